Background: an optimization exercise with open tools, aiming at a short achievable clock period and few clock cycles. Do not read the settings as production practice. At most, simulation tests tie the RTL to the original design; equivalence was not proved. Order is by start time. A run may have started before the one above it ended, and the first run may already hold edits. Some runs may be left out. An edit can pass the tests and still lose a function that they never use. The RTL of run 1 was laid out without a check of its function.

==> flow/config.mk <==
export PLATFORM = sky130hd
export DESIGN_NAME = raster_block
export DESIGN_NICKNAME = raster_block
export VERILOG_FILES = /design/flow/design.v
export SDC_FILE = /design/flow/constraint.sdc
export NUM_CORES = 4
export LEC_CHECK = 0
export CAP_MARGIN = 20
export CORE_MARGIN = 2
export CORE_UTILIZATION = 40
export PLACE_DENSITY = 0.6
export SLEW_MARGIN = 20
==> flow/constraint.sdc <==
create_clock -name core_clock -period 11.0 [get_ports {clk}]
set_input_delay 2.2000 -clock core_clock [delete_from_list [all_inputs] [get_ports {clk}]]
set_output_delay 2.2000 -clock core_clock [all_outputs]
set_load 0.01 [all_outputs]
==> flow/design.v <==
module raster_block (
    input  wire        clk,
    input  wire        rst,           
    input  wire        reg_valid,
    input  wire        reg_write,
    input  wire [5:0]  reg_addr,
    input  wire [31:0] reg_wdata,
    output reg  [31:0] reg_rdata,
    output wire        reg_berr,
    output wire        pix_re,
    output wire [15:0] pix_addr,
    input  wire [7:0]  pix_rdata,
    output wire        bmp_re,
    output wire        bmp_we,
    output wire [12:0] bmp_addr,
    output wire [7:0]  bmp_wdata,
    input  wire [7:0]  bmp_rdata,
    output wire        out_we,
    output wire [14:0] out_addr,
    output wire [7:0]  out_wdata,
    output wire        busy_o
);
    localparam [31:0] PIX_CAP = 32'd65536;
    localparam [31:0] BMP_CAP = 32'd8192;
    localparam [31:0] OUT_CAP = 32'd16400;
    localparam [5:0] A_CMD = 6'h00, A_STATUS = 6'h04, A_ERR = 6'h08,
                     A_WIDTH = 6'h0C, A_HEIGHT = 6'h10, A_THRESH = 6'h14,
                     A_BMPW = 6'h18, A_BMPH = 6'h1C, A_BPR = 6'h20,
                     A_OUTLEN = 6'h24, A_PIXCAP = 6'h28, A_BMPCAP = 6'h2C,
                     A_OUTCAP = 6'h30;
    localparam [7:0] K_INVALID = 8'd1, K_INVARIANT = 8'd3, K_CAPACITY = 8'd4,
                     K_ILLEGAL = 8'd5;
    localparam [7:0] D_THRESH = 8'h01, D_WZERO = 8'h02, D_WALIGN = 8'h03,
                     D_HZERO = 8'h04, D_PIXCAP = 8'h05, D_BMPCAP = 8'h06,
                     D_BWZERO = 8'h11, D_BWALIGN = 8'h12, D_BHZERO = 8'h13,
                     D_BMPLEN = 8'h14, D_XRANGE = 8'h21, D_YRANGE = 8'h22,
                     D_OUTCAP = 8'h31, D_BADOP = 8'hF0, D_RSVD = 8'hF1;
    localparam [4:0] S_IDLE   = 5'd0,
                     S_DECODE = 5'd1,
                     S_MUL    = 5'd2,
                     S_CHK    = 5'd3,
                     S_R_RD   = 5'd4,
                     S_R_ACC  = 5'd5,
                     S_R_WR   = 5'd6,
                     S_E_HDR  = 5'd7,
                     S_E_RD   = 5'd8,
                     S_E_WR   = 5'd9,
                     S_E_TAIL = 5'd10,
                     S_Z_BCD  = 5'd11,
                     S_Z_LEN  = 5'd12,
                     S_Z_LCHK = 5'd13,
                     S_Z_HDR  = 5'd14,
                     S_Z_NUM  = 5'd15,
                     S_Z_MID  = 5'd16,
                     S_Z_RD   = 5'd17,
                     S_Z_HI   = 5'd18,
                     S_Z_LO   = 5'd19,
                     S_Z_TAIL = 5'd20;
    reg        busy, done, errf, ovr;
    reg [15:0] err;
    reg [31:0] width, height, thresh, bmp_w, bmp_h, out_len;
    reg [31:0] pending;
    reg [4:0]  state;
    reg [63:0] prod;           
    reg [13:0] t_len;          
    reg [13:0] b_len;          
    reg [15:0] pix_ptr;        
    reg [13:0] j;              
    reg [2:0]  k;              
    reg [7:0]  acc;            
    reg [14:0] optr;           
    reg [4:0]  idx;            
    reg [1:0]  nsel;           
    reg [15:0] zlen;           
    reg [1:0]  bcd_sel;        
    reg [4:0]  bcd_cnt;
    reg [16:0] bcd_bin;
    reg [19:0] bcd_acc;
    reg [19:0] dec_w, dec_t, dec_b;
    wire [7:0] op = pending[7:0];
    wire       op_rast = (op == 8'h01);
    wire       op_esc  = (op == 8'h02);
    wire addr_ok = (reg_addr[1:0] == 2'b00) && (reg_addr <= A_OUTCAP);
    assign reg_berr = reg_valid && !addr_ok;
    wire wr = reg_valid && reg_write && addr_ok;
    always @(*) begin
        case (reg_addr)
            A_STATUS: reg_rdata = {28'd0, ovr, errf, done, busy};
            A_ERR:    reg_rdata = {16'd0, err};
            A_WIDTH:  reg_rdata = width;
            A_HEIGHT: reg_rdata = height;
            A_THRESH: reg_rdata = thresh;
            A_BMPW:   reg_rdata = bmp_w;
            A_BMPH:   reg_rdata = bmp_h;
            A_BPR:    reg_rdata = {3'd0, bmp_w[31:3]};
            A_OUTLEN: reg_rdata = out_len;
            A_PIXCAP: reg_rdata = PIX_CAP;
            A_BMPCAP: reg_rdata = BMP_CAP;
            A_OUTCAP: reg_rdata = OUT_CAP;
            default:  reg_rdata = 32'd0;
        endcase
    end
    function [7:0] hex_char(input [3:0] n);
        hex_char = (n < 4'd10) ? (8'h30 + {4'd0, n}) : (8'h37 + {4'd0, n});
    endfunction
    function [2:0] ndig(input [19:0] d);
        if (d[19:16] != 0)      ndig = 3'd5;
        else if (d[15:12] != 0) ndig = 3'd4;
        else if (d[11:8] != 0)  ndig = 3'd3;
        else if (d[7:4] != 0)   ndig = 3'd2;
        else                    ndig = 3'd1;
    endfunction
    function [3:0] digit(input [19:0] d, input [2:0] i);
        case (i)
            3'd0: digit = d[3:0];
            3'd1: digit = d[7:4];
            3'd2: digit = d[11:8];
            3'd3: digit = d[15:12];
            default: digit = d[19:16];
        endcase
    endfunction
    function [19:0] bcd_step(input [19:0] a);
        integer n;
        begin
            bcd_step = a;
            for (n = 0; n < 5; n = n + 1)
                if (bcd_step[4*n +: 4] >= 4'd5)
                    bcd_step[4*n +: 4] = bcd_step[4*n +: 4] + 4'd3;
        end
    endfunction
    function [7:0] esc_hdr(input [4:0] i, input [13:0] b, input [31:0] h);
        case (i)
            5'd0:  esc_hdr = 8'h1B;
            5'd1:  esc_hdr = 8'h40;
            5'd2:  esc_hdr = 8'h1B;
            5'd3:  esc_hdr = 8'h61;
            5'd4:  esc_hdr = 8'h01;
            5'd5:  esc_hdr = 8'h1D;
            5'd6:  esc_hdr = 8'h76;
            5'd7:  esc_hdr = 8'h30;
            5'd8:  esc_hdr = 8'h00;
            5'd9:  esc_hdr = b[7:0];
            5'd10: esc_hdr = {2'd0, b[13:8]};
            5'd11: esc_hdr = h[7:0];
            default: esc_hdr = h[15:8];
        endcase
    endfunction
    function [7:0] esc_tail(input [4:0] i);
        case (i)
            5'd0, 5'd1, 5'd2: esc_tail = 8'h0A;
            5'd3: esc_tail = 8'h1D;
            5'd4: esc_tail = 8'h56;
            default: esc_tail = 8'h00;
        endcase
    endfunction
    function [7:0] zpl_hdr(input [4:0] i);
        case (i)
            5'd0: zpl_hdr = 8'h5E;
            5'd1: zpl_hdr = 8'h58;
            5'd2: zpl_hdr = 8'h41;
            5'd3: zpl_hdr = 8'h0A;
            5'd4: zpl_hdr = 8'h5E;
            5'd5: zpl_hdr = 8'h50;
            default: zpl_hdr = 8'h57;
        endcase
    endfunction
    function [7:0] zpl_mid(input [4:0] i);
        case (i)
            5'd0:  zpl_mid = 8'h0A;
            5'd1:  zpl_mid = 8'h5E;
            5'd2:  zpl_mid = 8'h4C;
            5'd3:  zpl_mid = 8'h48;
            5'd4:  zpl_mid = 8'h30;
            5'd5:  zpl_mid = 8'h2C;
            5'd6:  zpl_mid = 8'h30;
            5'd7:  zpl_mid = 8'h0A;
            5'd8:  zpl_mid = 8'h5E;
            5'd9:  zpl_mid = 8'h46;
            5'd10: zpl_mid = 8'h4F;
            5'd11: zpl_mid = 8'h30;
            5'd12: zpl_mid = 8'h2C;
            5'd13: zpl_mid = 8'h30;
            5'd14: zpl_mid = 8'h0A;
            5'd15: zpl_mid = 8'h5E;
            5'd16: zpl_mid = 8'h47;
            5'd17: zpl_mid = 8'h46;
            5'd18: zpl_mid = 8'h41;
            default: zpl_mid = 8'h2C;
        endcase
    endfunction
    function [7:0] zpl_tail(input [4:0] i);
        case (i)
            5'd0: zpl_tail = 8'h0A;
            5'd1: zpl_tail = 8'h5E;
            5'd2: zpl_tail = 8'h58;
            default: zpl_tail = 8'h5A;
        endcase
    endfunction
    wire [19:0] bcd_adj = bcd_step(bcd_acc);
    wire [19:0] num_dec = (nsel == 2'd0) ? dec_w :
                          (nsel == 2'd3) ? dec_b : dec_t;
    wire [2:0]  num_nd  = ndig(num_dec);
    wire [7:0]  num_char = (idx[2:0] == num_nd) ? 8'h2C :
                           (8'h30 + {4'd0, digit(num_dec, num_nd - 3'd1 - idx[2:0])});
    wire [31:0] mul_a = op_rast ? width  : bmp_w;
    wire [31:0] mul_b = op_rast ? height : bmp_h;
    wire [60:0] t_full = prod[63:3];      
    assign pix_re   = (state == S_R_RD);
    assign pix_addr = pix_ptr;
    assign bmp_re    = (state == S_E_RD) || (state == S_Z_RD);
    assign bmp_we    = (state == S_R_WR);
    assign bmp_addr  = j[12:0];
    assign bmp_wdata = acc;
    assign out_we = (state == S_E_HDR) || (state == S_E_WR) || (state == S_E_TAIL) ||
                    (state == S_Z_HDR) || (state == S_Z_NUM) || (state == S_Z_MID) ||
                    (state == S_Z_HI) || (state == S_Z_LO) || (state == S_Z_TAIL);
    assign out_addr = optr;
    assign busy_o   = busy;
    reg [7:0] out_byte;
    always @(*) begin
        case (state)
            S_E_HDR:  out_byte = esc_hdr(idx, b_len, bmp_h);
            S_E_WR:   out_byte = bmp_rdata;
            S_E_TAIL: out_byte = esc_tail(idx);
            S_Z_HDR:  out_byte = zpl_hdr(idx);
            S_Z_NUM:  out_byte = num_char;
            S_Z_MID:  out_byte = zpl_mid(idx);
            S_Z_HI:   out_byte = hex_char(bmp_rdata[7:4]);
            S_Z_LO:   out_byte = hex_char(acc[3:0]);
            default:  out_byte = zpl_tail(idx);
        endcase
    end
    assign out_wdata = out_byte;
    task fail(input [7:0] kind, input [7:0] detail);
        begin
            busy  <= 1'b0;
            errf  <= 1'b1;
            err   <= {detail, kind};
            if ((op == 8'h02 || op == 8'h03) && pending[31:8] == 24'd0)
                out_len <= 32'd0;
            state <= S_IDLE;
        end
    endtask
    task succeed;
        begin
            busy  <= 1'b0;
            done  <= 1'b1;
            state <= S_IDLE;
        end
    endtask
    always @(posedge clk) begin
        if (rst) begin
            busy    <= 1'b0;
            done    <= 1'b0;
            errf    <= 1'b0;
            ovr     <= 1'b0;
            err     <= 16'd0;
            width   <= 32'd0;
            height  <= 32'd0;
            thresh  <= 32'd0;
            bmp_w   <= 32'd0;
            bmp_h   <= 32'd0;
            out_len <= 32'd0;
            pending <= 32'd0;
            state   <= S_IDLE;
        end else begin
            if (wr) begin
                case (reg_addr)
                    A_CMD:
                        if (busy) begin
                            ovr <= 1'b1;
                        end else begin
                            pending <= reg_wdata;
                            busy    <= 1'b1;
                            done    <= 1'b0;
                            errf    <= 1'b0;
                            err     <= 16'd0;
                            state   <= S_DECODE;
                        end
                    A_STATUS: begin
                        if (reg_wdata[1]) done <= 1'b0;
                        if (reg_wdata[2]) errf <= 1'b0;
                        if (reg_wdata[3]) ovr  <= 1'b0;
                    end
                    A_WIDTH:  if (!busy) width  <= reg_wdata;
                    A_HEIGHT: if (!busy) height <= reg_wdata;
                    A_THRESH: if (!busy) thresh <= reg_wdata;
                    A_BMPW:   if (!busy) bmp_w  <= reg_wdata;
                    A_BMPH:   if (!busy) bmp_h  <= reg_wdata;
                    default: ;
                endcase
            end
            case (state)
                S_IDLE: ;
                S_DECODE: begin
                    if (pending[31:8] != 24'd0)
                        fail(K_ILLEGAL, D_RSVD);
                    else if (op == 8'h01 || op == 8'h02 || op == 8'h03)
                        state <= S_MUL;
                    else
                        fail(K_ILLEGAL, D_BADOP);
                end
                S_MUL: begin
                    prod  <= mul_a * mul_b;
                    state <= S_CHK;
                end
                S_CHK: begin
                    if (op_rast) begin
                        if (thresh > 32'd255)           fail(K_INVALID, D_THRESH);
                        else if (width == 32'd0)        fail(K_INVALID, D_WZERO);
                        else if (width[2:0] != 3'd0)    fail(K_INVALID, D_WALIGN);
                        else if (height == 32'd0)       fail(K_INVALID, D_HZERO);
                        else if (prod > {32'd0, PIX_CAP}) fail(K_CAPACITY, D_PIXCAP);
                        else if (t_full > {29'd0, BMP_CAP}) fail(K_CAPACITY, D_BMPCAP);
                        else begin
                            t_len   <= t_full[13:0];
                            pix_ptr <= 16'd0;
                            j       <= 14'd0;
                            k       <= 3'd0;
                            state   <= S_R_RD;
                        end
                    end else begin
                        if (bmp_w == 32'd0)             fail(K_INVALID, D_BWZERO);
                        else if (bmp_w[2:0] != 3'd0)    fail(K_INVARIANT, D_BWALIGN);
                        else if (bmp_h == 32'd0)        fail(K_INVALID, D_BHZERO);
                        else if (t_full > {29'd0, BMP_CAP}) fail(K_INVARIANT, D_BMPLEN);
                        else if (op_esc) begin
                            if (bmp_w[31:3] > 29'd65535)     fail(K_INVALID, D_XRANGE);
                            else if (bmp_h > 32'd65535)      fail(K_INVALID, D_YRANGE);
                            else if (t_full + 61'd19 > {29'd0, OUT_CAP}) fail(K_CAPACITY, D_OUTCAP);
                            else begin
                                t_len <= t_full[13:0];
                                b_len <= bmp_w[16:3];
                                j     <= 14'd0;
                                idx   <= 5'd0;
                                optr  <= 15'd0;
                                state <= S_E_HDR;
                            end
                        end else begin
                            t_len   <= t_full[13:0];
                            b_len   <= bmp_w[16:3];
                            bcd_sel <= 2'd0;
                            bcd_cnt <= 5'd0;
                            bcd_bin <= bmp_w[16:0];
                            bcd_acc <= 20'd0;
                            state   <= S_Z_BCD;
                        end
                    end
                end
                S_R_RD: state <= S_R_ACC;
                S_R_ACC: begin
                    acc     <= {acc[6:0], ({24'd0, pix_rdata} < thresh)};
                    pix_ptr <= pix_ptr + 16'd1;
                    k       <= k + 3'd1;
                    state   <= (k == 3'd7) ? S_R_WR : S_R_RD;
                end
                S_R_WR: begin
                    j <= j + 14'd1;
                    if (j + 14'd1 == t_len) begin
                        bmp_w <= width;
                        bmp_h <= height;
                        succeed;
                    end else begin
                        state <= S_R_RD;
                    end
                end
                S_E_HDR: begin
                    optr <= optr + 15'd1;
                    if (idx == 5'd12) begin
                        idx   <= 5'd0;
                        state <= S_E_RD;
                    end else begin
                        idx <= idx + 5'd1;
                    end
                end
                S_E_RD: state <= S_E_WR;
                S_E_WR: begin
                    optr <= optr + 15'd1;
                    j    <= j + 14'd1;
                    state <= (j + 14'd1 == t_len) ? S_E_TAIL : S_E_RD;
                end
                S_E_TAIL: begin
                    optr <= optr + 15'd1;
                    if (idx == 5'd5) begin
                        out_len <= {18'd0, t_len} + 32'd19;
                        succeed;
                    end else begin
                        idx <= idx + 5'd1;
                    end
                end
                S_Z_BCD: begin
                    if (bcd_cnt == 5'd17) begin
                        case (bcd_sel)
                            2'd0: begin
                                dec_w   <= bcd_acc;
                                bcd_sel <= 2'd1;
                                bcd_bin <= {3'd0, t_len};
                            end
                            2'd1: begin
                                dec_t   <= bcd_acc;
                                bcd_sel <= 2'd2;
                                bcd_bin <= {3'd0, b_len};
                            end
                            default: begin
                                dec_b <= bcd_acc;
                                state <= S_Z_LEN;
                            end
                        endcase
                        bcd_cnt <= 5'd0;
                        bcd_acc <= 20'd0;
                    end else begin
                        bcd_acc <= {bcd_adj[18:0], bcd_bin[16]};
                        bcd_bin <= {bcd_bin[15:0], 1'b0};
                        bcd_cnt <= bcd_cnt + 5'd1;
                    end
                end
                S_Z_LEN: begin
                    zlen  <= 16'd34 + {13'd0, ndig(dec_w)} + {12'd0, ndig(dec_t), 1'b0} +
                             {13'd0, ndig(dec_b)} + {1'b0, t_len, 1'b0};
                    state <= S_Z_LCHK;
                end
                S_Z_LCHK: begin
                    if ({16'd0, zlen} > OUT_CAP) begin
                        fail(K_CAPACITY, D_OUTCAP);
                    end else begin
                        j     <= 14'd0;
                        idx   <= 5'd0;
                        optr  <= 15'd0;
                        state <= S_Z_HDR;
                    end
                end
                S_Z_HDR: begin
                    optr <= optr + 15'd1;
                    if (idx == 5'd6) begin
                        idx   <= 5'd0;
                        nsel  <= 2'd0;
                        state <= S_Z_NUM;
                    end else begin
                        idx <= idx + 5'd1;
                    end
                end
                S_Z_NUM: begin
                    optr <= optr + 15'd1;
                    if (nsel == 2'd0 && idx[2:0] == num_nd - 3'd1) begin
                        idx   <= 5'd0;
                        state <= S_Z_MID;
                    end else if (nsel != 2'd0 && idx[2:0] == num_nd) begin
                        idx <= 5'd0;
                        if (nsel == 2'd3)
                            state <= S_Z_RD;
                        else
                            nsel <= nsel + 2'd1;
                    end else begin
                        idx <= idx + 5'd1;
                    end
                end
                S_Z_MID: begin
                    optr <= optr + 15'd1;
                    if (idx == 5'd19) begin
                        idx   <= 5'd0;
                        nsel  <= 2'd1;
                        state <= S_Z_NUM;
                    end else begin
                        idx <= idx + 5'd1;
                    end
                end
                S_Z_RD: state <= S_Z_HI;
                S_Z_HI: begin
                    acc   <= bmp_rdata;
                    optr  <= optr + 15'd1;
                    state <= S_Z_LO;
                end
                S_Z_LO: begin
                    optr <= optr + 15'd1;
                    j    <= j + 14'd1;
                    state <= (j + 14'd1 == t_len) ? S_Z_TAIL : S_Z_RD;
                end
                S_Z_TAIL: begin
                    optr <= optr + 15'd1;
                    if (idx == 5'd3) begin
                        out_len <= {16'd0, zlen};
                        succeed;
                    end else begin
                        idx <= idx + 5'd1;
                    end
                end
                default: state <= S_IDLE;
            endcase
        end
    end
endmodule
==> flow/run.sh <==
#!/bin/bash
# synth_recipe.tcl (not shown) runs the flow's synth.tcl, then flattens the netlist and writes it again
# the make line also repeats each setting of config.mk as NAME=value (left out here)
make -C /OpenROAD-flow-scripts/flow DESIGN_CONFIG=/design/flow/config.mk WORK_HOME=/design/flow/orfs CLKGATE_MAP_FILE= SYNTH_SCRIPT=/design/flow/synth_recipe.tcl finish
==> results.cfg, run 1 <==
[place]
dp_cells = 8885
dp_slack_ps = 591
hpwl_microns = 171000
gp_congestion = 0.979
place.port_buffers = 155
place_area_sq_mm = 0.0647

[run]
maxCapViolCount = 0

[sta]
fin_crit_ps = 10660
maxSlewHeadroom = 0.220
slew_violations = 0
setup_tns_ps = 0
period_share = 0.969
finClkSkew_ps = 50.0
final-hold-violation-count = 0
max_slew.worst_pin.slew_ps = 1140
rsz0062_at_grt = false
fin_ws_ps = 343
fmax_mhz = 93.8
setup-violations-final = 0

[yosys]
syn-cell-area_sq_mm = 0.0605
syn_area_per_cell_sq_um = 8.76
ys_warn_count = 1
ys_ff_latch = 515
ys_types = 109
netlist_instances = 6908
yosysSeqAreaShare = 0.216
synth_edf_count = 275
synth_flop_cell = edfxtp_1
async_flop_share = 0
synth.net_count = 8184

[critical_path]
reg2regPathDepth = 28
cp_top_family = adder cells
slowest_stage = mux2i_1
path_depth = 28
start_kind = flop
crit_required_ps = 11410
arrival_ps = 11060
worst-path-buf-inv = 5
path_class = reg2reg
critPathCaptureType = flop
max_stage_delay_ps = 1010
crit_fanout = 33
path_common_cell = fa_1

[clocking]
path_clk_slew_ps = 70
tritoncts = done
clk_latency_ps = 700
clockRootBuffer = clkbuf_16
clockBufferDepth = 3
cts_buffers = 58
numClockSinks = 515
cts-htree-levels = 2
postCtsSetupBuffers = 0

[routing]
ant_nets = 0
via_count = 51100
firstDrtPassIters = 8
wl_per_cell_microns = 24.2
drt_iter0_drc = 5610
vias_per_cell = 5.68
drt-total-wl_microns = 218000
drc = 0

[finish]
final_layout_size_suffix_gt1_frac = 0.0599
instances_no_fill = 8998
area_delta_synth_final_pct = 10.5
nNetsFinal = 8206
seq_area_sq_mm = 0.0131
final_cell_mix = 1,088 x nand2_1, 977 x inv_1, 925 x nor2_1
fill_cells = 14700
final_common_cell = nand2_1
multi_input_area_sq_mm = 0.0426
final_cell_area_sq_mm = 0.0669

[global_routing]
grt-ovfl-total = 0
grt_antenna_before_repair = 2
grt_max_degree = 106
track_usage = 0.284
grt_pass1_vias = 50900
grt_pass1_wl_microns = 329000

[min_path]
min_path_cells = 2
hp-class = reg2reg

[floorplan]
die_area_sq_mm = 0.154
coreArea_sq_mm = 0.150
fp-row-count = 142
die_width_microns = 393
io_pins = 156
start_util = 0.403
die_y_microns = 393

[run_status]
status = no timing/DRC/antenna violations
flip-flops by register name, summed over array words and instances, names as in the netlist, 32 cells and up, named ones only:
register and count:
bmp_w 32, pending 32, width 32, prod 64, height 32, bmp_h 32
thresh 32
routing by layer:
| layer | up-vias | wire (microns) | global-route usage |
|---|---|---|---|
| met5 | - | 124 | 0.00510 |
| met4 | 4 | 10100 | 0.111 |
| met3 | 480 | 23100 | 0.0658 |
| met2 | 2717 | 94500 | 0.428 |
| met1 | 25500 | 89800 | 0.394 |
| li1 | 22400 | - | - |
timing repair:
action                     in CTS  in global routing
hold buffers                    0                  0
gates resized for setup         0                  1
setup endpoints to repair       0                  2
layout make-up:
class / instances / share of cell area
flip-flops and latches: 515 / 0.195
well taps: 2016 / 0.0377
inverters: 980 / 0.0551
repair buffers: 329 / 0.0434
multi-input cells: 5046 / 0.637
clock buffers: 77 / 0.0249
diodes: 2 / 0.0000748
clock inverters: 33 / 0.00625
per-stage QoR:
step / util / hold slack, ps
4_1_cts: 0.445 / 458
3_5_place_dp: 0.431 / 444
3_3_place_gp: 0.431 / 442
2_1_floorplan: - / 430
6_report: 0.445 / 456
5_1_grt: 0.445 / 478
worst reg2reg max path, delay by kind of cell, from the launching register on:
family	cells	cell delay, ps
simple gates	5	1820
mux	1	1040
buf+inv	5	620
compound gates	8	2080
flops	1	320
fa+ha+maj	9	4460
cells in the mapped netlist (25+ instances only):
cell type	count	area [sq um]
a211oi_1	85	638
a21o_1	43	323
a21oi_1	329	1650
a22oi_1	105	788
and2_1	37	231
and3_1	40	250
clkbuf_1	321	1200
dfxtp_1	240	4800
edfxtp_1	275	8260
fa_1	901	18000
ha_1	317	3970
inv_1	977	3670
mux2i_1	163	1630
nand2_1	1093	4100
nand2b_1	36	225
nand3_1	96	480
nand4_1	69	432
nor2_1	931	3490
nor2b_1	25	156
nor3_1	54	270
nor4_1	85	532
o21ai_0	125	626
xnor2_1	92	806
xor2_1	70	613
path summary, 6_finish.rpt:
| check | from | end | slack [ps] |
|---|---|---|---|
| worst max-delay path | pending[5]$_SDFFE_PP0P_ | prod[61]$_DFFE_PP_ | 340 |
| worst min-delay path | pending[23]$_SDFFE_PP0P_ | pending[23]$_SDFFE_PP0P_ | 460 |
| worst max register to register | pending[5]$_SDFFE_PP0P_ | prod[61]$_DFFE_PP_ | 340 |
| worst min register to register | pending[23]$_SDFFE_PP0P_ | pending[23]$_SDFFE_PP0P_ | 460 |
cell families after synthesis:
kind of cell    Yosys count  share of synthesized area
buf+inv                1347                     0.0855
compound gates          884                     0.0942
fa+ha+maj              1219                      0.364
simple gates           2590                      0.184
mux                     191                     0.0329
xor+xnor                162                     0.0234
flops                   515                      0.216
Power of run 1 is not shown: the default activity estimate is doubtful for this run.
==> run 2: changes to the inputs <==
==> flow/design.v (replaced) <==
module raster_block (
    input  wire        clk,
    input  wire        rst,           
    input  wire        reg_valid,
    input  wire        reg_write,
    input  wire [5:0]  reg_addr,
    input  wire [31:0] reg_wdata,
    output reg  [31:0] reg_rdata,
    output wire        reg_berr,
    output wire        pix_re,
    output wire [15:0] pix_addr,
    input  wire [7:0]  pix_rdata,
    output wire        bmp_re,
    output wire        bmp_we,
    output wire [12:0] bmp_addr,
    output wire [7:0]  bmp_wdata,
    input  wire [7:0]  bmp_rdata,
    output wire        out_we,
    output wire [14:0] out_addr,
    output wire [7:0]  out_wdata,
    output wire        busy_o
);
    localparam [31:0] PIX_CAP = 32'd65536;
    localparam [31:0] BMP_CAP = 32'd8192;
    localparam [31:0] OUT_CAP = 32'd16400;
    localparam [5:0] A_CMD = 6'h00, A_STATUS = 6'h04, A_ERR = 6'h08,
                     A_WIDTH = 6'h0C, A_HEIGHT = 6'h10, A_THRESH = 6'h14,
                     A_BMPW = 6'h18, A_BMPH = 6'h1C, A_BPR = 6'h20,
                     A_OUTLEN = 6'h24, A_PIXCAP = 6'h28, A_BMPCAP = 6'h2C,
                     A_OUTCAP = 6'h30;
    localparam [7:0] K_INVALID = 8'd1, K_INVARIANT = 8'd3, K_CAPACITY = 8'd4,
                     K_ILLEGAL = 8'd5;
    localparam [7:0] D_THRESH = 8'h01, D_WZERO = 8'h02, D_WALIGN = 8'h03,
                     D_HZERO = 8'h04, D_PIXCAP = 8'h05, D_BMPCAP = 8'h06,
                     D_BWZERO = 8'h11, D_BWALIGN = 8'h12, D_BHZERO = 8'h13,
                     D_BMPLEN = 8'h14, D_XRANGE = 8'h21, D_YRANGE = 8'h22,
                     D_OUTCAP = 8'h31, D_BADOP = 8'hF0, D_RSVD = 8'hF1;
    localparam [3:0] S_IDLE  = 4'd0,
                     S_CHK   = 4'd1,
                     S_RAST  = 4'd2,
                     S_EHDR  = 4'd3,
                     S_EDAT  = 4'd4,
                     S_ETAIL = 4'd5,
                     S_ZHDR  = 4'd6,
                     S_ZNUM  = 4'd7,
                     S_ZMID  = 4'd8,
                     S_ZHEX  = 4'd9,
                     S_ZTAIL = 4'd10,
                     S_FIN   = 4'd11;
    localparam [2:0] CHK_LAST = 3'd6;
    reg        busy, done, errf, ovr;
    reg [15:0] err;
    reg [31:0] width, height, thresh, bmp_w, bmp_h;
    reg [14:0] out_len;        
    reg [31:0] pending;
    wire [7:0] op = pending[7:0];
    wire addr_ok = (reg_addr[1:0] == 2'b00) && (reg_addr <= A_OUTCAP);
    assign reg_berr = reg_valid && !addr_ok;
    wire wr = reg_valid && reg_write && addr_ok;
    always @(*) begin
        case (reg_addr[5:2])
            4'd1:  reg_rdata = {28'd0, ovr, errf, done, busy};
            4'd2:  reg_rdata = {16'd0, err};
            4'd3:  reg_rdata = width;
            4'd4:  reg_rdata = height;
            4'd5:  reg_rdata = thresh;
            4'd6:  reg_rdata = bmp_w;
            4'd7:  reg_rdata = bmp_h;
            4'd8:  reg_rdata = {3'd0, bmp_w[31:3]};
            4'd9:  reg_rdata = {17'd0, out_len};
            4'd10: reg_rdata = PIX_CAP;
            4'd11: reg_rdata = BMP_CAP;
            4'd12: reg_rdata = OUT_CAP;
            default: reg_rdata = 32'd0;
        endcase
    end
    function [7:0] hex_char(input [3:0] n);
        hex_char = (n < 4'd10) ? (8'h30 + {4'd0, n}) : (8'h37 + {4'd0, n});
    endfunction
    function [2:0] ndig(input [16:0] n);
        if (n >= 17'd10000)     ndig = 3'd5;
        else if (n >= 17'd1000) ndig = 3'd4;
        else if (n >= 17'd100)  ndig = 3'd3;
        else if (n >= 17'd10)   ndig = 3'd2;
        else                    ndig = 3'd1;
    endfunction
    function [36:0] dd(input [36:0] s);
        integer n;
        reg [19:0] b;
        begin
            b = s[36:17];
            for (n = 0; n < 5; n = n + 1)
                if (b[4*n +: 4] >= 4'd5)
                    b[4*n +: 4] = b[4*n +: 4] + 4'd3;
            dd = {b[18:0], s[16:0], 1'b0};
        end
    endfunction
    function [19:0] bcd_norm(input [19:0] d, input [2:0] nd);
        case (nd)
            3'd1:    bcd_norm = {d[3:0], 16'd0};
            3'd2:    bcd_norm = {d[7:0], 12'd0};
            3'd3:    bcd_norm = {d[11:0], 8'd0};
            3'd4:    bcd_norm = {d[15:0], 4'd0};
            default: bcd_norm = d;
        endcase
    endfunction
    function [7:0] esc_hdr(input [3:0] i, input [13:0] b, input [15:0] h);
        case (i)
            4'd0:  esc_hdr = 8'h1B;
            4'd1:  esc_hdr = 8'h40;
            4'd2:  esc_hdr = 8'h1B;
            4'd3:  esc_hdr = 8'h61;
            4'd4:  esc_hdr = 8'h01;
            4'd5:  esc_hdr = 8'h1D;
            4'd6:  esc_hdr = 8'h76;
            4'd7:  esc_hdr = 8'h30;
            4'd8:  esc_hdr = 8'h00;
            4'd9:  esc_hdr = b[7:0];
            4'd10: esc_hdr = {2'd0, b[13:8]};
            4'd11: esc_hdr = h[7:0];
            default: esc_hdr = h[15:8];
        endcase
    endfunction
    function [7:0] esc_tail(input [4:0] i);
        case (i)
            5'd0, 5'd1, 5'd2: esc_tail = 8'h0A;
            5'd3: esc_tail = 8'h1D;
            5'd4: esc_tail = 8'h56;
            default: esc_tail = 8'h00;
        endcase
    endfunction
    function [7:0] zpl_hdr(input [4:0] i);
        case (i)
            5'd0: zpl_hdr = 8'h5E;
            5'd1: zpl_hdr = 8'h58;
            5'd2: zpl_hdr = 8'h41;
            5'd3: zpl_hdr = 8'h0A;
            5'd4: zpl_hdr = 8'h5E;
            5'd5: zpl_hdr = 8'h50;
            default: zpl_hdr = 8'h57;
        endcase
    endfunction
    function [7:0] zpl_mid(input [4:0] i);
        case (i)
            5'd0:  zpl_mid = 8'h0A;
            5'd1:  zpl_mid = 8'h5E;
            5'd2:  zpl_mid = 8'h4C;
            5'd3:  zpl_mid = 8'h48;
            5'd4:  zpl_mid = 8'h30;
            5'd5:  zpl_mid = 8'h2C;
            5'd6:  zpl_mid = 8'h30;
            5'd7:  zpl_mid = 8'h0A;
            5'd8:  zpl_mid = 8'h5E;
            5'd9:  zpl_mid = 8'h46;
            5'd10: zpl_mid = 8'h4F;
            5'd11: zpl_mid = 8'h30;
            5'd12: zpl_mid = 8'h2C;
            5'd13: zpl_mid = 8'h30;
            5'd14: zpl_mid = 8'h0A;
            5'd15: zpl_mid = 8'h5E;
            5'd16: zpl_mid = 8'h47;
            5'd17: zpl_mid = 8'h46;
            5'd18: zpl_mid = 8'h41;
            default: zpl_mid = 8'h2C;
        endcase
    endfunction
    function [7:0] zpl_tail(input [4:0] i);
        case (i)
            5'd0: zpl_tail = 8'h0A;
            5'd1: zpl_tail = 8'h5E;
            5'd2: zpl_tail = 8'h58;
            default: zpl_tail = 8'h5A;
        endcase
    endfunction
    reg        r_thr, r_wz, r_wa, r_hz, r_big1, r_big2, r_big3;
    reg [17:0] r_pp0, r_pp1, r_pp2;
    reg [15:0] r_pp3;
    reg [21:0] r_sa;
    reg [19:0] r_sb;
    reg [27:0] r_prod;
    reg        r_cap;
    reg [12:0] r_tlast;        
    reg [15:0] r_lastp;        
    always @(posedge clk) begin
        r_thr  <= (thresh[31:8] != 24'd0);
        r_wz   <= (width == 32'd0);
        r_wa   <= (width[2:0] != 3'd0);
        r_hz   <= (height == 32'd0);
        r_big1 <= (width[31:3] > 29'd8192) || (height > 32'd8192);
        r_pp0  <= {4'd0, width[16:3]} * {14'd0, height[3:0]};
        r_pp1  <= {4'd0, width[16:3]} * {14'd0, height[7:4]};
        r_pp2  <= {4'd0, width[16:3]} * {14'd0, height[11:8]};
        r_pp3  <= {2'd0, width[16:3]} * {14'd0, height[13:12]};
        r_big2 <= r_big1;
        r_sa   <= {4'd0, r_pp0} + {r_pp1, 4'd0};
        r_sb   <= {4'd0, r_pp2} + {r_pp3, 4'd0};
        r_big3 <= r_big2;
        r_prod <= {6'd0, r_sa} + {r_sb, 8'd0};
        r_cap   <= r_big3 || (r_prod > 28'd8192);
        r_tlast <= r_prod[12:0] - 13'd1;
        r_lastp <= {r_prod[12:0] - 13'd1, 3'b111};
    end
    reg        e_wz, e_wa, e_hz, e_big1, e_big2, e_big3;
    reg [17:0] e_pp0, e_pp1, e_pp2;
    reg [15:0] e_pp3;
    reg [21:0] e_sa;
    reg [19:0] e_sb;
    reg [27:0] e_prod;
    reg        e_cap;
    reg [13:0] e_t;            
    reg [12:0] e_tlast;        
    reg [2:0]  e_dw, e_db, e_dt;
    reg [14:0] e_lesc;         
    reg [15:0] e_lzpl;         
    reg        e_zfail;
    always @(posedge clk) begin
        e_wz   <= (bmp_w == 32'd0);
        e_wa   <= (bmp_w[2:0] != 3'd0);
        e_hz   <= (bmp_h == 32'd0);
        e_big1 <= (bmp_w[31:3] > 29'd8192) || (bmp_h > 32'd8192);
        e_pp0  <= {4'd0, bmp_w[16:3]} * {14'd0, bmp_h[3:0]};
        e_pp1  <= {4'd0, bmp_w[16:3]} * {14'd0, bmp_h[7:4]};
        e_pp2  <= {4'd0, bmp_w[16:3]} * {14'd0, bmp_h[11:8]};
        e_pp3  <= {2'd0, bmp_w[16:3]} * {14'd0, bmp_h[13:12]};
        e_dw   <= ndig(bmp_w[16:0]);
        e_db   <= ndig({3'd0, bmp_w[16:3]});
        e_big2 <= e_big1;
        e_sa   <= {4'd0, e_pp0} + {e_pp1, 4'd0};
        e_sb   <= {4'd0, e_pp2} + {e_pp3, 4'd0};
        e_big3 <= e_big2;
        e_prod <= {6'd0, e_sa} + {e_sb, 8'd0};
        e_cap   <= e_big3 || (e_prod > 28'd8192);
        e_t     <= e_prod[13:0];
        e_tlast <= e_prod[12:0] - 13'd1;
        e_dt    <= ndig({3'd0, e_prod[13:0]});
        e_lesc  <= {1'b0, e_t} + 15'd19;
        e_lzpl  <= 16'd34 + {13'd0, e_dw} + {12'd0, e_dt, 1'b0} + {13'd0, e_db} +
                   {1'b0, e_t, 1'b0};
        e_zfail <= (e_lzpl > OUT_CAP[15:0]);
    end
    reg [36:0] w_s1, w_s2, w_s3, w_s4, w_s5;
    reg [36:0] b_s1, b_s2, b_s3, b_s4;
    reg [36:0] t_s1, t_s2, t_s3, t_s4;
    reg [19:0] norm_w, norm_b, norm_t;
    always @(posedge clk) begin
        w_s1 <= dd(dd(dd(dd({20'd0, bmp_w[16:0]}))));
        w_s2 <= dd(dd(dd(dd(w_s1))));
        w_s3 <= dd(dd(dd(w_s2)));
        w_s4 <= dd(dd(dd(w_s3)));
        w_s5 <= dd(dd(dd(w_s4)));
        norm_w <= bcd_norm(w_s5[36:17], e_dw);
        b_s1 <= dd(dd(dd(dd({20'd0, bmp_w[16:3], 3'd0}))));
        b_s2 <= dd(dd(dd(dd(b_s1))));
        b_s3 <= dd(dd(dd(b_s2)));
        b_s4 <= dd(dd(dd(b_s3)));
        norm_b <= bcd_norm(b_s4[36:17], e_db);
        t_s1 <= dd(dd(dd(dd({20'd0, e_t, 3'd0}))));
        t_s2 <= dd(dd(dd(dd(t_s1))));
        t_s3 <= dd(dd(dd(t_s2)));
        t_s4 <= dd(dd(dd(t_s3)));
        norm_t <= bcd_norm(t_s4[36:17], e_dt);
    end
    reg [3:0]  state;
    reg [2:0]  cw;             
    reg        pix_re_q;
    reg [15:0] pa;
    reg        rv;             
    reg [2:0]  k;
    reg [6:0]  acc;
    reg [12:0] bj;             
    reg        bwe, bre, blast;
    reg [12:0] baddr;
    reg [7:0]  wb;
    reg        owe;
    reg [14:0] oa;
    reg [7:0]  od;
    reg [4:0]  idx;
    reg [12:0] dj;             
    reg [1:0]  nsel;           
    reg [19:0] nsr;            
    reg [2:0]  nrem;           
    reg        hl;             
    reg [7:0]  lo_char;
    wire pbit = (pix_rdata < thresh[7:0]);
    wire is_enc = (pending[31:8] == 24'd0) && (op == 8'h02 || op == 8'h03);
    assign pix_re    = pix_re_q;
    assign pix_addr  = pa;
    assign bmp_re    = bre;
    assign bmp_we    = bwe;
    assign bmp_addr  = baddr;
    assign bmp_wdata = wb;
    assign out_we    = owe;
    assign out_addr  = oa;
    assign out_wdata = od;
    assign busy_o    = busy;
    task fail(input [7:0] kind, input [7:0] detail);
        begin
            busy     <= 1'b0;
            errf     <= 1'b1;
            err      <= {detail, kind};
            if (is_enc)
                out_len <= 15'd0;
            state    <= S_IDLE;
            pix_re_q <= 1'b0;
        end
    endtask
    task succeed;
        begin
            busy  <= 1'b0;
            done  <= 1'b1;
            state <= S_IDLE;
        end
    endtask
    task emit(input [7:0] b);
        begin
            owe <= 1'b1;
            od  <= b;
        end
    endtask
    always @(posedge clk) begin
        if (rst) begin
            busy     <= 1'b0;
            done     <= 1'b0;
            errf     <= 1'b0;
            ovr      <= 1'b0;
            err      <= 16'd0;
            width    <= 32'd0;
            height   <= 32'd0;
            thresh   <= 32'd0;
            bmp_w    <= 32'd0;
            bmp_h    <= 32'd0;
            out_len  <= 15'd0;
            pending  <= 32'd0;
            state    <= S_IDLE;
            pix_re_q <= 1'b0;
            rv       <= 1'b0;
            bwe      <= 1'b0;
            bre      <= 1'b0;
            owe      <= 1'b0;
        end else begin
            bwe <= 1'b0;
            bre <= 1'b0;
            owe <= 1'b0;
            if (owe)
                oa <= oa + 15'd1;
            if (wr) begin
                case (reg_addr)
                    A_STATUS: begin
                        if (reg_wdata[1]) done <= 1'b0;
                        if (reg_wdata[2]) errf <= 1'b0;
                        if (reg_wdata[3]) ovr  <= 1'b0;
                    end
                    A_WIDTH:  if (!busy) width  <= reg_wdata;
                    A_HEIGHT: if (!busy) height <= reg_wdata;
                    A_THRESH: if (!busy) thresh <= reg_wdata;
                    A_BMPW:   if (!busy) bmp_w  <= reg_wdata;
                    A_BMPH:   if (!busy) bmp_h  <= reg_wdata;
                    default: ;
                endcase
            end
            rv <= pix_re_q;
            if (pix_re_q) begin
                pa <= pa + 16'd1;
                if (state == S_RAST && pa == r_lastp)
                    pix_re_q <= 1'b0;
            end
            if (rv) begin
                acc <= {acc[5:0], pbit};
                k   <= k + 3'd1;
                if (k == 3'd7) begin
                    wb    <= {acc, pbit};
                    bwe   <= (state == S_RAST);
                    baddr <= bj;
                    blast <= (bj == r_tlast);
                    bj    <= bj + 13'd1;
                end
            end
            case (state)
                S_IDLE: ;
                S_CHK: begin
                    cw <= cw + 3'd1;
                    if (cw == CHK_LAST) begin
                        if (pending[31:8] != 24'd0)
                            fail(K_ILLEGAL, D_RSVD);
                        else if (op == 8'h01) begin
                            if (r_thr)      fail(K_INVALID, D_THRESH);
                            else if (r_wz)  fail(K_INVALID, D_WZERO);
                            else if (r_wa)  fail(K_INVALID, D_WALIGN);
                            else if (r_hz)  fail(K_INVALID, D_HZERO);
                            else if (r_cap) fail(K_CAPACITY, D_PIXCAP);
                            else            state <= S_RAST;
                        end else if (op == 8'h02 || op == 8'h03) begin
                            if (e_wz)       fail(K_INVALID, D_BWZERO);
                            else if (e_wa)  fail(K_INVARIANT, D_BWALIGN);
                            else if (e_hz)  fail(K_INVALID, D_BHZERO);
                            else if (e_cap) fail(K_INVARIANT, D_BMPLEN);
                            else if (op == 8'h03 && e_zfail) fail(K_CAPACITY, D_OUTCAP);
                            else begin
                                state <= (op == 8'h02) ? S_EHDR : S_ZHDR;
                                idx   <= 5'd0;
                                oa    <= 15'd0;
                                dj    <= 13'd0;
                            end
                        end else
                            fail(K_ILLEGAL, D_BADOP);
                    end
                end
                S_RAST: begin
                    if (bwe && blast) begin
                        bmp_w <= width;
                        bmp_h <= height;
                        succeed;
                    end
                end
                S_EHDR: begin
                    emit(esc_hdr(idx[3:0], bmp_w[16:3], bmp_h[15:0]));
                    idx <= idx + 5'd1;
                    if (idx == 5'd11) begin
                        bre   <= 1'b1;
                        baddr <= 13'd0;
                    end
                    if (idx == 5'd12) begin
                        state <= S_EDAT;
                        if (e_tlast != 13'd0) begin
                            bre   <= 1'b1;
                            baddr <= 13'd1;
                        end
                    end
                end
                S_EDAT: begin
                    emit(bmp_rdata);
                    dj <= dj + 13'd1;
                    if (bre && baddr != e_tlast) begin
                        bre   <= 1'b1;
                        baddr <= baddr + 13'd1;
                    end
                    if (dj == e_tlast) begin
                        idx   <= 5'd0;
                        state <= S_ETAIL;
                    end
                end
                S_ETAIL: begin
                    emit(esc_tail(idx));
                    idx <= idx + 5'd1;
                    if (idx == 5'd5)
                        state <= S_FIN;
                end
                S_ZHDR: begin
                    emit(zpl_hdr(idx));
                    idx <= idx + 5'd1;
                    if (idx == 5'd6) begin
                        nsel  <= 2'd0;
                        nsr   <= norm_w;
                        nrem  <= e_dw;
                        state <= S_ZNUM;
                    end
                end
                S_ZNUM: begin
                    if (nsel != 2'd0 && nrem == 3'd1)
                        emit(8'h2C);
                    else
                        emit({4'h3, nsr[19:16]});
                    nsr  <= {nsr[15:0], 4'd0};
                    nrem <= nrem - 3'd1;
                    if (nsel == 2'd3 && nrem == 3'd2) begin
                        bre   <= 1'b1;
                        baddr <= 13'd0;
                    end
                    if (nrem == 3'd1) begin
                        case (nsel)
                            2'd0: begin
                                idx   <= 5'd0;
                                state <= S_ZMID;
                            end
                            2'd1: begin
                                nsel <= 2'd2;
                                nsr  <= norm_t;
                                nrem <= e_dt + 3'd1;
                            end
                            2'd2: begin
                                nsel <= 2'd3;
                                nsr  <= norm_b;
                                nrem <= e_db + 3'd1;
                            end
                            default: begin
                                hl    <= 1'b0;
                                state <= S_ZHEX;
                            end
                        endcase
                    end
                end
                S_ZMID: begin
                    emit(zpl_mid(idx));
                    idx <= idx + 5'd1;
                    if (idx == 5'd19) begin
                        nsel  <= 2'd1;
                        nsr   <= norm_t;
                        nrem  <= e_dt + 3'd1;
                        state <= S_ZNUM;
                    end
                end
                S_ZHEX: begin
                    hl <= !hl;
                    if (!hl) begin
                        emit(hex_char(bmp_rdata[7:4]));
                        lo_char <= hex_char(bmp_rdata[3:0]);
                        if (dj != e_tlast) begin
                            bre   <= 1'b1;
                            baddr <= dj + 13'd1;
                        end
                    end else begin
                        emit(lo_char);
                        dj <= dj + 13'd1;
                        if (dj == e_tlast) begin
                            idx   <= 5'd0;
                            state <= S_ZTAIL;
                        end
                    end
                end
                S_ZTAIL: begin
                    emit(zpl_tail(idx));
                    idx <= idx + 5'd1;
                    if (idx == 5'd3)
                        state <= S_FIN;
                end
                S_FIN: begin
                    out_len <= (op == 8'h02) ? e_lesc : e_lzpl[14:0];
                    succeed;
                end
                default: state <= S_IDLE;
            endcase
            if (wr && reg_addr == A_CMD) begin
                if (busy) begin
                    ovr <= 1'b1;
                end else begin
                    pending  <= reg_wdata;
                    busy     <= 1'b1;
                    done     <= 1'b0;
                    errf     <= 1'b0;
                    err      <= 16'd0;
                    state    <= S_CHK;
                    cw       <= 3'd0;
                    pix_re_q <= (reg_wdata == 32'd1);
                    pa       <= 16'd0;
                    k        <= 3'd0;
                    bj       <= 13'd0;
                end
            end
        end
    end
endmodule
==> run 2 against run 1 <==
  * Still clean
  * Maximum frequency grew 37%
  * Flip-flop and latch count grew 466
  * Non-clock buffer count shrank 85
==> results.cfg, run 2 <==
[run_status]
status = no timing/DRC/antenna violations

[routing]
drt-total-wl_microns = 172000
via_count = 47700
wl_per_cell_microns = 20.0
drc = 0
ant_nets = 0
drt_iter0_drc = 3877
vias_per_cell = 5.55
firstDrtPassIters = 8

[yosys]
ys_types = 95
syn-cell-area_sq_mm = 0.0577
synth_simple_gate_area_frac = 0.191
syn_area_per_cell_sq_um = 8.78
synth_mux_area_frac = 0.0258
synth.net_count = 7219
netlist_instances = 6571
synth_fa_ha_area_frac = 0.149
yosysMostFrequentCell = nand2_1
yosys-top-cells-count = 855 x nand2_1, 843 x dfxtp_1, 470 x a21oi_1
synth_comb_area_leader = simple AND/OR/NAND/NOR gates
ys_ff_latch = 981
synthXorXnorAreaFrac = 0.0621
synth_compound_area_frac = 0.159
async_flop_share = 0
synth_top_area_share = 0.293
yosysSeqAreaShare = 0.365
yosysTopAreaCell = dfxtp_1
synth_edf_count = 138
synth_flop_cell = dfxtp_1
ys_warn_count = 1
ys_top_cells_by_area = dfxtp_1 29%, ha_1 9.4%, edfxtp_1 7.2%

[finish]
seq_area_sq_mm = 0.0210
area_delta_synth_final_pct = 12.6
instances_no_fill = 8590
fill_cells = 13800
final_cell_mix = 855 x nand2_1, 842 x dfxtp_1, 470 x a21oi_1
final_layout_size_suffix_gt1_frac = 0.0558
final_common_cell = nand2_1
multi_input_area_sq_mm = 0.0339
final_core_utilization = 0.453
nNetsFinal = 7246

[sta]
fin_crit_ps = 7810
fmax_mhz = 128
setup_tns_ps = 0
slew_violations = 0
max_slew.worst_pin.slew_ps = 1160
finClkSkew_ps = 32.7
rsz0062_at_grt = false
period_share = 0.710
maxSlewHeadroom = 0.224
final-hold-violation-count = 0
setup-violations-final = 0

[floorplan]
die_area_sq_mm = 0.147
io_pins = 156
coreArea_sq_mm = 0.143
die_y_microns = 384
fp-row-count = 139
die_width_microns = 384
start_util = 0.402

[clocking]
ctsResizeCount = 0
ctsHoldBuffers = 0
postCtsSetupBuffers = 0
clockBufferDepth = 3
cts-htree-levels = 3
cts_buffers = 108
path_clk_slew_ps = 60
tritoncts = done
clk_latency_ps = 740
clockRootBuffer = clkbuf_16
numClockSinks = 981

[critical_path]
critPathCaptureType = primary output
arrival_ps = 5610
start_kind = input port
path_class = in2out
crit_required_ps = 8800
crit_fanout = 28

[place]
gp_congestion = 0.953
place.port_buffers = 155
dp_cells = 8390
hpwl_microns = 126000

[global_routing]
grt_pass1_wl_microns = 266000
grt_pass1_vias = 45700
grt_antenna_before_repair = 3
track_usage = 0.229
grt_max_degree = 98
grt-ovfl-total = 0

[run]
maxCapViolCount = 0

[min_path]
hp-class = reg2reg
## run 2: path summary, 6_finish.rpt
kind	from	to	slack, ps	depth (start not counted)
setup / recovery	reg_addr[4]	reg_rdata[4]	3190	7
hold / removal	w_s3[12]$_DFF_P_	w_s4[15]$_DFF_P_	320	0
setup reg to reg	height[3]$_SDFFE_PP0P_	r_pp0[17]$_DFF_P_	6130	13
hold reg to reg	w_s3[12]$_DFF_P_	w_s4[15]$_DFF_P_	320	0
## run 2: worst max-delay path, stage by stage
cell and delay [ps]:
clkdlybuf4s50_1 740, nor2b_1 530, and2_2 700, buf_4 440
a222oi_1 140, nand3_1 240, clkdlybuf4s50_1 600
## run 2: final cells by class
| class | count | share of cell area |
|---|---|---|
| multi-input combinational | 4843 | 0.521 |
| sequential | 981 | 0.324 |
| clock buffer | 134 | 0.0461 |
| tap | 1903 | 0.0367 |
| timing repair buffer | 244 | 0.0342 |
| inverter | 420 | 0.0243 |
| clock inverter | 64 | 0.0138 |
| antenna | 1 | 0.0000385 |
## run 2: routing by layer
metal	vias to the layer above	routed length, microns	global-route usage
met4	0	6300	0.0791
met5	-	0	0
met3	308	12100	0.0424
li1	23000	-	-
met1	22800	75800	0.304
met2	1575	77800	0.372
## run 2: kinds of logic (layout without fill, tap and decap cells)
logic type / count (synthesis) / after routing
DFF: 981 / 981
other: 0 / 1
xor gates and xnor gates: 409 / 409
buffers and inverters: 747 / 862
adders and majority gates: 593 / 593
and+or+nand+nor: 2323 / 2323
muxes: 142 / 142
AOI/OAI and AO/OA: 1376 / 1376
## run 2: through the flow
stage | setup WS [ps] | area, sq um | hold WS, ps
2_1_floorplan | 5050 | 57700 | 310
3_3_place_gp | 3270 | 61000 | 310
3_5_place_dp | 3250 | 61000 | 312
4_1_cts | 3240 | 64900 | 318
5_1_grt | 3050 | 64900 | 322
6_report | 3190 | 64900 | 317
Testbench counts for the RTL of run 2, summed over its fixed seeds: cycles 1,102,940.
Power of run 2 is not shown: the default activity estimate is doubtful for this run.
==> run 3: changes to the inputs <==
--- a/flow/config.mk
+++ b/flow/config.mk
@@ -7,2 +7,3 @@
 export LEC_CHECK = 0
+export ABC_CLOCK_PERIOD_IN_PS = 5000
 export CAP_MARGIN = 20
@@ -11,2 +12,3 @@
 export PLACE_DENSITY = 0.6
+export SETUP_SLACK_MARGIN = 5
 export SLEW_MARGIN = 20
==> run 3 against run 2 <==
  * Flip-flop and latch count did not move
  * Synthesized area did not move
  * First-iteration DRC count fell by 3.2%
  * Maximum frequency rose by 30%
  * Global-route usage rose by 0.18 points
==> results.cfg, run 3 <==
[yosys]
ys_ff_latch = 981
ys_warn_count = 1
syn_area_per_cell_sq_um = 8.78
synth_flop_cell = dfxtp_1
syn-cell-area_sq_mm = 0.0577
async_flop_share = 0
yosysSeqAreaShare = 0.365
ys_types = 95
yosysTopAreaCell = dfxtp_1
netlist_instances = 6571
synth_top_area_share = 0.293
synth.net_count = 7219
ys_top_cells_by_area = dfxtp_1 29%, ha_1 9.4%, edfxtp_1 7.2%
synth_edf_count = 138
yosys-top-cells-count = 855 x nand2_1, 843 x dfxtp_1, 470 x a21oi_1
yosysMostFrequentCell = nand2_1

[critical_path]
start_kind = input port
path_class = in2out
arrival_ps = 3800
r2r_start = height[3]$_SDFFE_PP0P_
crit_required_ps = 8800
rr_endpoint = r_pp0[17]$_DFF_P_
r2r_setup_slack_ps = 6140
reg2regPathDepth = 13
critPathCaptureType = primary output
crit_fanout = 8

[clocking]
cts_buffers = 108
clockBufferDepth = 3
clk_latency_ps = 740
cts-htree-levels = 3
numClockSinks = 981
path_clk_slew_ps = 60
tritoncts = done
clockRootBuffer = clkbuf_16

[global_routing]
grt_max_degree = 98
grt_antenna_before_repair = 2
grt-ovfl-total = 0
track_usage = 0.230
grt_pass1_wl_microns = 268000
grt_pass1_vias = 45900

[floorplan]
die_width_microns = 384
fp-row-count = 139
die_area_sq_mm = 0.147
die_y_microns = 384
coreArea_sq_mm = 0.143
io_pins = 156
start_util = 0.402

[sta]
fmax_mhz = 167
setup-violations-final = 0
slew_violations = 0
fin_crit_ps = 6000
setup_tns_ps = 0
rsz0062_at_grt = true
period_share = 0.545
final-hold-violation-count = 0
finClkSkew_ps = 32.3
max_slew.worst_pin.slew_ps = 1180
maxSlewHeadroom = 0.214

[routing]
vias_per_cell = 5.57
drt-total-wl_microns = 173000
drt_iter0_drc = 3753
ant_nets = 0
via_count = 48000
firstDrtPassIters = 8
drc = 0
wl_per_cell_microns = 20.1

[finish]
final_common_cell = nand2_1
final_cell_area_sq_mm = 0.0654
area_delta_synth_final_pct = 13.4
final_layout_size_suffix_gt1_frac = 0.0668
nNetsFinal = 7278
final_cell_mix = 854 x nand2_1, 842 x dfxtp_1, 470 x a21oi_1
fill_cells = 13800
multi_input_area_sq_mm = 0.0340
final_core_utilization = 0.456
seq_area_sq_mm = 0.0210
instances_no_fill = 8623

[run_status]
status = no timing/DRC/antenna violations

[run]
maxCapViolCount = 0

[place]
place_area_sq_mm = 0.0610
gp_congestion = 0.953
place.port_buffers = 155
dp_cells = 8390
hpwl_microns = 126000

[min_path]
hp-class = reg2reg
hold_end = w_s4[15]$_DFF_P_
min_path_cells = 0
min_from = w_s3[12]$_DFF_P_
-- run 3: cell counts after synthesis --
No cell type changed its count.
-- run 3: worst max path at each step --
stage	from	to	slack, ps
after floorplan	reg_addr[4]	reg_rdata[10]	5050
after global placement	reg_addr[4]	reg_rdata[13]	3270
after detailed placement	reg_addr[4]	reg_rdata[13]	3250
after CTS	reg_addr[5]	reg_rdata[0]	4940
after global routing	reg_addr[2]	reg_rdata[0]	4970
final	reg_addr[3]	reg_rdata[0]	5000
-- run 3: repair_timing --
action,CTS,global route
resized for setup,125,32
setup buffers,25,0
hold buffers,0,0
pin swaps,29,20
setup endpoints to repair,33,25
cloned,6,1
-- run 3: through the flow --
step	setup slack [ps]	hold WS [ps]
after CTS	4940	318
after floorplan	5050	310
after detailed placement	3250	312
final	5000	317
after global placement	3270	310
after global routing	4970	322
-- run 3: cells by family after synthesis --
logic type,after synthesis,synth area share
compound gates,1376,0.159
buf+inv,747,0.0493
xor+xnor,409,0.0621
simple gates,2323,0.191
fa+ha+maj,593,0.149
flops,981,0.365
mux,142,0.0258
-- run 3: cell type report --
class / count / area share
Antenna cell: 2 / 0.0000765
Clock buffer: 134 / 0.0458
Clock inverter: 64 / 0.0137
Inverter: 420 / 0.0241
Multi-Input combinational cell: 4846 / 0.520
Sequential cell: 981 / 0.321
Tap cell: 1903 / 0.0364
Timing Repair Buffer: 273 / 0.0380
-- run 3: critical path, stage by stage --
cell	delay, ps
buf_4	130
buf_12	130
or2_4	250
nor2_4	140
buf_6	110
buf_6	140
buf_4	140
a22o_1	140
a221oi_2	40
nand3_1	190
buf_2	170
-- run 3: per-layer routing --
metal / vias to the layer above / share of wire / global-route usage
li1: 23000 / - / -
met1: 23000 / 0.44 / 0.306
met2: 1676 / 0.45 / 0.373
met3: 347 / 0.071 / 0.0431
met4: 2 / 0.039 / 0.0831
met5: - / 0.000058 / 0
Power of run 3 is not shown: the default activity estimate is doubtful for this run.
==> run 4: changes to the inputs <==
--- a/flow/design.v
+++ b/flow/design.v
@@ -49,3 +49,3 @@
                      S_FIN   = 4'd11;
-    localparam [2:0] CHK_LAST = 3'd6;
+    localparam [2:0] CHK_LAST = 3'd7;
     reg        busy, done, errf, ovr;
@@ -86,2 +86,5 @@
     endfunction
+    function [15:0] pp2(input [13:0] b, input [1:0] h);
+        pp2 = (h[0] ? {2'd0, b} : 16'd0) + (h[1] ? {1'b0, b, 1'b0} : 16'd0);
+    endfunction
     function [36:0] dd(input [36:0] s);
@@ -174,7 +177,7 @@
     endfunction
-    reg        r_thr, r_wz, r_wa, r_hz, r_big1, r_big2, r_big3;
-    reg [17:0] r_pp0, r_pp1, r_pp2;
-    reg [15:0] r_pp3;
-    reg [21:0] r_sa;
-    reg [19:0] r_sb;
+    reg        r_thr, r_wz, r_wa, r_hz, r_big1, r_big2, r_big3, r_big4;
+    reg [15:0] r_pp0, r_pp1, r_pp2, r_pp3, r_pp4, r_pp5, r_pp6;
+    reg [17:0] r_q0, r_q1, r_q2;
+    reg [15:0] r_q3;
+    reg [21:0] r_u0, r_u1;
     reg [27:0] r_prod;
@@ -189,12 +192,20 @@
         r_big1 <= (width[31:3] > 29'd8192) || (height > 32'd8192);
-        r_pp0  <= {4'd0, width[16:3]} * {14'd0, height[3:0]};
-        r_pp1  <= {4'd0, width[16:3]} * {14'd0, height[7:4]};
-        r_pp2  <= {4'd0, width[16:3]} * {14'd0, height[11:8]};
-        r_pp3  <= {2'd0, width[16:3]} * {14'd0, height[13:12]};
+        r_pp0  <= pp2(width[16:3], height[1:0]);
+        r_pp1  <= pp2(width[16:3], height[3:2]);
+        r_pp2  <= pp2(width[16:3], height[5:4]);
+        r_pp3  <= pp2(width[16:3], height[7:6]);
+        r_pp4  <= pp2(width[16:3], height[9:8]);
+        r_pp5  <= pp2(width[16:3], height[11:10]);
+        r_pp6  <= pp2(width[16:3], height[13:12]);
         r_big2 <= r_big1;
-        r_sa   <= {4'd0, r_pp0} + {r_pp1, 4'd0};
-        r_sb   <= {4'd0, r_pp2} + {r_pp3, 4'd0};
+        r_q0   <= {2'd0, r_pp0} + {r_pp1, 2'd0};
+        r_q1   <= {2'd0, r_pp2} + {r_pp3, 2'd0};
+        r_q2   <= {2'd0, r_pp4} + {r_pp5, 2'd0};
+        r_q3   <= r_pp6;
         r_big3 <= r_big2;
-        r_prod <= {6'd0, r_sa} + {r_sb, 8'd0};
-        r_cap   <= r_big3 || (r_prod > 28'd8192);
+        r_u0   <= {4'd0, r_q0} + {r_q1, 4'd0};
+        r_u1   <= {4'd0, r_q2} + {2'd0, r_q3, 4'd0};
+        r_big4 <= r_big3;
+        r_prod <= {6'd0, r_u0} + {r_u1[19:0], 8'd0};
+        r_cap   <= r_big4 || (r_prod > 28'd8192);
         r_tlast <= r_prod[12:0] - 13'd1;
@@ -202,7 +213,7 @@
     end
-    reg        e_wz, e_wa, e_hz, e_big1, e_big2, e_big3;
-    reg [17:0] e_pp0, e_pp1, e_pp2;
-    reg [15:0] e_pp3;
-    reg [21:0] e_sa;
-    reg [19:0] e_sb;
+    reg        e_wz, e_wa, e_hz, e_big1, e_big2, e_big3, e_big4;
+    reg [15:0] e_pp0, e_pp1, e_pp2, e_pp3, e_pp4, e_pp5, e_pp6;
+    reg [17:0] e_q0, e_q1, e_q2;
+    reg [15:0] e_q3;
+    reg [21:0] e_u0, e_u1;
     reg [27:0] e_prod;
@@ -220,6 +231,9 @@
         e_big1 <= (bmp_w[31:3] > 29'd8192) || (bmp_h > 32'd8192);
-        e_pp0  <= {4'd0, bmp_w[16:3]} * {14'd0, bmp_h[3:0]};
-        e_pp1  <= {4'd0, bmp_w[16:3]} * {14'd0, bmp_h[7:4]};
-        e_pp2  <= {4'd0, bmp_w[16:3]} * {14'd0, bmp_h[11:8]};
-        e_pp3  <= {2'd0, bmp_w[16:3]} * {14'd0, bmp_h[13:12]};
+        e_pp0  <= pp2(bmp_w[16:3], bmp_h[1:0]);
+        e_pp1  <= pp2(bmp_w[16:3], bmp_h[3:2]);
+        e_pp2  <= pp2(bmp_w[16:3], bmp_h[5:4]);
+        e_pp3  <= pp2(bmp_w[16:3], bmp_h[7:6]);
+        e_pp4  <= pp2(bmp_w[16:3], bmp_h[9:8]);
+        e_pp5  <= pp2(bmp_w[16:3], bmp_h[11:10]);
+        e_pp6  <= pp2(bmp_w[16:3], bmp_h[13:12]);
         e_dw   <= ndig(bmp_w[16:0]);
@@ -227,7 +241,12 @@
         e_big2 <= e_big1;
-        e_sa   <= {4'd0, e_pp0} + {e_pp1, 4'd0};
-        e_sb   <= {4'd0, e_pp2} + {e_pp3, 4'd0};
+        e_q0   <= {2'd0, e_pp0} + {e_pp1, 2'd0};
+        e_q1   <= {2'd0, e_pp2} + {e_pp3, 2'd0};
+        e_q2   <= {2'd0, e_pp4} + {e_pp5, 2'd0};
+        e_q3   <= e_pp6;
         e_big3 <= e_big2;
-        e_prod <= {6'd0, e_sa} + {e_sb, 8'd0};
-        e_cap   <= e_big3 || (e_prod > 28'd8192);
+        e_u0   <= {4'd0, e_q0} + {e_q1, 4'd0};
+        e_u1   <= {4'd0, e_q2} + {2'd0, e_q3, 4'd0};
+        e_big4 <= e_big3;
+        e_prod <= {6'd0, e_u0} + {e_u1[19:0], 8'd0};
+        e_cap   <= e_big4 || (e_prod > 28'd8192);
         e_t     <= e_prod[13:0];
@@ -264,2 +283,3 @@
     reg [2:0]  cw;             
+    reg        lp_ok;          
     reg        pix_re_q;
@@ -363,3 +383,3 @@
                 pa <= pa + 16'd1;
-                if (state == S_RAST && pa == r_lastp)
+                if (lp_ok && pa == r_lastp)
                     pix_re_q <= 1'b0;
@@ -381,2 +401,4 @@
                     cw <= cw + 3'd1;
+                    if (cw == 3'd4)
+                        lp_ok <= 1'b1;
                     if (cw == CHK_LAST) begin
@@ -542,2 +564,3 @@
                     cw       <= 3'd0;
+                    lp_ok    <= 1'b0;
                     pix_re_q <= (reg_wdata == 32'd1);
==> run 4 against run 3 <==
  * Sequential share of layout area is 2.2 points higher
  * Non-clock buffer count stayed put
  * Via count is 13% higher
  * Highest routed layer unchanged
  * Critical endpoint is now reg_rdata[12]
  * Critical path type unchanged
  * Design area is 14% higher
  * Still clean on timing, DRC and antenna
==> results.cfg, run 4 <==
[floorplan]
die_area_sq_mm = 0.167
start_util = 0.402
die_width_microns = 408
io_pins = 156
die_y_microns = 408
coreArea_sq_mm = 0.162
fp-row-count = 148

[global_routing]
globalRouteMet1Util = 0.307
use_met3 = 0.0420
gr-usage-met2 = 0.369
grt-ovfl-total = 0
track_usage = 0.230
grt_pass1_vias = 52000
grt_pass1_wl_microns = 302000
grt_antenna_before_repair = 10
grt_busiest_layer = met2
grt_max_degree = 102

[yosys]
syn-cell-area_sq_mm = 0.0653
async_flop_share = 0
netlist_instances = 7405
synth_flop_cell = dfxtp_1
ys_warn_count = 1
syn_area_per_cell_sq_um = 8.82
ys_types = 92
yosysSeqAreaShare = 0.392
yosys-top-cells-count = 1,069 x dfxtp_1, 700 x nand2_1, 554 x nor2_1
yosysTopAreaCell = dfxtp_1
ys_ff_latch = 1208
yosysMostFrequentCell = dfxtp_1
ys_top_cells_by_area = dfxtp_1 33%, ha_1 10%, edfxtp_1 6.4%
synth_top_area_share = 0.328
synth.net_count = 8037
synth_edf_count = 139

[sta]
fin_crit_ps = 6060
maxSlewHeadroom = 0.245
period_share = 0.551
final-hold-violation-count = 0
max_slew.worst_pin.slew_ps = 1130
setup_tns_ps = 0
fin_ws_ps = 4940
setup-violations-final = 0
fmax_mhz = 165
rsz0062_at_grt = true
slew_violations = 0
finClkSkew_ps = 33.3

[critical_path]
slowest_stage = dlygate4sd2_1
arrival_ps = 3860
path_class = in2out
path_common_cell = buf_4
crit_fanout = 16
crit_required_ps = 8800
path_cells = buf_6 > nand2b_4 > buf_4 > nor2_4 > buf_4 > buf_12 > a22oi_1 > nand4_1 > dlygate4sd2_1
max_stage_delay_ps = 360
start_kind = input port
r2r_start = state[3]$_SDFF_PP0_
reg2regPathDepth = 10
r2r_setup_slack_ps = 6540
critPathCaptureType = primary output

[finish]
multi_input_area_sq_mm = 0.0372
nNetsFinal = 8141
fill_cells = 15600
seq_area_sq_mm = 0.0256
final_common_cell = dfxtp_1
final_layout_size_suffix_gt1_frac = 0.0652
area_delta_synth_final_pct = 14.0
final_cell_mix = 1,065 x dfxtp_1, 697 x nand2_1, 546 x nor2_1

[place]
place.port_buffers = 155
gp_congestion = 0.968
hpwl_microns = 142000
dp_slack_ps = 3260

[routing]
wl_per_cell_microns = 20.1
via_count = 54400
drc = 0
drt_iter0_drc = 4995
drt-total-wl_microns = 197000
firstDrtPassIters = 7
vias_per_cell = 5.55
ant_nets = 0

[min_path]
hp-class = reg2reg
min_from = e_q2[2]$_DFF_P_
hold_end = e_u1[2]$_DFF_P_
min_path_cells = 0

[clocking]
numClockSinks = 1208
clockBufferDepth = 3
cts-htree-levels = 4
path_clk_slew_ps = 50
clockRootBuffer = clkbuf_16
tritoncts = done
cts_buffers = 139
clk_latency_ps = 780
ctsHoldBuffers = 0

[run_status]
status = no timing/DRC/antenna violations

[run]
maxCapViolCount = 0
-- run 4: area by class of cell --
cell class / instances / share of cell area
diodes: 1 / 0.0000336
clock buffers: 199 / 0.0550
clock inverters: 60 / 0.0112
inverters: 400 / 0.0202
multi-input cells: 5487 / 0.500
flip-flops and latches: 1208 / 0.343
well taps: 2175 / 0.0365
repair buffers: 273 / 0.0340
-- run 4: timing repair --
item | 4_1_cts | 5_1_grt
pin swaps | 12 | 10
gates cloned | 4 | 1
endpoints found under the setup margin | 33 | 15
gates resized for setup | 89 | 27
setup buffers | 20 | 6
hold endpoints to repair | 0 | 0
-- run 4: how the worst max path moves through the flow --
stage           startpoint       endpoint  slack (ps)  depth (start not counted)
3_3_place_gp   reg_addr[5]   reg_rdata[9]        3240                          7
6_report       reg_addr[5]  reg_rdata[12]        4940                          9
2_1_floorplan  reg_addr[5]   reg_rdata[8]        5040                          8
3_5_place_dp   reg_addr[5]   reg_rdata[9]        3260                          7
4_1_cts        reg_addr[3]   reg_rdata[9]        4880                          8
5_1_grt        reg_addr[5]  reg_rdata[31]        4900                          9
-- run 4: cell families after synthesis --
| group | after synthesis | synth area share |
|---|---|---|
| xor+xnor | 530 | 0.0711 |
| buf+inv | 712 | 0.0415 |
| flops | 1208 | 0.392 |
| fa+ha+maj | 574 | 0.113 |
| compound gates | 1663 | 0.167 |
| simple gates | 2591 | 0.195 |
| mux | 127 | 0.0203 |
-- run 4: per-stage QoR --
stage	hold slack, ps	utilization	std cells	cell area [sq um]
final	306	0.459	9803	74500
after global routing	309	0.459	9802	74500
after CTS	310	0.458	9794	74300
after detailed placement	312	0.426	9511	69100
after global placement	310	0.426	9510	69100
after floorplan	310	-	7405	65300
-- run 4: per-layer routing --
metal	wire length, microns	up-vias
met5	22	-
met2	88100	1776
met4	7040	4
met1	87700	25900
li1	-	26300
met3	14100	390
-- run 4: critical path, delay by kind of cell --
family	cells	cell delay, ps
buffers and inverters	5	940
AO/OA/AOI/OAI	1	210
AND/OR/NAND/NOR	3	480
Testbench counts for the RTL of run 4, summed over its fixed seeds: cycles 1,103,036.
Power of run 4 is not shown: the default activity estimate is doubtful for this run.
==> run 5: changes to the inputs <==
==> flow/flow/run.sh (new file) <==
#!/bin/bash
set -euo pipefail
bash standard.sh SETUP_SLACK_MARGIN=6.5 finish > standard_flow.log 2>&1
==> flow/standard.sh (new file) <==
#!/bin/bash
# synth_recipe.tcl (not shown) runs the flow's synth.tcl, then flattens the netlist and writes it again
# the make line also repeats each setting of config.mk as NAME=value (left out here)
make -C /OpenROAD-flow-scripts/flow DESIGN_CONFIG=/design/flow/config.mk WORK_HOME=/design/flow/orfs CLKGATE_MAP_FILE= SYNTH_SCRIPT=/design/flow/synth_recipe.tcl "${@:-finish}"
--- a/flow/config.mk
+++ b/flow/config.mk
@@ -12,3 +12,2 @@
 export PLACE_DENSITY = 0.6
-export SETUP_SLACK_MARGIN = 5
 export SLEW_MARGIN = 20
removed: flow/run.sh
==> run 5 against run 4 <==
  * Worst setup slack improved by 200 ps
  * First-iteration DRC count decreased by 3.7%
  * Maximum frequency up 3.4%
  * Core utilization up 0.54 points
  * Synthesized area did not move
  * Die area stayed put
  * Design area is 1.2% higher
  * Largest cell class unchanged
  * Critical endpoint is now reg_rdata[3]
==> results.cfg, run 5 <==
[run_status]
status = no timing/DRC/antenna violations

[min_path]
hp-class = reg2reg

[place]
place.port_buffers = 155
dp_slack_ps = 3230
hpwl_microns = 143000
gp_congestion = 0.946

[yosys]
yosys-top-cells-count = 1,069 x dfxtp_1, 700 x nand2_1, 554 x nor2_1
async_flop_share = 0
synth_top_area_share = 0.328
ys_top_cells_by_area = dfxtp_1 33%, ha_1 10%, edfxtp_1 6.4%
synth_edf_count = 139
synth_flop_cell = dfxtp_1
netlist_instances = 7405
syn-cell-area_sq_mm = 0.0653
ys_types = 92
ys_warn_count = 1
yosysTopAreaCell = dfxtp_1
synth.net_count = 8037
yosysSeqAreaShare = 0.392
yosysMostFrequentCell = dfxtp_1
ys_ff_latch = 1208
syn_area_per_cell_sq_um = 8.82

[routing]
ant_nets = 0
drt_iter0_drc = 4812
vias_per_cell = 5.56
firstDrtPassIters = 9
wl_per_cell_microns = 20.1
drc = 0
drt-total-wl_microns = 198000
via_count = 54800

[floorplan]
start_util = 0.402
coreArea_sq_mm = 0.162
die_y_microns = 408
die_width_microns = 408
fp-row-count = 148
die_area_sq_mm = 0.167
io_pins = 156

[clocking]
clk_latency_ps = 770
tritoncts = done
path_clk_slew_ps = 60
clockRootBuffer = clkbuf_16
cts_buffers = 139
ctsHoldBuffers = 0
clockBufferDepth = 3
cts-htree-levels = 4
numClockSinks = 1208

[sta]
fin_crit_ps = 5860
finClkSkew_ps = 35.2
period_share = 0.532
rsz0062_at_grt = true
maxSlewHeadroom = 0.237
setup-violations-final = 0
final-hold-violation-count = 0
slew_violations = 0
fin_ws_ps = 5140
setup_tns_ps = 0
max_slew.worst_pin.slew_ps = 1140
fmax_mhz = 171

[finish]
nNetsFinal = 8196
final_cell_mix = 1,064 x dfxtp_1, 693 x nand2_1, 545 x nor2_1, 545 x ha_1, 543 x a21oi_1
area_delta_synth_final_pct = 15.4
final_common_cell = dfxtp_1
final_layout_size_suffix_gt1_frac = 0.0810
final_core_utilization = 0.464

[critical_path]
arrival_ps = 3660
critPathCaptureType = primary output
max_stage_delay_ps = 390
path_common_cell = buf_12
path_cells = buf_12 > or2_4 > nor2_4 > buf_12 > a222oi_1 > nand3_1 > a221o_1 > buf_6
crit_required_ps = 8800
start_kind = input port
crit_fanout = 7
path_class = in2out
slowest_stage = a221o_1

[global_routing]
grt_max_degree = 100
grt_antenna_before_repair = 10
grt_pass1_wl_microns = 302000
grt-ovfl-total = 0
track_usage = 0.230
grt_pass1_vias = 51600

[run]
maxCapViolCount = 0
[run 5: layer usage]
metal,vias up,global-route usage,wire length (microns)
met1,26100,0.312,88400
met5,-,0,13
li1,26400,-,-
met2,1834,0.364,87300
met4,2,0.0911,7700
met3,408,0.0366,14300
[run 5: final cells by class]
class                           count  area (sq um)
Clock buffer                      188          4110
Timing Repair Buffer              325          3160
Multi-Input combinational cell   5490         37500
Antenna cell                        4          10.0
Tap cell                         2175          2720
Fill cell                       15500         87100
Clock inverter                     56           781
Sequential cell                  1208         25600
Inverter                          400          1500
[run 5: cells by family after synthesis]
logic type,count (synthesis),synth area share
simple gates,2591,0.195
compound gates,1663,0.167
flops,1208,0.392
buf+inv,712,0.0415
fa+ha+maj,574,0.113
xor+xnor,530,0.0711
mux,127,0.0203
[run 5: worst max-delay path, delay by kind of cell]
kind	cells	cell delay [ps]
buffers and inverters	3	400
AND/OR/NAND/NOR	3	340
AO/OA/AOI/OAI	2	700
[run 5: what timing repair did]
item                       in CTS  in global routing
pin swaps                      62                 37
cloned                          8                  4
resized for setup             252                 43
setup endpoints to repair     284                164
setup buffers                  67                 15
[run 5: final timing paths]
path,start,to,slack (ps),cells past startpoint
setup / recovery,reg_addr[3],reg_rdata[3],5140,8
hold / removal,r_q0[0]$_DFF_P_,r_u0[0]$_DFF_P_,320,0
setup reg to reg,state[0]$_SDFF_PP0_,flop,6940,10
hold reg to reg,r_q0[0]$_DFF_P_,r_u0[0]$_DFF_P_,320,0
[run 5: through the flow]
step                area (sq um)  instances  hold WS, ps
floorplan                  65500       7405          310
global placement           69100       9504          310
detailed placement         69100       9504          312
CTS                        75000       9823          321
global route               75300       9843          321
finish                     75300       9846          317
Power of run 5 is not shown: the default activity estimate is doubtful for this run.
==> run 6: changes to the inputs <==
==> flow/flow/run.sh (replaced) <==
#!/bin/bash
set -euo pipefail
bash standard.sh SETUP_SLACK_MARGIN=6.5 \
  "PLACE_PINS_ARGS=-group_pins {reg_valid reg_berr reg_addr* reg_rdata*}" \
  finish > standard_flow.log 2>&1
==> run 6 against run 5 <==
  * Non-clock buffer count grew 25
  * Via count rose by 0.70%
  * Core utilization barely moved
  * Highest routed layer unchanged
  * Sequential share of layout area hardly changed
  * Global-route usage increased by 0.58 points
  * Flip-flop and latch count unchanged
  * Die area is the same
  * Routed wire length increased by 2.2%
  * Register-to-register slack got worse by 90 ps
  * Worst hold slack improved by 2.0 ps
==> results.cfg, run 6 <==
[place]
place.port_buffers = 155
gp_congestion = 0.969
place_area_sq_mm = 0.0691
hpwl_microns = 147000

[clocking]
clockRootBuffer = clkbuf_16
cts-htree-levels = 4
clk_latency_ps = 820
clockBufferDepth = 3
path_clk_slew_ps = 60
numClockSinks = 1208
cts_buffers = 140
tritoncts = done

[sta]
finClkSkew_ps = 48.8
max_slew.worst_pin.slew_ps = 1130
rsz0062_at_grt = true
period_share = 0.536
final-hold-violation-count = 0
fmax_mhz = 170
slew_violations = 0
maxSlewHeadroom = 0.244
setup_tns_ps = 0
fin_crit_ps = 5900
setup-violations-final = 0

[yosys]
ys_ff_latch = 1208
netlist_instances = 7405
synth.net_count = 8037
async_flop_share = 0
yosysSeqAreaShare = 0.392
synth_edf_count = 139
synthXorXnorAreaFrac = 0.0711
yosysMostFrequentCell = dfxtp_1
synth_simple_gate_area_frac = 0.195
ys_types = 92
syn-cell-area_sq_mm = 0.0653
synth_comb_area_leader = simple AND/OR/NAND/NOR gates
ys_top_cells_by_area = dfxtp_1 33%, ha_1 10%, edfxtp_1 6.4%
synth_compound_area_frac = 0.167
synth_fa_ha_area_frac = 0.113
yosysTopAreaCell = dfxtp_1
ys_warn_count = 1
synth_mux_area_frac = 0.0203
syn_area_per_cell_sq_um = 8.82
synth_flop_cell = dfxtp_1
synth_top_area_share = 0.328
yosys-top-cells-count = 1,069 x dfxtp_1, 700 x nand2_1, 554 x nor2_1

[floorplan]
die_area_sq_mm = 0.167
coreArea_sq_mm = 0.162
die_width_microns = 408
fp-row-count = 148
start_util = 0.402
die_y_microns = 408
io_pins = 156

[global_routing]
grt_antenna_before_repair = 18
grt-ovfl-total = 0
track_usage = 0.236
grt_pass1_wl_microns = 309000
grt_max_degree = 87
grt_pass1_vias = 52000

[finish]
seq_area_sq_mm = 0.0256
fill_cells = 15500
final_core_utilization = 0.464
final_cell_mix = 1,067 x dfxtp_1, 696 x nand2_1, 546 x nor2_1
multi_input_area_sq_mm = 0.0375
final_layout_size_suffix_gt1_frac = 0.0812
area_delta_synth_final_pct = 15.4
final_common_cell = dfxtp_1
final_cell_area_sq_mm = 0.0754
nNetsFinal = 8223

[routing]
drc = 0
drt-total-wl_microns = 202000
drt_iter0_drc = 4560
vias_per_cell = 5.58
ant_nets = 0
firstDrtPassIters = 10
via_count = 55100
wl_per_cell_microns = 20.5

[critical_path]
crit_fanout = 15
path_class = in2out
arrival_ps = 3700
start_kind = input port
critPathCaptureType = primary output
crit_required_ps = 8800

[run]
maxCapViolCount = 0

[min_path]
hp-class = reg2reg

[run_status]
status = no timing/DRC/antenna violations
## run 6: what timing repair did
item | CTS | global route
endpoints found under the setup margin | 284 | 45
cloned | 11 | 1
pin swaps | 53 | 38
hold buffers | 0 | 0
setup buffers | 72 | 30
resized for setup | 249 | 37
## run 6: per-layer routing
metal / track usage / wire (microns)
met5: 0 / 70
met4: 0.104 / 9390
met3: 0.0420 / 14500
met2: 0.382 / 91500
met1: 0.306 / 86700
## run 6: final timing paths
check                           slack (ps)               end  cells after the start        startpoint
worst max-delay path                  5100      reg_rdata[0]                      9       reg_addr[3]
worst min-delay path                   320  w_s4[16]$_DFF_P_                      0  w_s3[13]$_DFF_P_
worst max register to register        6850  w_s2[25]$_DFF_P_                     17  b_s1[17]$_DFF_P_
worst min register to register         320  w_s4[16]$_DFF_P_                      0  w_s3[13]$_DFF_P_
## run 6: cell families after synthesis
kind of cell | count (synthesis)
compound gates | 1663
xor+xnor | 530
fa+ha+maj | 574
buf+inv | 712
flops | 1208
mux | 127
simple gates | 2591
## run 6: through the flow
step | hold slack (ps) | setup slack, ps | std cells
finish | 319 | 5100 | 9881
global route | 326 | 5120 | 9876
CTS | 322 | 5190 | 9844
detailed placement | 312 | 3040 | 9510
global placement | 310 | 3040 | 9510
floorplan | 310 | 5470 | 7405
## run 6: final cells by class
class	count	share of cell area
Antenna cell	6	0.000199
Clock inverter	69	0.0118
Tap cell	2175	0.0361
Timing Repair Buffer	350	0.0442
Multi-Input combinational cell	5491	0.497
Sequential cell	1208	0.339
Inverter	400	0.0199
Clock buffer	182	0.0515
## run 6: worst max-delay path: stages
cell     delay, ps
buf_12         120
or2_4          290
buf_6          130
nor2_4          90
buf_12         160
a22oi_1         90
nand3_1        100
a221o_1        300
buf_2          200
Power of run 6 is not shown: the default activity estimate is doubtful for this run.
==> run 7: changes to the inputs <==
--- a/flow/design.v
+++ b/flow/design.v
@@ -56,2 +56,5 @@
     wire [7:0] op = pending[7:0];
+    reg [31:0] p_width, p_height, p_bmp_w, p_bmp_h;
+    reg [7:0]  p_thresh;
+    reg        p_thr;
     wire addr_ok = (reg_addr[1:0] == 2'b00) && (reg_addr <= A_OUTCAP);
@@ -59,17 +62,27 @@
     wire wr = reg_valid && reg_write && addr_ok;
+    reg [31:0] rd_g0, rd_g1, rd_g2;
     always @(*) begin
-        case (reg_addr[5:2])
-            4'd1:  reg_rdata = {28'd0, ovr, errf, done, busy};
-            4'd2:  reg_rdata = {16'd0, err};
-            4'd3:  reg_rdata = width;
-            4'd4:  reg_rdata = height;
-            4'd5:  reg_rdata = thresh;
-            4'd6:  reg_rdata = bmp_w;
-            4'd7:  reg_rdata = bmp_h;
-            4'd8:  reg_rdata = {3'd0, bmp_w[31:3]};
-            4'd9:  reg_rdata = {17'd0, out_len};
-            4'd10: reg_rdata = PIX_CAP;
-            4'd11: reg_rdata = BMP_CAP;
-            4'd12: reg_rdata = OUT_CAP;
-            default: reg_rdata = 32'd0;
+        case (reg_addr[3:2])
+            2'd0: rd_g0 = 32'd0;
+            2'd1: rd_g0 = {28'd0, ovr, errf, done, busy};
+            2'd2: rd_g0 = {16'd0, err};
+            default: rd_g0 = width;
+        endcase
+        case (reg_addr[3:2])
+            2'd0: rd_g1 = height;
+            2'd1: rd_g1 = thresh;
+            2'd2: rd_g1 = bmp_w;
+            default: rd_g1 = bmp_h;
+        endcase
+        case (reg_addr[3:2])
+            2'd0: rd_g2 = {3'd0, bmp_w[31:3]};
+            2'd1: rd_g2 = {17'd0, out_len};
+            2'd2: rd_g2 = PIX_CAP;
+            default: rd_g2 = BMP_CAP;
+        endcase
+        case (reg_addr[5:4])
+            2'd0: reg_rdata = rd_g0;
+            2'd1: reg_rdata = rd_g1;
+            2'd2: reg_rdata = rd_g2;
+            default: reg_rdata = OUT_CAP;
         endcase
@@ -177,3 +190,3 @@
     endfunction
-    reg        r_thr, r_wz, r_wa, r_hz, r_big1, r_big2, r_big3, r_big4;
+    reg        r_wz, r_wa, r_hz, r_big1, r_big2, r_big3, r_big4;
     reg [15:0] r_pp0, r_pp1, r_pp2, r_pp3, r_pp4, r_pp5, r_pp6;
@@ -187,14 +200,13 @@
     always @(posedge clk) begin
-        r_thr  <= (thresh[31:8] != 24'd0);
-        r_wz   <= (width == 32'd0);
-        r_wa   <= (width[2:0] != 3'd0);
-        r_hz   <= (height == 32'd0);
-        r_big1 <= (width[31:3] > 29'd8192) || (height > 32'd8192);
-        r_pp0  <= pp2(width[16:3], height[1:0]);
-        r_pp1  <= pp2(width[16:3], height[3:2]);
-        r_pp2  <= pp2(width[16:3], height[5:4]);
-        r_pp3  <= pp2(width[16:3], height[7:6]);
-        r_pp4  <= pp2(width[16:3], height[9:8]);
-        r_pp5  <= pp2(width[16:3], height[11:10]);
-        r_pp6  <= pp2(width[16:3], height[13:12]);
+                r_wz   <= (p_width == 32'd0);
+        r_wa   <= (p_width[2:0] != 3'd0);
+        r_hz   <= (p_height == 32'd0);
+        r_big1 <= (p_width[31:3] > 29'd8192) || (p_height > 32'd8192);
+        r_pp0  <= pp2(p_width[16:3], p_height[1:0]);
+        r_pp1  <= pp2(p_width[16:3], p_height[3:2]);
+        r_pp2  <= pp2(p_width[16:3], p_height[5:4]);
+        r_pp3  <= pp2(p_width[16:3], p_height[7:6]);
+        r_pp4  <= pp2(p_width[16:3], p_height[9:8]);
+        r_pp5  <= pp2(p_width[16:3], p_height[11:10]);
+        r_pp6  <= pp2(p_width[16:3], p_height[13:12]);
         r_big2 <= r_big1;
@@ -227,15 +239,15 @@
     always @(posedge clk) begin
-        e_wz   <= (bmp_w == 32'd0);
-        e_wa   <= (bmp_w[2:0] != 3'd0);
-        e_hz   <= (bmp_h == 32'd0);
-        e_big1 <= (bmp_w[31:3] > 29'd8192) || (bmp_h > 32'd8192);
-        e_pp0  <= pp2(bmp_w[16:3], bmp_h[1:0]);
-        e_pp1  <= pp2(bmp_w[16:3], bmp_h[3:2]);
-        e_pp2  <= pp2(bmp_w[16:3], bmp_h[5:4]);
-        e_pp3  <= pp2(bmp_w[16:3], bmp_h[7:6]);
-        e_pp4  <= pp2(bmp_w[16:3], bmp_h[9:8]);
-        e_pp5  <= pp2(bmp_w[16:3], bmp_h[11:10]);
-        e_pp6  <= pp2(bmp_w[16:3], bmp_h[13:12]);
-        e_dw   <= ndig(bmp_w[16:0]);
-        e_db   <= ndig({3'd0, bmp_w[16:3]});
+        e_wz   <= (p_bmp_w == 32'd0);
+        e_wa   <= (p_bmp_w[2:0] != 3'd0);
+        e_hz   <= (p_bmp_h == 32'd0);
+        e_big1 <= (p_bmp_w[31:3] > 29'd8192) || (p_bmp_h > 32'd8192);
+        e_pp0  <= pp2(p_bmp_w[16:3], p_bmp_h[1:0]);
+        e_pp1  <= pp2(p_bmp_w[16:3], p_bmp_h[3:2]);
+        e_pp2  <= pp2(p_bmp_w[16:3], p_bmp_h[5:4]);
+        e_pp3  <= pp2(p_bmp_w[16:3], p_bmp_h[7:6]);
+        e_pp4  <= pp2(p_bmp_w[16:3], p_bmp_h[9:8]);
+        e_pp5  <= pp2(p_bmp_w[16:3], p_bmp_h[11:10]);
+        e_pp6  <= pp2(p_bmp_w[16:3], p_bmp_h[13:12]);
+        e_dw   <= ndig(p_bmp_w[16:0]);
+        e_db   <= ndig({3'd0, p_bmp_w[16:3]});
         e_big2 <= e_big1;
@@ -264,3 +276,3 @@
     always @(posedge clk) begin
-        w_s1 <= dd(dd(dd(dd({20'd0, bmp_w[16:0]}))));
+        w_s1 <= dd(dd(dd(dd({20'd0, p_bmp_w[16:0]}))));
         w_s2 <= dd(dd(dd(dd(w_s1))));
@@ -270,3 +282,3 @@
         norm_w <= bcd_norm(w_s5[36:17], e_dw);
-        b_s1 <= dd(dd(dd(dd({20'd0, bmp_w[16:3], 3'd0}))));
+        b_s1 <= dd(dd(dd(dd({20'd0, p_bmp_w[16:3], 3'd0}))));
         b_s2 <= dd(dd(dd(dd(b_s1))));
@@ -303,3 +315,3 @@
     reg [7:0]  lo_char;
-    wire pbit = (pix_rdata < thresh[7:0]);
+    wire pbit = (pix_rdata < p_thresh);
     wire is_enc = (pending[31:8] == 24'd0) && (op == 8'h02 || op == 8'h03);
@@ -407,3 +419,3 @@
                         else if (op == 8'h01) begin
-                            if (r_thr)      fail(K_INVALID, D_THRESH);
+                            if (p_thr)      fail(K_INVALID, D_THRESH);
                             else if (r_wz)  fail(K_INVALID, D_WZERO);
@@ -437,3 +449,3 @@
                 S_EHDR: begin
-                    emit(esc_hdr(idx[3:0], bmp_w[16:3], bmp_h[15:0]));
+                    emit(esc_hdr(idx[3:0], p_bmp_w[16:3], p_bmp_h[15:0]));
                     idx <= idx + 5'd1;
@@ -558,2 +570,8 @@
                     pending  <= reg_wdata;
+                    p_width  <= width;
+                    p_height <= height;
+                    p_thresh <= thresh[7:0];
+                    p_thr    <= (thresh[31:8] != 24'd0);
+                    p_bmp_w  <= bmp_w;
+                    p_bmp_h  <= bmp_h;
                     busy     <= 1'b1;
==> run 7 against run 6 <==
  * Worst setup slack better by 160 ps
  * Register-to-register slack improved by 190 ps
  * Critical path depth is 1 lower
  * Clock skew is 2.8 ps higher
  * Flip-flop and latch count grew 136
  * Non-clock buffer count decreased by 97
  * Highest routed layer is now met4
==> results.cfg, run 7 <==
[finish]
seq_area_sq_mm = 0.0297
fill_cells = 16500
final_common_cell = dfxtp_1
final_layout_size_suffix_gt1_frac = 0.0799
multi_input_area_sq_mm = 0.0378
area_delta_synth_final_pct = 14.4
nNetsFinal = 8170
instances_no_fill = 9992
final_cell_mix = 1,066 x dfxtp_1, 596 x nand2_1, 564 x nor2_1

[yosys]
async_flop_share = 0
yosys-top-cells-count = 1,068 x dfxtp_1, 608 x nand2_1, 575 x nor2_1
ys_top_cells_by_area = dfxtp_1 31%, edfxtp_1 12%, ha_1 9.8%
yosysMostFrequentCell = dfxtp_1
ys_warn_count = 1
syn-cell-area_sq_mm = 0.0696
syn_area_per_cell_sq_um = 9.40
yosysSeqAreaShare = 0.426
ys_types = 99
ys_ff_latch = 1344
yosysTopAreaCell = dfxtp_1
synth_flop_cell = dfxtp_1
synth_edf_count = 276
synth_top_area_share = 0.307
netlist_instances = 7412
synth.net_count = 8043

[sta]
setup_tns_ps = 0
max_slew.worst_pin.slew_ps = 1180
fin_crit_ps = 5740
period_share = 0.522
maxSlewHeadroom = 0.212
slew_violations = 0
finClkSkew_ps = 51.6
holdWs_ps = 300
setup-violations-final = 0
final-hold-violation-count = 0
fmax_mhz = 174
rsz0062_at_grt = true

[floorplan]
die_area_sq_mm = 0.177
start_util = 0.402
die_width_microns = 421
coreArea_sq_mm = 0.173
io_pins = 156
fp-row-count = 153
die_y_microns = 421

[run_status]
status = no timing/DRC/antenna violations

[place]
dp_cells = 9666
place.port_buffers = 155
hpwl_microns = 149000
gp_congestion = 0.943

[global_routing]
track_usage = 0.220
grt-ovfl-total = 0
grt_max_degree = 97
grt_pass1_vias = 51600
grt_pass1_wl_microns = 305000
grt_antenna_before_repair = 8

[clocking]
tritoncts = done
clockRootBuffer = clkbuf_16
clockBufferDepth = 3
path_clk_slew_ps = 70
cts_buffers = 148
clk_latency_ps = 800
cts-htree-levels = 4
ctsHoldBuffers = 0
numClockSinks = 1344

[routing]
drt_iter0_drc = 4386
firstDrtPassIters = 9
wl_per_cell_microns = 20.3
drc = 0
vias_per_cell = 5.50
drt-total-wl_microns = 202000
via_count = 55000
ant_nets = 0

[critical_path]
crit_fanout = 12
start_kind = input port
critPathCaptureType = primary output
crit_required_ps = 8800
arrival_ps = 3540
path_class = in2out

[run]
maxCapViolCount = 0

[min_path]
hp-class = reg2reg
-- run 7: changes by cell type in the layout (fill, tap and decap cells not counted), sizes merged, moves of 42 or more --
cell | previous run | this run
a211oi | 55 | 97
a22oi | 129 | 76
a311oi | 77 | 6
buf | 229 | 134
edfxtp | 139 | 276
mux2i | 88 | 162
nand2 | 700 | 608
nand3 | 232 | 152
o21ai | 298 | 343
-- run 7: metrics by stage --
step | instance area, sq um | worst slack, ps | util
2_1_floorplan | 69900 | 5260 | -
3_3_place_gp | 73500 | 3620 | 0.424
3_5_place_dp | 73500 | 3600 | 0.424
4_1_cts | 79500 | 5270 | 0.458
5_1_grt | 79700 | 5220 | 0.459
6_report | 79700 | 5260 | 0.459
-- run 7: area by class of cell --
class | instances | share of cell area
Multi-Input combinational cell | 5384 | 0.475
Sequential cell | 1344 | 0.372
Clock buffer | 205 | 0.0534
Tap cell | 2325 | 0.0365
Timing Repair Buffer | 253 | 0.0313
Inverter | 408 | 0.0192
Clock inverter | 69 | 0.0125
Antenna cell | 4 | 0.000126
-- run 7: worst paths after layout --
| path | from | endpoint | slack (ps) | depth (start not counted) |
|---|---|---|---|---|
| max | reg_addr[2] | reg_rdata[4] | 5260 | 8 |
| min | r_big2$_DFF_P_ | r_big3$_DFF_P_ | 300 | 0 |
| max reg2reg | t_s1[18]$_DFF_P_ | t_s2[23]$_DFF_P_ | 7040 | 17 |
| min reg2reg | r_big2$_DFF_P_ | r_big3$_DFF_P_ | 300 | 0 |
-- run 7: timing repair --
item | CTS | global route
setup buffers | 31 | 6
gates resized for setup | 232 | 31
pin swaps | 44 | 33
endpoints found under the setup margin | 291 | 117
cloned | 11 | 0
-- run 7: metal layers --
layer	GRT usage	vias up	wire (microns)
li1	-	26500	-
met1	0.292	26300	89400
met2	0.353	1751	91400
met3	0.0292	433	11500
met4	0.106	0	10200
met5	0	-	0
-- run 7: cell families (layout without fill, tap and decap cells) --
kind of cell / count (synthesis) / in the layout / synth area share
compound gates: 1610 / 1610 / 0.150
xor+xnor: 520 / 520 / 0.0654
fa+ha+maj: 574 / 574 / 0.106
buf+inv: 685 / 935 / 0.0379
flops: 1344 / 1344 / 0.426
mux: 235 / 235 / 0.0403
other cells: 0 / 4 / 0
simple gates: 2444 / 2445 / 0.175
-- run 7: worst max-delay path, cell delays in order --
cell and delay, ps:
buf_6 120, buf_12 150, nand2b_1 200, nor3_1 170, buf_4 270, a22oi_1 100, nand3_1 160, buf_2 160
Testbench counts for the RTL of run 7, summed over its fixed seeds: cycles 1,103,036.
Power of run 7 is not shown: the default activity estimate is doubtful for this run.
==> run 8: changes to the inputs <==
--- a/flow/design.v
+++ b/flow/design.v
@@ -62,28 +62,22 @@
     wire wr = reg_valid && reg_write && addr_ok;
-    reg [31:0] rd_g0, rd_g1, rd_g2;
+    wire [15:0] rsel;
+    genvar gi;
+    generate
+        for (gi = 0; gi < 16; gi = gi + 1) begin : g_rsel
+            assign rsel[gi] = (reg_addr[5:2] == gi);
+        end
+    endgenerate
     always @(*) begin
-        case (reg_addr[3:2])
-            2'd0: rd_g0 = 32'd0;
-            2'd1: rd_g0 = {28'd0, ovr, errf, done, busy};
-            2'd2: rd_g0 = {16'd0, err};
-            default: rd_g0 = width;
-        endcase
-        case (reg_addr[3:2])
-            2'd0: rd_g1 = height;
-            2'd1: rd_g1 = thresh;
-            2'd2: rd_g1 = bmp_w;
-            default: rd_g1 = bmp_h;
-        endcase
-        case (reg_addr[3:2])
-            2'd0: rd_g2 = {3'd0, bmp_w[31:3]};
-            2'd1: rd_g2 = {17'd0, out_len};
-            2'd2: rd_g2 = PIX_CAP;
-            default: rd_g2 = BMP_CAP;
-        endcase
-        case (reg_addr[5:4])
-            2'd0: reg_rdata = rd_g0;
-            2'd1: reg_rdata = rd_g1;
-            2'd2: reg_rdata = rd_g2;
-            default: reg_rdata = OUT_CAP;
-        endcase
+        reg_rdata = ({32{rsel[1]}}  & {28'd0, ovr, errf, done, busy}) |
+                    ({32{rsel[2]}}  & {16'd0, err}) |
+                    ({32{rsel[3]}}  & width) |
+                    ({32{rsel[4]}}  & height) |
+                    ({32{rsel[5]}}  & thresh) |
+                    ({32{rsel[6]}}  & bmp_w) |
+                    ({32{rsel[7]}}  & bmp_h) |
+                    ({32{rsel[8]}}  & {3'd0, bmp_w[31:3]}) |
+                    ({32{rsel[9]}}  & {17'd0, out_len}) |
+                    ({32{rsel[10]}} & PIX_CAP) |
+                    ({32{rsel[11]}} & BMP_CAP) |
+                    ({32{rsel[12]}} & OUT_CAP);
     end
==> run 8 against run 7 <==
  * Cell count grew 1.3%
  * Count of clock-buffer cells in the layout shrank 8
  * Non-clock buffer count grew 41
  * Core utilization grew 0.48 points
  * Critical endpoint is now reg_rdata[16]
  * Still clean
  * Via count grew 1.5%
  * Clock skew shrank 5.3 ps
  * Synthesized area shrank 0.33%
  * Synthesized cell count grew 1.6%
  * Routed wire length grew 1.8%
  * First-iteration DRC count grew 9.8%
  * Worst hold slack gained 19 ps
  * Global-route usage grew 0.74 points
==> results.cfg, run 8 <==
[critical_path]
path_class = in2out
cp_top_family = buffers and inverters
slowest_stage = a222oi_1
start_kind = input port
path_cells = buf_12 > buf_16 > and3_4 > buf_4 > buf_12 > a222oi_1 > o21ai_1 > a21o_1 > buf_2
r2r_start = e_dw[1]$_SDFF_PP0_
r2r_setup_slack_ps = 6780
critPathCaptureType = primary output
worst-path-buf-inv = 5
path_common_cell = buf_12
max_stage_delay_ps = 290
crit_required_ps = 8800
arrival_ps = 3650
rr_endpoint = e_lzpl[11]$_DFF_P_
crit_fanout = 7
reg2regPathDepth = 13

[sta]
max_slew.worst_pin.slew_ps = 1170
finClkSkew_ps = 46.3
final-hold-violation-count = 0
setup_tns_ps = 0
setup-violations-final = 0
slew_violations = 0
fin_ws_ps = 5150
rsz0062_at_grt = true
maxSlewHeadroom = 0.221
period_share = 0.532
holdWs_ps = 319
fmax_mhz = 171
fin_crit_ps = 5850

[routing]
drc = 0
drt_iter0_drc = 4815
vias_per_cell = 5.51
firstDrtPassIters = 9
via_count = 55800
wl_per_cell_microns = 20.4
drt-total-wl_microns = 206000
ant_nets = 0

[global_routing]
grt_max_degree = 199
track_usage = 0.227
grt_pass1_wl_microns = 310000
grt-ovfl-total = 0
grt_pass1_vias = 52300
grt_antenna_before_repair = 15

[yosys]
synth_edf_count = 276
synth_simple_gate_area_frac = 0.181
async_flop_share = 0
synth_compound_area_frac = 0.158
synth_mux_area_frac = 0.0215
synth_flop_cell = dfxtp_1
yosysTopAreaCell = dfxtp_1
syn_area_per_cell_sq_um = 9.22
synth.net_count = 8163
yosysMostFrequentCell = dfxtp_1
ys_warn_count = 1
ys_ff_latch = 1344
syn-cell-area_sq_mm = 0.0694
synth_comb_area_leader = simple AND/OR/NAND/NOR gates
ys_types = 90
netlist_instances = 7532
yosysSeqAreaShare = 0.427
synthXorXnorAreaFrac = 0.0670
synth_fa_ha_area_frac = 0.107
yosys-top-cells-count = 1,068 x dfxtp_1, 680 x nand2_1, 566 x a21oi_1
synth_top_area_share = 0.308
ys_top_cells_by_area = dfxtp_1 31%, edfxtp_1 12%, ha_1 9.8%

[min_path]
min_path_cells = 0
min_from = r_pp6[2]$_DFF_P_
hold_end = r_q3[2]$_DFF_P_
hp-class = reg2reg

[clocking]
ctsHoldBuffers = 0
path_clk_slew_ps = 60
tritoncts = done
clk_latency_ps = 840
numClockSinks = 1344
clockRootBuffer = clkbuf_16
clockBufferDepth = 3
cts_buffers = 150
cts-htree-levels = 4

[run]
maxCapViolCount = 0

[place]
place.port_buffers = 155
hpwl_microns = 151000
dp_slack_ps = 3390
gp_congestion = 0.927

[finish]
area_delta_synth_final_pct = 15.1
final_cell_mix = 1,066 x dfxtp_1, 676 x nand2_1, 556 x a21oi_1
final_layout_size_suffix_gt1_frac = 0.0820
multi_input_area_sq_mm = 0.0375
fill_cells = 16100
seq_area_sq_mm = 0.0297
nNetsFinal = 8313
final_common_cell = dfxtp_1

[floorplan]
die_y_microns = 421
die_width_microns = 421
start_util = 0.403
fp-row-count = 152
io_pins = 156
coreArea_sq_mm = 0.172
die_area_sq_mm = 0.177

[run_status]
status = no timing/DRC/antenna violations
==> run 8: final cells by class <==
class / instances / area share
clock inverter: 80 / 0.0127
tap: 2310 / 0.0362
inverter: 402 / 0.0189
clock buffer: 197 / 0.0530
antenna: 5 / 0.000157
multi-input combinational: 5490 / 0.470
timing repair buffer: 294 / 0.0377
sequential: 1344 / 0.371
==> run 8: worst max path at each step <==
stage                     start                   end  slack (ps)  cells past startpoint
detailed placement  reg_addr[4]         reg_rdata[11]        3390                      6
finish              reg_addr[3]         reg_rdata[16]        5150                      9
global route        reg_addr[3]          reg_rdata[3]        5090                      8
CTS                 reg_addr[3]          reg_rdata[4]        5160                      7
global placement    reg_addr[4]         reg_rdata[12]        3390                      6
floorplan           reg_addr[2]  p_bmp_h[0]$_DFFE_PP_        4900                      8
==> run 8: repair_timing <==
action	in CTS	in global routing
setup buffers	52	7
gates resized for setup	260	35
pin swaps	44	29
endpoints found under the setup margin	332	195
gates cloned	8	3
==> run 8: per-layer routing <==
| metal | track usage | wire [microns] | vias to the layer above |
|---|---|---|---|
| met5 | 0 | 0 | - |
| met1 | 0.307 | 92400 | 26600 |
| met4 | 0.0913 | 8700 | 0 |
| met3 | 0.0387 | 13700 | 381 |
| met2 | 0.360 | 91400 | 1774 |
| li1 | - | - | 27000 |
==> run 8: cells by family after synthesis <==
group / Yosys count
fa+ha+maj: 575
flops: 1344
mux: 141
buf+inv: 698
compound gates: 1693
simple gates: 2550
xor+xnor: 531
==> run 8: stage by stage <==
stage | cell area [sq um] | std cells | util
2_1_floorplan | 69700 | 7532 | -
3_3_place_gp | 73400 | 9768 | 0.427
3_5_place_dp | 73500 | 9769 | 0.427
4_1_cts | 79600 | 10100 | 0.463
5_1_grt | 79900 | 10100 | 0.464
6_report | 79900 | 10100 | 0.464
Testbench counts for the RTL of run 8, summed over its fixed seeds: cycles 1,103,036.
Power of run 8 is not shown: the default activity estimate is doubtful for this run.
==> run 9: changes to the inputs <==
--- a/flow/design.v
+++ b/flow/design.v
@@ -62,22 +62,28 @@
     wire wr = reg_valid && reg_write && addr_ok;
-    wire [15:0] rsel;
-    genvar gi;
-    generate
-        for (gi = 0; gi < 16; gi = gi + 1) begin : g_rsel
-            assign rsel[gi] = (reg_addr[5:2] == gi);
-        end
-    endgenerate
+    reg [31:0] rd_g0, rd_g1, rd_g2;
     always @(*) begin
-        reg_rdata = ({32{rsel[1]}}  & {28'd0, ovr, errf, done, busy}) |
-                    ({32{rsel[2]}}  & {16'd0, err}) |
-                    ({32{rsel[3]}}  & width) |
-                    ({32{rsel[4]}}  & height) |
-                    ({32{rsel[5]}}  & thresh) |
-                    ({32{rsel[6]}}  & bmp_w) |
-                    ({32{rsel[7]}}  & bmp_h) |
-                    ({32{rsel[8]}}  & {3'd0, bmp_w[31:3]}) |
-                    ({32{rsel[9]}}  & {17'd0, out_len}) |
-                    ({32{rsel[10]}} & PIX_CAP) |
-                    ({32{rsel[11]}} & BMP_CAP) |
-                    ({32{rsel[12]}} & OUT_CAP);
+        case (reg_addr[3:2])
+            2'd0: rd_g0 = 32'd0;
+            2'd1: rd_g0 = {28'd0, ovr, errf, done, busy};
+            2'd2: rd_g0 = {16'd0, err};
+            default: rd_g0 = width;
+        endcase
+        case (reg_addr[3:2])
+            2'd0: rd_g1 = height;
+            2'd1: rd_g1 = thresh;
+            2'd2: rd_g1 = bmp_w;
+            default: rd_g1 = bmp_h;
+        endcase
+        case (reg_addr[3:2])
+            2'd0: rd_g2 = {3'd0, bmp_w[31:3]};
+            2'd1: rd_g2 = {17'd0, out_len};
+            2'd2: rd_g2 = PIX_CAP;
+            default: rd_g2 = BMP_CAP;
+        endcase
+        case (reg_addr[5:4])
+            2'd0: reg_rdata = rd_g0;
+            2'd1: reg_rdata = rd_g1;
+            2'd2: reg_rdata = rd_g2;
+            default: reg_rdata = OUT_CAP;
+        endcase
     end
--- a/flow/config.mk
+++ b/flow/config.mk
@@ -10,4 +10,4 @@
 export CORE_MARGIN = 2
-export CORE_UTILIZATION = 40
-export PLACE_DENSITY = 0.6
+export CORE_UTILIZATION = 55
+export PLACE_DENSITY = 0.7
 export SLEW_MARGIN = 20
==> run 9 against run 8 <==
  * Flip-flop and latch count did not move
  * Design area fell by 1.3%
  * Count of clock-buffer cells in the layout rose by 3
  * Maximum frequency barely moved
  * Still clean
  * Core utilization rose by 16 points
==> results.cfg, run 9 <==
[yosys]
yosysTopAreaCell = dfxtp_1
yosysSeqAreaShare = 0.426
synth_edf_count = 276
syn_area_per_cell_sq_um = 9.40
netlist_instances = 7412
ys_types = 99
yosysMostFrequentCell = dfxtp_1
yosys-top-cells-count = 1,068 x dfxtp_1, 608 x nand2_1, 575 x nor2_1
async_flop_share = 0
synth.net_count = 8043
synth_top_area_share = 0.307
ys_top_cells_by_area = dfxtp_1 31%, edfxtp_1 12%, ha_1 9.8%
syn-cell-area_sq_mm = 0.0696
ys_ff_latch = 1344
synth_flop_cell = dfxtp_1
ys_warn_count = 1

[finish]
final_common_cell = dfxtp_1
final_layout_size_suffix_gt1_frac = 0.0811
area_delta_synth_final_pct = 13.3
instances_no_fill = 9334
nNetsFinal = 8188
final_cell_mix = 1,067 x dfxtp_1, 594 x nand2_1, 565 x nor2_1

[place]
dp_cells = 8993
place.port_buffers = 155
hpwl_microns = 139000
gp_congestion = 1.01

[sta]
slew_violations = 0
setup-violations-final = 0
finClkSkew_ps = 36.4
fin_crit_ps = 5850
max_slew.worst_pin.slew_ps = 1170
rsz0062_at_grt = true
period_share = 0.532
fmax_mhz = 171
maxSlewHeadroom = 0.219
final-hold-violation-count = 0
setup_tns_ps = 0

[min_path]
hp-class = reg2reg
min_path_cells = 0

[clocking]
clockRootBuffer = clkbuf_16
cts-htree-levels = 4
clockBufferDepth = 3
path_clk_slew_ps = 60
ctsHoldBuffers = 0
numClockSinks = 1344
clk_latency_ps = 790
tritoncts = done
cts_buffers = 145

[floorplan]
die_width_microns = 360
start_util = 0.555
fp-row-count = 130
die_area_sq_mm = 0.129
die_y_microns = 360
io_pins = 156
coreArea_sq_mm = 0.126

[run_status]
status = no timing/DRC/antenna violations

[routing]
ant_nets = 0
wl_per_cell_microns = 20.7
drt_iter0_drc = 5957
firstDrtPassIters = 10
drt-total-wl_microns = 193000
vias_per_cell = 5.95
via_count = 55500
drc = 0

[global_routing]
track_usage = 0.290
grt_antenna_before_repair = 7
grt_pass1_vias = 51800
grt_pass1_wl_microns = 295000
grt_max_degree = 97
grt-ovfl-total = 0

[critical_path]
crit_required_ps = 8800
crit_fanout = 6
start_kind = input port
arrival_ps = 3650
critPathCaptureType = primary output
path_class = in2out
reg2regPathDepth = 11

[run]
maxCapViolCount = 0
[run 9: changes by cell type after synthesis, moves of 32 or more]
cell / previous run / this run
nand2_1: 680 / 608
mux4_2: 0 / 32
a21oi_1: 566 / 525
mux2i_1: 78 / 162
a211oi_1: 47 / 96
nand3_1: 243 / 152
a311oi_1: 77 / 6
[run 9: what timing repair did]
action                     in CTS  in global routing
pin swaps                      33                 22
gates cloned                   13                  2
setup buffers                  36                 16
setup endpoints to repair     310                155
resized for setup             206                 56
[run 9: worst max-delay path, cell delays in order]
cell      delay [ps]
buf_12           120
buf_16           130
mux4_2           500
a222oi_1         450
inv_1            100
buf_2            160
[run 9: cells by family after synthesis]
| family | Yosys count | share of synthesized area |
|---|---|---|
| AO/OA/AOI/OAI | 1610 | 0.150 |
| XOR/XNOR | 520 | 0.0654 |
| adder cells (fa/ha/maj) | 574 | 0.106 |
| buffers and inverters | 685 | 0.0379 |
| flip-flops | 1344 | 0.426 |
| multiplexers | 235 | 0.0403 |
| AND/OR/NAND/NOR | 2444 | 0.175 |
[run 9: layout make-up]
type | count | area, sq um
Sequential cell | 1344 | 29700
Fill cell | 10300 | 46700
Inverter | 408 | 1530
Tap cell | 1650 | 2060
Timing Repair Buffer | 271 | 2710
Clock buffer | 200 | 4260
Multi-Input combinational cell | 5387 | 37800
Antenna cell | 2 | 5.00
Clock inverter | 72 | 861
[run 9: metal layers]
| layer | up-vias | global-route usage | routed length [microns] |
|---|---|---|---|
| met5 | - | 0 | 36 |
| met3 | 423 | 0.0640 | 17300 |
| met2 | 2224 | 0.440 | 82500 |
| met4 | 6 | 0.123 | 8220 |
| met1 | 26300 | 0.398 | 84800 |
| li1 | 26600 | - | - |
[run 9: final timing paths]
path	from	to	slack [ps]
setup / recovery	reg_addr[3]	reg_rdata[18]	5150
hold / removal	r_u0[1]$_DFF_P_	r_prod[1]$_DFF_P_	320
setup reg to reg	e_dw[2]$_SDFF_PP1_	e_lzpl[14]$_DFF_P_	6990
hold reg to reg	r_u0[1]$_DFF_P_	r_prod[1]$_DFF_P_	320
[run 9: stage by stage]
| step | setup slack, ps | utilization | hold WS, ps | area (sq um) |
|---|---|---|---|---|
| 3_5_place_dp | 3470 | 0.579 | 312 | 72700 |
| 5_1_grt | 5100 | 0.628 | 326 | 78900 |
| 4_1_cts | 5150 | 0.625 | 319 | 78500 |
| 6_report | 5150 | 0.628 | 319 | 78900 |
| 2_1_floorplan | 5260 | - | 310 | 69900 |
| 3_3_place_gp | 3450 | 0.579 | 310 | 72700 |
Testbench counts for the RTL of run 9, summed over its fixed seeds: cycles 1,103,036.
Power of run 9 is not shown: the default activity estimate is doubtful for this run.
==> run 10: changes to the inputs <==
==> flow/flow/run.sh (replaced) <==
#!/bin/bash
set -euo pipefail
bash standard.sh SETUP_SLACK_MARGIN=6.0 \
  "PLACE_PINS_ARGS=-group_pins {reg_valid reg_berr reg_addr* reg_rdata*}" \
  finish > standard_flow.log 2>&1
--- a/flow/config.mk
+++ b/flow/config.mk
@@ -7,7 +7,7 @@
 export LEC_CHECK = 0
-export ABC_CLOCK_PERIOD_IN_PS = 5000
+export ABC_CLOCK_PERIOD_IN_PS = 4000
 export CAP_MARGIN = 20
 export CORE_MARGIN = 2
-export CORE_UTILIZATION = 55
-export PLACE_DENSITY = 0.7
+export CORE_UTILIZATION = 40
+export PLACE_DENSITY = 0.75
 export SLEW_MARGIN = 20
==> run 10 against run 9 <==
  * Count of clock-buffer cells in the layout is 7 lower
  * Global-route usage is 7.1 points lower
  * Via count is 1.4% higher
  * Core utilization is 17 points lower
  * Critical endpoint is now reg_rdata[15]
  * Worst setup slack better by 48 ps
==> results.cfg, run 10 <==
[critical_path]
path_class = in2out
start_kind = input port
r2r_start = state[3]$_SDFF_PP0_
crit_required_ps = 8800
crit_fanout = 7
max_stage_delay_ps = 410
slowest_stage = a222oi_1
reg2regPathDepth = 8
arrival_ps = 3600
path_common_cell = buf_6
r2r_setup_slack_ps = 6870
critPathCaptureType = primary output
path_cells = buf_6 > buf_8 > nand2b_4 > nor3_4 > buf_6 > buf_16 > a222oi_1 > nand2_2 > buf_6

[sta]
final-hold-violation-count = 0
fin_crit_ps = 5800
fmax_mhz = 172
finClkSkew_ps = 42.9
fin_ws_ps = 5200
slew_violations = 0
setup_tns_ps = 0
period_share = 0.528
rsz0062_at_grt = true
max_slew.worst_pin.slew_ps = 1110
setup-violations-final = 0
maxSlewHeadroom = 0.259

[clocking]
numClockSinks = 1344
tritoncts = done
clk_latency_ps = 810
ctsHoldBuffers = 0
clockBufferDepth = 3
cts-htree-levels = 4
cts_buffers = 146
clockRootBuffer = clkbuf_16
path_clk_slew_ps = 50

[global_routing]
grt_pass1_wl_microns = 306000
grt-ovfl-total = 0
grt_antenna_before_repair = 20
track_usage = 0.218
grt_pass1_vias = 53400
grt_max_degree = 104

[finish]
final_layout_size_suffix_gt1_frac = 0.0811
nNetsFinal = 8199
final_common_cell = dfxtp_1
final_cell_area_sq_mm = 0.0798
area_delta_synth_final_pct = 14.5
final_cell_mix = 1,067 x dfxtp_1, 597 x nand2_1, 567 x nor2_1
fill_cells = 15900

[yosys]
yosysTopAreaCell = dfxtp_1
syn_area_per_cell_sq_um = 9.40
synth_edf_count = 276
syn-cell-area_sq_mm = 0.0696
netlist_instances = 7412
ys_warn_count = 1
synth_top_area_share = 0.307
ys_ff_latch = 1344
async_flop_share = 0
yosys-top-cells-count = 1,068 x dfxtp_1, 608 x nand2_1, 575 x nor2_1
ys_top_cells_by_area = dfxtp_1 31%, edfxtp_1 12%, ha_1 9.8%
yosysMostFrequentCell = dfxtp_1
yosysSeqAreaShare = 0.426
synth_flop_cell = dfxtp_1
synth.net_count = 8043
ys_types = 99

[run_status]
status = no timing/DRC/antenna violations

[min_path]
hp-class = reg2reg
hold_end = t_s2[16]$_DFF_P_
min_path_cells = 0
min_from = t_s1[12]$_DFF_P_

[routing]
wl_per_cell_microns = 20.1
drt-total-wl_microns = 202000
firstDrtPassIters = 9
drt_iter0_drc = 5360
via_count = 56300
drc = 0
ant_nets = 0
vias_per_cell = 5.61

[place]
hpwl_microns = 147000
place.port_buffers = 155
place_area_sq_mm = 0.0735
gp_congestion = 0.947
dp_slack_ps = 3750

[floorplan]
die_width_microns = 421
start_util = 0.402
io_pins = 156
fp-row-count = 153
die_area_sq_mm = 0.177
die_y_microns = 421
coreArea_sq_mm = 0.173

[run]
maxCapViolCount = 0
run 10: logic make-up after synthesis:
family          after synthesis  synth area share
fa+ha+maj                   574             0.106
xor+xnor                    520            0.0654
simple gates               2444             0.175
flops                      1344             0.426
buf+inv                     685            0.0379
mux                         235            0.0403
compound gates             1610             0.150
run 10: layer usage:
metal,vias up,GRT usage,part of all wire
met5,-,0,0.00013
met4,4,0.123,0.062
met3,583,0.0455,0.076
met2,2212,0.361,0.46
met1,26900,0.264,0.40
li1,26600,-,-
run 10: worst max-delay path by stage:
stage	startpoint	end	slack, ps	depth (start not counted)
global placement	reg_addr[3]	reg_rdata[4]	3770	8
finish	reg_addr[4]	reg_rdata[15]	5200	9
floorplan	reg_addr[4]	p_bmp_h[0]$_DFFE_PP_	5260	9
detailed placement	reg_addr[3]	reg_rdata[4]	3750	8
global route	reg_addr[3]	reg_rdata[22]	5170	6
CTS	reg_addr[5]	reg_rdata[22]	5240	9
run 10: layout make-up:
cell class	count	area [sq um]	share of cell area
flip-flops and latches	1344	29700	0.372
clock buffers	193	4030	0.0505
well taps	2325	2910	0.0365
repair buffers	281	2900	0.0364
clock inverters	80	878	0.0110
multi-input cells	5387	37800	0.474
diodes	9	22.5	0.000282
inverters	408	1530	0.0192
run 10: critical path: cells and delay by family:
kind / cells / cell delay, ps
simple gates: 3 / 390
buf+inv: 5 / 590
compound gates: 1 / 410
run 10: what timing repair did:
action                                 in CTS  in global routing
cloned                                     16                  2
setup buffers                              39                 25
endpoints found under the hold margin       0                  0
resized for setup                         233                 51
setup endpoints to repair                 133                121
pin swaps                                  45                 30
run 10: per-stage QoR:
stage	std cells	hold slack, ps	utilization
5_1_grt	10000	322	0.460
3_5_place_dp	9662	312	0.424
4_1_cts	9990	311	0.457
6_report	10000	316	0.460
3_3_place_gp	9662	310	0.424
2_1_floorplan	7412	310	-
Power of run 10 is not shown: the default activity estimate is doubtful for this run.
==> run 11: changes to the inputs <==
==> flow/flow/run.sh (replaced) <==
#!/bin/bash
set -euo pipefail
bash standard.sh SETUP_SLACK_MARGIN=6.5 \
  "PLACE_PINS_ARGS=-group_pins {reg_rdata[0] reg_rdata[1] reg_rdata[2] reg_rdata[3] reg_rdata[4] reg_rdata[5] reg_rdata[6] reg_rdata[7] reg_rdata[8] reg_rdata[9] reg_rdata[10] reg_rdata[11] reg_rdata[12] reg_rdata[13] reg_rdata[14] reg_rdata[15] reg_valid reg_berr reg_addr[5] reg_addr[4] reg_addr[3] reg_addr[2] reg_addr[1] reg_addr[0] reg_rdata[16] reg_rdata[17] reg_rdata[18] reg_rdata[19] reg_rdata[20] reg_rdata[21] reg_rdata[22] reg_rdata[23] reg_rdata[24] reg_rdata[25] reg_rdata[26] reg_rdata[27] reg_rdata[28] reg_rdata[29] reg_rdata[30] reg_rdata[31]}" \
  finish > standard_flow.log 2>&1
--- a/flow/config.mk
+++ b/flow/config.mk
@@ -7,3 +7,3 @@
 export LEC_CHECK = 0
-export ABC_CLOCK_PERIOD_IN_PS = 4000
+export ABC_CLOCK_PERIOD_IN_PS = 5000
 export CAP_MARGIN = 20
@@ -11,3 +11,3 @@
 export CORE_UTILIZATION = 40
-export PLACE_DENSITY = 0.75
+export PLACE_DENSITY = 0.6
 export SLEW_MARGIN = 20
==> run 11 against run 10 <==
  * Design area increased by 0.48%
  * First-iteration DRC count down 16%
  * Via count down 2.3%
  * Non-clock buffer count increased by 21
  * Critical path depth is 2 lower
  * Largest cell class unchanged
  * Synthesized area is the same
  * Register-to-register slack gained 110 ps
  * Core utilization grew 0.22 points
  * Die area did not move
==> results.cfg, run 11 <==
[sta]
max_slew.worst_pin.slew_ps = 1140
fin_ws_ps = 5190
finClkSkew_ps = 71.2
slew_violations = 0
rsz0062_at_grt = true
setup-violations-final = 0
fmax_mhz = 172
setup_tns_ps = 0
maxSlewHeadroom = 0.242
fin_crit_ps = 5810
final-hold-violation-count = 0
period_share = 0.528

[clocking]
clockBufferDepth = 3
numClockSinks = 1344
cts-htree-levels = 4
clockRootBuffer = clkbuf_16
path_clk_slew_ps = 60
ctsHoldBuffers = 0
cts_buffers = 150
tritoncts = done
clk_latency_ps = 820

[critical_path]
reg2regPathDepth = 8
critical_path.startpoint = reg_addr[3]
critPathCaptureType = primary output
arrival_ps = 3610
slowest_stage = mux4_2
crit_fanout = 7
path_class = in2out
crit_required_ps = 8800
start_kind = input port
r2r_start = state[3]$_SDFF_PP0_
r2r_setup_slack_ps = 6980
max_stage_delay_ps = 510
path_cells = buf_16 > buf_16 > buf_12 > mux4_2 > o22ai_2 > nand2_2 > buf_2
path_common_cell = buf_16

[floorplan]
die_y_microns = 421
coreArea_sq_mm = 0.173
die_area_sq_mm = 0.177
io_pins = 156
die_width_microns = 421
fp-row-count = 153
start_util = 0.402

[yosys]
syn_area_per_cell_sq_um = 9.40
synth_top_area_share = 0.307
ys_warn_count = 1
yosysSeqAreaShare = 0.426
yosysMostFrequentCell = dfxtp_1
syn-cell-area_sq_mm = 0.0696
synth.net_count = 8043
ys_types = 99
async_flop_share = 0
ys_top_cells_by_area = dfxtp_1 31%, edfxtp_1 12%, ha_1 9.8%
ys_ff_latch = 1344
yosys-top-cells-count = 1,068 x dfxtp_1, 608 x nand2_1, 575 x nor2_1
netlist_instances = 7412
synth_edf_count = 276
synth_flop_cell = dfxtp_1
yosysTopAreaCell = dfxtp_1

[min_path]
hp-class = reg2reg
min_from = w_s3[11]$_DFF_P_
hold_end = w_s4[14]$_DFF_P_
min_path_cells = 0

[finish]
final_common_cell = dfxtp_1
final_cell_mix = 1,067 x dfxtp_1, 592 x nand2_1, 567 x nor2_1
nNetsFinal = 8223
area_delta_synth_final_pct = 15.1
final_layout_size_suffix_gt1_frac = 0.0862

[run]
maxCapViolCount = 0

[routing]
drt-total-wl_microns = 201000
vias_per_cell = 5.47
firstDrtPassIters = 8
ant_nets = 0
wl_per_cell_microns = 20.0
via_count = 55000
drt_iter0_drc = 4487
drc = 0

[global_routing]
grt-ovfl-total = 0
grt_pass1_vias = 52100
track_usage = 0.220
grt_max_degree = 79
grt_antenna_before_repair = 10
grt_pass1_wl_microns = 306000

[place]
hpwl_microns = 149000
gp_congestion = 0.940
dp_slack_ps = 3270
place.port_buffers = 155

[run_status]
status = no timing/DRC/antenna violations
-- run 11: changes by cell type in the layout (fill, tap and decap cells not counted), sizes merged, moves of 2 or more --
cell,change
buf,+20
clkbuf,+9
clkinvlp,-5
diode,-5
clkinv,-4
bufinv,+3
dlygate4sd2,+2
nor2,-2
-- run 11: how the worst max path moves through the flow --
stage | end | slack, ps | depth (start not counted)
6_report | reg_rdata[14] | 5190 | 7
5_1_grt | reg_rdata[15] | 5180 | 9
4_1_cts | reg_rdata[3] | 5230 | 9
3_3_place_gp | reg_rdata[17] | 3220 | 8
2_1_floorplan | p_bmp_h[0]$_DFFE_PP_ | 5260 | 9
3_5_place_dp | reg_rdata[18] | 3270 | 8
-- run 11: cell type report --
cell class | count | area (sq um)
fillers | 16500 | 93300
inverters | 408 | 1530
repair buffers | 302 | 3010
clock buffers | 201 | 4210
multi-input cells | 5386 | 37900
clock inverters | 75 | 958
diodes | 4 | 10.0
flip-flops and latches | 1344 | 29700
well taps | 2325 | 2910
-- run 11: kinds of logic after synthesis --
| logic type | synth area share |
|---|---|
| flops | 0.426 |
| buf+inv | 0.0379 |
| fa+ha+maj | 0.106 |
| compound gates | 0.150 |
| xor+xnor | 0.0654 |
| simple gates | 0.175 |
| mux | 0.0403 |
-- run 11: critical path, delay by kind of cell --
kind / cells / cell delay [ps]
muxes: 1 / 510
AOI/OAI and AO/OA: 1 / 220
and+or+nand+nor: 1 / 110
buffers and inverters: 4 / 570
-- run 11: metrics by stage --
step                      utilization  cell area [sq um]  hold WS, ps  instances
after floorplan                     -              69900          310       7412
after global placement          0.424              73500          310       9665
after detailed placement        0.424              73500          312       9665
after CTS                       0.460              79700          318      10000
after global routing            0.462              80100          319      10000
final                           0.462              80100          323      10000
-- run 11: routing by layer --
metal	GRT usage	routed length, microns	vias to the layer above
li1	-	-	26600
met1	0.289	89300	26300
met2	0.362	92800	1625
met3	0.0298	10200	421
met4	0.0925	9080	2
met5	0	7	-
-- run 11: repair_timing --
item,CTS,global route
cloned,9,3
setup buffers,63,25
endpoints found under the setup margin,238,179
resized for setup,256,41
pin swaps,50,24
Power of run 11 is not shown: the default activity estimate is doubtful for this run.
==> run 12: changes to the inputs <==
--- a/flow/config.mk
+++ b/flow/config.mk
@@ -11,2 +11,4 @@
 export CORE_UTILIZATION = 40
+export GPL_ROUTABILITY_DRIVEN = 0
+export GPL_TIMING_DRIVEN = 1
 export PLACE_DENSITY = 0.6
==> run 12 against run 11 <==
  * First-iteration DRC count up 7.9%
  * Design area is 0.46% lower
  * Sequential share of layout area increased by 0.17 points
  * Die area unchanged
  * Maximum frequency up 0.33%
  * Non-clock buffer count shrank 48
  * Via count fell by 0.24%
  * Count of clock-buffer cells in the layout fell by 3
==> results.cfg, run 12 <==
[place]
dp_slack_ps = 3480
hpwl_microns = 145000
place.port_buffers = 155

[floorplan]
die_width_microns = 421
io_pins = 156
fp-row-count = 153
die_y_microns = 421
start_util = 0.402
coreArea_sq_mm = 0.173
die_area_sq_mm = 0.177

[critical_path]
crit_required_ps = 8800
arrival_ps = 3590
crit_fanout = 6
max_stage_delay_ps = 500
worst-path-buf-inv = 4
start_kind = input port
cp_top_family = buffers and inverters
slowest_stage = mux4_2
critPathCaptureType = primary output
path_class = in2out
path_common_cell = buf_16
path_cells = buf_16 > buf_4 > buf_16 > mux4_2 > o21ai_2 > nand3_2 > buf_6

[yosys]
synth_top_area_share = 0.307
yosys-top-cells-count = 1,068 x dfxtp_1, 608 x nand2_1, 575 x nor2_1
yosysSeqAreaShare = 0.426
yosysMostFrequentCell = dfxtp_1
ys_types = 99
syn_area_per_cell_sq_um = 9.40
netlist_instances = 7412
async_flop_share = 0
ys_warn_count = 1
ys_ff_latch = 1344
ys_top_cells_by_area = dfxtp_1 31%, edfxtp_1 12%, ha_1 9.8%
syn-cell-area_sq_mm = 0.0696
synth_flop_cell = dfxtp_1
yosysTopAreaCell = dfxtp_1
synth_edf_count = 276
synth.net_count = 8043

[routing]
drc = 0
ant_nets = 0
vias_per_cell = 5.48
drt-total-wl_microns = 200000
via_count = 54800
wl_per_cell_microns = 20.0
firstDrtPassIters = 9
drt_iter0_drc = 4843

[sta]
rsz0062_at_grt = true
final-hold-violation-count = 0
slew_violations = 0
fin_ws_ps = 5210
max_slew.worst_pin.slew_ps = 1110
period_share = 0.527
maxSlewHeadroom = 0.257
setup_tns_ps = 0
setup-violations-final = 0
finClkSkew_ps = 27.9
fmax_mhz = 173
fin_crit_ps = 5790

[finish]
nNetsFinal = 8174
final_layout_size_suffix_gt1_frac = 0.0804
final_cell_mix = 1,067 x dfxtp_1, 594 x nand2_1, 568 x nor2_1
area_delta_synth_final_pct = 14.5
final_common_cell = dfxtp_1

[global_routing]
grt_antenna_before_repair = 14
grt-ovfl-total = 0
grt_pass1_wl_microns = 302000
grt_max_degree = 108
grt_pass1_vias = 51400
track_usage = 0.216

[clocking]
cts_buffers = 149
clockBufferDepth = 3
cts-htree-levels = 4
tritoncts = done
path_clk_slew_ps = 60
clk_latency_ps = 800
numClockSinks = 1344
clockRootBuffer = clkbuf_16

[run_status]
status = no timing/DRC/antenna violations

[run]
maxCapViolCount = 0

[min_path]
hp-class = reg2reg
run 12: cell counts after synthesis:
No cell type changed its count.
run 12: per-stage QoR:
stage	hold slack, ps	std cells	util	instance area, sq um
6_report	323	9997	0.460	79800
5_1_grt	324	9990	0.460	79800
4_1_cts	324	9971	0.458	79400
3_5_place_dp	312	9659	0.424	73500
3_3_place_gp	310	9659	0.424	73500
2_1_floorplan	310	7412	-	69900
run 12: area by class of cell:
class	instances	area, sq um
Tap cell	2325	2910
Fill cell	16300	93700
Clock buffer	198	4330
Clock inverter	73	875
Inverter	408	1530
Multi-Input combinational cell	5386	37800
Antenna cell	9	22.5
Timing Repair Buffer	254	2690
Sequential cell	1344	29700
run 12: path summary, 6_finish.rpt:
kind	start	end	slack (ps)	cells past startpoint
max reg2reg	state[3]$_SDFF_PP0_	flop	6960	8
min reg2reg	r_pp6[6]$_DFF_P_	r_q3[6]$_DFF_P_	320	0
max	reg_addr[3]	reg_rdata[4]	5210	7
min	r_pp6[6]$_DFF_P_	r_q3[6]$_DFF_P_	320	0
run 12: logic make-up (layout without fill, tap and decap cells):
| logic type | Yosys count | after routing | share of synthesized area |
|---|---|---|---|
| adder cells (fa/ha/maj) | 574 | 574 | 0.106 |
| XOR/XNOR | 520 | 520 | 0.0654 |
| buffers and inverters | 685 | 933 | 0.0379 |
| other | 0 | 9 | 0 |
| flip-flops | 1344 | 1344 | 0.426 |
| multiplexers | 235 | 235 | 0.0403 |
| AO/OA/AOI/OAI | 1610 | 1610 | 0.150 |
| AND/OR/NAND/NOR | 2444 | 2447 | 0.175 |
run 12: repair_timing:
| action | CTS | global route |
|---|---|---|
| gates cloned | 11 | 7 |
| setup endpoints to repair | 308 | 257 |
| pin swaps | 48 | 24 |
| setup buffers | 30 | 10 |
| hold buffers | 0 | 0 |
| resized for setup | 224 | 35 |
run 12: per-layer routing:
metal / track usage / up-vias / share of wire
li1: - / 26500 / -
met1: 0.283 / 25900 / 0.43
met2: 0.344 / 2008 / 0.44
met3: 0.0426 / 467 / 0.074
met4: 0.100 / 2 / 0.050
met5: 0 / - / 0.000035
run 12: worst register-to-register path: stages, from the launching register on:
cell      delay [ps]
dfxtp_1          690
nand2b_1         310
nor2_1           640
nor2_1           370
a21oi_1          660
a211o_1          630
mux2_1           380
o21ai_1           80
o221ai_1         150
Power of run 12 is not shown: the default activity estimate is doubtful for this run.

## afterwards: timing with drivers on the ports
The results above use ideal ports. As a check the final layouts listed here were re-extracted and re-timed, cells and wires unchanged. Step 1 assumes that a clkbuf_16 drives the clock port and a buf_2 every other input. Step 2, shift: input delay + t, output delay - t, t = (earliest + latest rising clock arrival at the registers) / 2. This alone moves slack from input paths to output paths. a / b / c = no drivers / after step 1 / after step 2; a / b = the first two.
| run | t (ns) | slack for setup (ns) | cell pins on the clock port's net |
|---|---|---|---|
| run 1 | 0.755 | 0.343 / 0.343 / 0.343 | 1 |
| run 2 | 0.803 | 3.194 / 3.074 / 3.074 | 1 |
| run 3 | 0.803 | 5.005 / 4.881 / 4.881 | 1 |
| run 4 | 0.839 | 4.943 / 4.904 / 4.904 | 1 |
| run 5 | 0.839 | 5.144 / 5.079 / 5.079 | 1 |
| run 6 | 0.869 | 5.102 / 5.036 / 5.036 | 1 |
| run 7 | 0.861 | 5.258 / 5.180 / 5.180 | 1 |
| run 8 | 0.895 | 5.153 / 5.097 / 5.097 | 1 |
| run 9 | 0.853 | 5.148 / 5.084 / 5.084 | 1 |
| run 10 | 0.876 | 5.196 / 5.060 / 5.060 | 1 |
| run 11 | 0.873 | 5.188 / 5.101 / 5.101 | 1 |
| run 12 | 0.867 | 5.207 / 5.121 / 5.121 | 1 |
After both steps every run listed still meets setup and hold. For run 10, which loses most, drivers alone change the setup slack by -0.136 ns; drivers and shift together by -0.136 ns.
